This design comes from an exercise in tuning for small area, a short achievable clock period and few clock cycles on the open sky130 flow, not from production work.
RTL that was checked went through simulation tests only; none was proved equivalent to the original.
The runs stand in the order in which they began. Some may have run side by side, so a run need not build on the results above it, and the first need not be the original design.
Some runs may be left out. An edit can pass the tests and still lose a function that they never use.
No functional check of the RTL was part of runs 1 to 7.
Power is estimated from default activity; no workload was simulated.

`flow/run.sh`:
```
#!/bin/bash
# synth_recipe.tcl (not shown) runs the flow's synth.tcl, then flattens the netlist and writes it again
# the make line also repeats each setting of config.mk as NAME=value (left out here)
make -C /OpenROAD-flow-scripts/flow DESIGN_CONFIG=/design/flow/config.mk WORK_HOME=/design/flow/orfs CLKGATE_MAP_FILE= SYNTH_SCRIPT=/design/flow/synth_recipe.tcl finish
```
`flow/config.mk`:
```
export PLATFORM = sky130hd
export DESIGN_NAME = sdes12_engine
export DESIGN_NICKNAME = sdes12_engine
export VERILOG_FILES = /design/flow/design.v
export SDC_FILE = /design/flow/constraint.sdc
export NUM_CORES = 4
export LEC_CHECK = 0
export ABC_CLOCK_PERIOD_IN_PS = 4500
export CAP_MARGIN = 20
export CORE_MARGIN = 2
export CORE_UTILIZATION = 40
export SETUP_SLACK_MARGIN = 5
export SLEW_MARGIN = 20
```
`flow/constraint.sdc`:
```
create_clock -name core_clock -period 10.0 [get_ports {clk}]
set_input_delay 2.0000 -clock core_clock [delete_from_list [all_inputs] [get_ports {clk}]]
set_output_delay 2.0000 -clock core_clock [all_outputs]
set_load 0.01 [all_outputs]
```
`flow/design.v`:
```
module sdes12_engine (
    input  wire        clk,
    input  wire        rst,
    input  wire        cmd_valid,
    input  wire [31:0] cmd,
    output wire        cmd_ready,
    output wire [31:0] status,
    output wire [11:0] result
);
    localparam integer SPLIT = 4;
    localparam [3:0] OP_NOP     = 4'h0;
    localparam [3:0] OP_KEYGEN  = 4'h1;
    localparam [3:0] OP_ENCRYPT = 4'h2;
    localparam [3:0] OP_DECRYPT = 4'h3;
    localparam [3:0] OP_WRKEY   = 4'h4;
    localparam [3:0] OP_RDKEY   = 4'h5;
    localparam [3:0] OP_EXPAND  = 4'h6;
    localparam [3:0] OP_SUBST   = 4'h7;
    localparam [3:0] OP_ROUNDF  = 4'h8;
    localparam [3:0] OP_ROUND   = 4'h9;
    localparam [3:0] OP_FPERM   = 4'hA;
    localparam [2:0] E_NONE         = 3'd0;
    localparam [2:0] E_ROUNDS_RANGE = 3'd1;
    localparam [2:0] E_KEY_INVALID  = 3'd2;
    localparam [2:0] E_INDEX_RANGE  = 3'd3;
    localparam [2:0] E_ILLEGAL_CMD  = 3'd4;
    function [7:0] expand;
        input [5:0] h;
        expand = {h[5], h[4], h[2], h[3], h[2], h[3], h[1], h[0]};
    endfunction
    function [2:0] s1;
        input [3:0] j;
        case (j)
            4'd0:  s1 = 3'd5;  4'd1:  s1 = 3'd2;  4'd2:  s1 = 3'd1;  4'd3:  s1 = 3'd6;
            4'd4:  s1 = 3'd3;  4'd5:  s1 = 3'd4;  4'd6:  s1 = 3'd7;  4'd7:  s1 = 3'd0;
            4'd8:  s1 = 3'd1;  4'd9:  s1 = 3'd4;  4'd10: s1 = 3'd6;  4'd11: s1 = 3'd2;
            4'd12: s1 = 3'd0;  4'd13: s1 = 3'd7;  4'd14: s1 = 3'd5;  default: s1 = 3'd3;
        endcase
    endfunction
    function [2:0] s2;
        input [3:0] j;
        case (j)
            4'd0:  s2 = 3'd4;  4'd1:  s2 = 3'd0;  4'd2:  s2 = 3'd6;  4'd3:  s2 = 3'd5;
            4'd4:  s2 = 3'd7;  4'd5:  s2 = 3'd1;  4'd6:  s2 = 3'd3;  4'd7:  s2 = 3'd2;
            4'd8:  s2 = 3'd5;  4'd9:  s2 = 3'd3;  4'd10: s2 = 3'd0;  4'd11: s2 = 3'd7;
            4'd12: s2 = 3'd6;  4'd13: s2 = 3'd2;  4'd14: s2 = 3'd1;  default: s2 = 3'd4;
        endcase
    endfunction
    function [5:0] sbox;
        input [7:0] y;
        sbox = {s1(y[7:4]), s2(y[3:0])};
    endfunction
    function [5:0] feistel;
        input [5:0] h;
        input [7:0] k;
        feistel = sbox(expand(h) ^ k);
    endfunction
    function [11:0] stage;
        input [11:0] s;
        input [7:0]  k;
        input        on;
        stage = {s[5:0], s[11:6] ^ (on ? feistel(s[5:0], k) : 6'd0)};
    endfunction
    function [11:0] swap;
        input [11:0] s;
        swap = {s[5:0], s[11:6]};
    endfunction
    function [7:0] key_sched;
        input [8:0] k;
        input integer i;
        integer b;
        begin
            for (b = 0; b < 8; b = b + 1)
                key_sched[b] = k[(b + 1 + 9 - i) % 9];
            if (i == 8)
                key_sched[6] = 1'b0;
        end
    endfunction
    function stage_on;
        input [3:0] op;
        input [3:0] n;
        input integer v;
        case (op)
            OP_ENCRYPT:         stage_on = (v < n);
            OP_DECRYPT:         stage_on = (n >= 9 - v);
            OP_ROUND, OP_ROUNDF: stage_on = (v == 8);
            default:            stage_on = 1'b0;
        endcase
    endfunction
    reg        busy;
    reg        done;
    reg [2:0]  err;
    reg [8:0]  rkv;
    reg [71:0] rk;       
    reg [11:0] res;
    reg [3:0]  p_op;
    reg [3:0]  p_n;
    reg [2:0]  p_err;
    reg [11:0] st;       
    assign cmd_ready = ~busy & ~rst;
    wire accept = cmd_valid & ~busy & ~rst;
    wire [3:0]  c_op = cmd[31:28];
    wire [3:0]  c_n  = cmd[27:24];
    wire [11:0] c_d  = cmd[11:0];
    reg c_illegal;
    always @* begin
        c_illegal = (cmd[23:12] != 12'd0);
        case (c_op)
            OP_NOP:     if (c_n != 4'd0 || c_d != 12'd0)       c_illegal = 1'b1;
            OP_KEYGEN:  if (c_d[11:9] != 3'd0)                 c_illegal = 1'b1;
            OP_ENCRYPT: ;
            OP_DECRYPT: ;
            OP_WRKEY:   if (c_d[11:8] != 4'd0)                 c_illegal = 1'b1;
            OP_RDKEY:   if (c_d != 12'd0)                      c_illegal = 1'b1;
            OP_EXPAND:  if (c_n != 4'd0 || c_d[11:6] != 6'd0)  c_illegal = 1'b1;
            OP_SUBST:   if (c_n != 4'd0 || c_d[11:8] != 4'd0)  c_illegal = 1'b1;
            OP_ROUNDF:  if (c_d[11:6] != 6'd0)                 c_illegal = 1'b1;
            OP_ROUND:   ;
            OP_FPERM:   if (c_n != 4'd0)                       c_illegal = 1'b1;
            default:    c_illegal = 1'b1;
        endcase
    end
    wire [8:0] c_mask       = (9'd1 << c_n) - 9'd1;
    wire       c_keys_valid = ((rkv & c_mask) == c_mask);
    wire       c_key_valid  = rkv[c_n];
    reg [2:0] c_err;
    always @* begin
        c_err = E_NONE;
        if (c_illegal)
            c_err = E_ILLEGAL_CMD;
        else case (c_op)
            OP_KEYGEN:
                if (c_n > 4'd9) c_err = E_ROUNDS_RANGE;
            OP_ENCRYPT, OP_DECRYPT:
                if (c_n > 4'd9)         c_err = E_ROUNDS_RANGE;
                else if (!c_keys_valid) c_err = E_KEY_INVALID;
            OP_WRKEY:
                if (c_n > 4'd8) c_err = E_INDEX_RANGE;
            OP_RDKEY, OP_ROUNDF, OP_ROUND:
                if (c_n > 4'd8)        c_err = E_INDEX_RANGE;
                else if (!c_key_valid) c_err = E_KEY_INVALID;
            default: ;
        endcase
    end
    wire c_dec = (c_op == OP_DECRYPT);
    reg [11:0] ca [0:SPLIT];
    integer va;
    always @* begin
        ca[0] = (c_dec && !c_n[0]) ? swap(c_d) : c_d;
        for (va = 0; va < SPLIT; va = va + 1)
            ca[va + 1] = stage(ca[va],
                               c_dec ? rk[8 * (8 - va) +: 8] : rk[8 * va +: 8],
                               stage_on(c_op, c_n, va));
    end
    always @(posedge clk) begin
        p_op  <= c_op;
        p_n   <= c_n;
        p_err <= c_err;
        st    <= ca[SPLIT];
    end
    wire p_enc = (p_op == OP_ENCRYPT);
    wire p_dec = (p_op == OP_DECRYPT);
    wire [3:0] k8_idx = p_enc ? 4'd8 : p_dec ? 4'd0 : p_n;
    wire [7:0] k8     = rk[8 * k8_idx +: 8];
    reg [11:0] cb [SPLIT:9];
    integer vb;
    always @* begin
        cb[SPLIT] = st;
        for (vb = SPLIT; vb < 9; vb = vb + 1)
            cb[vb + 1] = stage(cb[vb],
                               (vb == 8) ? k8 :
                               p_dec ? rk[8 * (8 - vb) +: 8] : rk[8 * vb +: 8],
                               stage_on(p_op, p_n, vb));
    end
    wire [11:0] out = cb[9];
    wire [11:0] d   = st;
    reg [11:0] p_res;
    always @* begin
        case (p_op)
            OP_ENCRYPT: p_res = p_n[0] ? swap(out) : out;
            OP_DECRYPT: p_res = swap(out);
            OP_RDKEY:   p_res = {4'd0, k8};
            OP_EXPAND:  p_res = {4'd0, expand(d[5:0])};
            OP_SUBST:   p_res = {6'd0, sbox(d[7:0])};
            OP_ROUNDF:  p_res = {6'd0, out[5:0]};
            default:    p_res = out;    
        endcase
    end
    wire commit = busy && (p_err == E_NONE);
    wire p_has_res = (p_op == OP_ENCRYPT) || (p_op == OP_DECRYPT) ||
                     (p_op == OP_RDKEY)   || (p_op == OP_EXPAND)  ||
                     (p_op == OP_SUBST)   || (p_op == OP_ROUNDF)  ||
                     (p_op == OP_ROUND)   || (p_op == OP_FPERM);
    always @(posedge clk) begin
        if (rst) begin
            busy <= 1'b0;
            done <= 1'b0;
            err  <= E_NONE;
            rkv  <= 9'd0;
            res  <= 12'd0;
        end else if (accept) begin
            busy <= 1'b1;
            done <= 1'b0;
            err  <= E_NONE;
        end else if (busy) begin
            busy <= 1'b0;
            done <= 1'b1;
            err  <= p_err;
            if (p_op == OP_KEYGEN && p_err == E_ROUNDS_RANGE)
                rkv <= 9'd0;
            if (commit) begin
                if (p_op == OP_KEYGEN)
                    rkv <= (9'd1 << p_n) - 9'd1;
                if (p_op == OP_WRKEY)
                    rkv[p_n] <= 1'b1;
                if (p_has_res)
                    res <= p_res;
            end
        end
    end
    genvar gi;
    generate
        for (gi = 0; gi < 9; gi = gi + 1) begin : g_rk
            always @(posedge clk) begin
                if (commit && p_op == OP_KEYGEN)
                    rk[8 * gi +: 8] <= key_sched(d[8:0], gi);
                else if (commit && p_op == OP_WRKEY && p_n == gi)
                    rk[8 * gi +: 8] <= d[7:0];
            end
        end
    endgenerate
    assign status = {7'd0, rkv, 11'd0, err, done, busy};
    assign result = res;
endmodule
```
==> impl_metrics.toml, run 1 <==
[cells_and_area]
area_growth_pct = 26.9
multi_input_area_um2 = 10800
layout-drive-gt1-share_pct = 24.7
final_nets = 1840
ff_latch_area_um2 = 3260
fillers = 3065
num_antenna_cells = 0
fin_cells = 2192
design_area_um2 = 17200

[cts]
cts_root_buf = "clkbuf_16"
cts_max_level = 4
clock_path_buffers = 2
clock_latency_ns = 0.44
clk_pin_slew_ns = 0.07
cts_tree = "done"
cts_buffers = 17
cts.sinks = 127

[power]
p_leak_uw = 0.00673
swShare_pct = 38.3
p_per_area_nw_per_um2 = 123
combPwrFrac_pct = 39.4
seq_power_share_pct = 29.4
irDropWorstVdd_uv = 112
power_frac_clock_pct = 31.2
switchingPower_uw = 807
p_int_uw = 1300

[placement]
dp_hpwl_mm = 34.9
gp_congestion = 0.949
dp.cells = 2070
numPortBuffers = 61
postPlaceCellArea_um2 = 15000

[worst_setup_path]
r2r_cells = 33
crit_cells = 31
worst-setup-path-type = "in2reg"
path_max_fanout = 8
startpoint = "cmd[31]"
cp_slowest_stage_delay_ns = 0.52
crit_slowest_cell = "or4b_4"
cp_top_family = "simple AND/OR/NAND/NOR gates"
start_kind = "input pin"
end_kind = "register"
r2r_start = "st[0]$_DFF_P_"
arrival_ns = 8.01
r2r-end = "res[6]$_SDFFE_PP0P_"
worstPathRequired_ns = 10.39
cp.buffers_inverters = 6
regToRegSetupSlack_ns = 2.74

[sta]
finalCritPeriodShare_pct = 76.2
clock.fmax_ghz = 0.131
tns_ns = 0
setup_viol = 0
worst_hold_slack_ns = 0.501
hold_violations = 0
grt_setup_unrepaired = "true"
fin_crit_ns = 7.62
finalClockSkew_ns = 0.00990
tightestPinTransition_ns = 0.920
slew-limit-headroom_pct = 38.2
drv_slew = 0

[floorplan]
die_height_um = 188
ioPinCount = 80
design.core.area_um2 = 33400
die-area_um2 = 35300
die_w_um = 188
row_count = 67
initial_utilization_pct = 40.5

[global_route]
antenna_found_initial = 0
grt_max_degree = 43
first_global_vias = 12362
grtUsageTotal_pct = 26.1
grt_remaining_overflow = 0
grt_pass1_wl_mm = 72.1

[synth]
syn_area_per_cell_um2 = 8.39
ys_types = 114
synth_area_um2 = 13500
async_reset_ff_share_pct = 0
synth_top_area_cell = "edfxtp_1"
yosys-top-cells-area = "edfxtp_1, dfxtp_1, mux2i_1"
synth_seq_cells = 127
synthFlopType = "edfxtp_1"
synth_top_area_share_pct = 15.7
synth_cells = 1613
synth_edf_count = 71
ys_seq_area_share_pct = 24.0
yosysWarningCount = 3

[route]
wl_mm = 47.0
dr.pass1.iters = 9
drc = 0
wl_per_cell_um = 21.4
dr.first_iter.drc_count = 1108
vias = 12956
viasPerCell = 5.91
ant_nets = 0

[run]
max_cap_violations = 0

[status]
status = "finished clean"

[min_path]
hp-start = "res[4]$_SDFFE_PP0P_"
min_path_type = "reg2reg"
-- worst reg2reg max path: cells and delay by family (launching register included) --
family | cells | cell delay, ns
xor gates and xnor gates | 7 | 1.94
muxes | 4 | 1.23
AOI/OAI and AO/OA | 9 | 1.21
adders and majority gates | 5 | 1.10
DFF | 1 | 0.60
and+or+nand+nor | 4 | 0.58
buffers and inverters | 4 | 0.53
-- metal layers --
metal  wire [um]  share of wire, %  track usage, %  up-vias
li1            -                 -               -     6093
met1       20300                43            36.2     6207
met2       21600                46            41.8      569
met3        3440               7.3            2.84       87
met4        1630               3.5            9.75        0
met5           0                 0               0        -
-- worst min path at each step --
stage	cells after the start	slack, ns	endpoint
detailed placement	2	0.49	res[4]$_SDFFE_PP0P_
global placement	2	0.47	done$_SDFFE_PP0P_
CTS	2	0.51	err[1]$_SDFFE_PP0P_
floorplan	0	0.40	rk[11]$_DFFE_PP_
global route	2	0.53	err[1]$_SDFFE_PP0P_
finish	2	0.50	res[4]$_SDFFE_PP0P_
-- power groups by stage --
stage          Clock (uW)  Combinational (uW)  Sequential [uW]
2_1_floorplan           0                 584              592
3_3_place_gp            0                 699              631
3_5_place_dp            0                 711              632
4_1_cts               661                 783              621
5_1_grt               680                 910              621
6_report              658                 831              621
-- synthesized netlist by cell type (all sizes together) (20+ instances only) --
cell type  count
mux2          27
xor2          50
xnor2         92
o211ai        20
nor2         123
inv           69
nor3          46
mux2i        109
clkbuf        38
and2          21
ha            74
o21ai         93
nor4          20
nand3         50
buf           54
a21oi        116
dfxtp         56
edfxtp        71
nand2        173
a211oi        22
-- flip-flops by register name (all words and copies together) (netlist names), 3 cells and up, named ones only --
name,flops
res,12
rkv,9
p_op,4
p_err,3
p_n,4
st,12
err,3
rk,72
-- cell type report --
class	instances	area share, %
flip-flops and latches	127	19.0
clock inverters	15	1.06
well taps	448	3.26
repair buffers	174	9.54
inverters	70	1.61
clock buffers	17	2.48
multi-input cells	1341	63.1
-- cell usage in the layout, fill, tap and decap left out, types with 15 or more instances in the layout --
master,netlist,final
a21oi_1,113,101
buf_4,24,94
clkbuf_16,0,17
clkdlybuf4s50_1,0,40
conb_1,1,18
dfxtp_1,56,51
edfxtp_1,71,71
ha_1,74,50
ha_4,0,16
inv_1,65,50
inv_2,4,15
mux2_2,27,24
mux2i_1,107,100
nand2_1,173,168
nand2b_1,16,15
nand3_1,49,47
nor2_1,120,115
nor3_1,43,35
nor4_1,19,16
o211ai_1,20,20
o21ai_0,74,65
o21ai_1,17,19
or3_1,17,15
xnor2_1,83,61
xnor2_2,9,25
xor2_1,48,36
-- kinds of logic (layout without fill, tap and decap cells) --
logic type	Yosys count	in the layout	share of synthesized area [%]
buffers and inverters	162	276	5.54
multiplexers	144	144	11.8
AO/OA/AOI/OAI	397	397	19.8
XOR/XNOR	152	152	11.6
other	1	18	0.0277
AND/OR/NAND/NOR	555	555	20.4
flip-flops	127	127	24.0
adder cells (fa/ha/maj)	75	75	6.91
-- through the flow --
| stage | util, % | power (uW) | setup slack [ns] |
|---|---|---|---|
| finish | 51.4 | 2110 | 2.38 |
| CTS | 50.1 | 2070 | 2.55 |
| global placement | 44.8 | 1330 | 0.837 |
| floorplan | - | 1180 | 2.16 |
| global route | 51.4 | 2210 | 2.12 |
| detailed placement | 44.8 | 1340 | 0.720 |
-- what timing repair did --
action                                  4_1_cts  5_1_grt
pin swaps                                    53       39
hold buffers                                  0        0
resized for setup                           197       46
endpoints found under the setup margin       31       30
cloned                                        2        0
setup buffers                                64       24
==> run 2, diff against run 1 <==
--- a/flow/config.mk
+++ b/flow/config.mk
@@ -7,3 +7,2 @@
 export LEC_CHECK = 0
-export ABC_CLOCK_PERIOD_IN_PS = 4500
 export CAP_MARGIN = 20
@@ -11,3 +10,2 @@
 export CORE_UTILIZATION = 40
-export SETUP_SLACK_MARGIN = 5
 export SLEW_MARGIN = 20
==> run 2 against run 1 <==
Still clean. Wire length fell by 3.7%. First-iteration DRC count grew 3.2%. Combinational power shrank 17%.
==> impl_metrics.toml, run 2 <==
[status]
status = "finished clean"

[synth]
synth_edf_count = 71
synth_most_common_cell = "nand2_1"
synth_seq_cells = 127
yosys-top-cells-area = "edfxtp_1, dfxtp_1, mux2i_1"
ys_seq_area_share_pct = 24.0
syn_area_per_cell_um2 = 8.39
synth_area_um2 = 13500
yosysWarningCount = 3
async_reset_ff_share_pct = 0
synthTopCellsByCount = "nand2_1, nor2_1, a21oi_1"
ys_types = 114
synth_top_area_cell = "edfxtp_1"
synth_cells = 1613
synthFlopType = "edfxtp_1"
synth_top_area_share_pct = 15.7

[floorplan]
row_count = 67
initial_utilization_pct = 40.5
ioPinCount = 80
die_w_um = 188
die-area_um2 = 35300
design.core.area_um2 = 33400
die_height_um = 188

[cells_and_area]
largest_reg_flops = 72
num_antenna_cells = 0
final_common_cell = "nand2_1"
top_register = "rk"
fillers = 3250
layout-drive-gt1-share_pct = 9.87
fin_cells = 2109
top_regs = "rk: 72 flops, res: 12 flops, st: 12 flops"
mostFrequentLayoutCells = "nand2_1, nor2_1, a21oi_1, mux2i_1, xnor2_1"
area_growth_pct = 11.9
final_nets = 1757
design_area_um2 = 15100

[cts]
postCtsSetupRepairBufs = 0
cts_resized = 0
cts_buffers = 17
cts_tree = "done"
clock_latency_ns = 0.43
cts_max_level = 4
clock_path_buffers = 2
cts.sinks = 127
clk_pin_slew_ns = 0.06
cts_root_buf = "clkbuf_16"
ctsHoldBuffers = 0

[global_route]
first_global_vias = 11654
grtUsageTotal_pct = 25.1
grt_pass1_wl_mm = 68.8
antenna_found_initial = 0
grt_remaining_overflow = 0
grt_max_degree = 42

[route]
drc = 0
vias = 12575
wl_per_cell_um = 21.5
dr.first_iter.drc_count = 1144
viasPerCell = 5.96
ant_nets = 0
dr.pass1.iters = 7
wl_mm = 45.2

[sta]
finalCritPeriodShare_pct = 91.6
clock.fmax_ghz = 0.109
finalClockSkew_ns = 0.0134
grt_setup_unrepaired = "false"
setup_viol = 0
tns_ns = 0
fin_crit_ns = 9.16
drv_slew = 0
hold_violations = 0
tightestPinTransition_ns = 1.09
slew-limit-headroom_pct = 26.8

[placement]
numPortBuffers = 61
dp_hpwl_mm = 35.2
postPlaceCellArea_um2 = 14500
gp_congestion = 0.960
dp.cells = 2077

[power]
p_leak_uw = 0.00594
irDropWorstVdd_uv = 107
p_per_area_nw_per_um2 = 128
total_power_uw = 1940

[run]
max_cap_violations = 0

[worst_setup_path]
arrival_ns = 9.49
r2r_cells = 34
regToRegSetupSlack_ns = 1.31
r2r-end = "res[6]$_SDFFE_PP0P_"
end_kind = "register"
start_kind = "input pin"
worst-setup-path-type = "in2reg"
path_max_fanout = 12
worstPathRequired_ns = 10.33
startpoint = "cmd[31]"
r2r_start = "st[1]$_DFF_P_"

[min_path]
min_path_type = "reg2reg"
## run 2: through the flow
step / hold slack (ns) / setup WS, ns / utilization (%)
global route: 0.539 / 0.108 / 45.3
CTS: 0.501 / 0.859 / 45.3
detailed placement: 0.486 / 0.423 / 43.5
global placement: 0.472 / 0.642 / 43.5
floorplan: 0.403 / 1.69 / -
finish: 0.499 / 0.839 / 45.3
## run 2: how the worst min path moves through the flow
stage,cells past startpoint,to,from,slack [ns]
6_report,2,done$_SDFFE_PP0P_,done$_SDFFE_PP0P_,0.50
5_1_grt,2,err[1]$_SDFFE_PP0P_,p_err[1]$_SDFF_PP0_,0.54
4_1_cts,2,done$_SDFFE_PP0P_,done$_SDFFE_PP0P_,0.50
3_5_place_dp,2,done$_SDFFE_PP0P_,done$_SDFFE_PP0P_,0.49
3_3_place_gp,2,done$_SDFFE_PP0P_,done$_SDFFE_PP0P_,0.47
2_1_floorplan,0,rk[11]$_DFFE_PP_,st[3]$_DFF_P_,0.40
## run 2: layer usage
metal	wire [um]	part of all wire, %	GRT usage, %
met3	3710	8.2	3.69
met2	20700	46	40.5
met5	0	0	0
met4	1560	3.5	9.24
met1	19300	43	34.1
## run 2: logic make-up (layout without fill, tap and decap cells)
family | count (synthesis) | in the layout | synth area share (%)
flops | 127 | 127 | 24.0
xor+xnor | 152 | 152 | 11.6
buf+inv | 162 | 193 | 5.54
simple gates | 555 | 555 | 20.4
fa+ha+maj | 75 | 75 | 6.91
mux | 144 | 144 | 11.8
compound gates | 397 | 397 | 19.8
other cells | 1 | 18 | 0.0277
## run 2: area by class of cell
type	instances	area, um^2	share of cell area (%)
inverters	70	263	1.73
clock buffers	19	464	3.06
multi-input cells	1341	9640	63.6
clock inverters	13	134	0.884
flip-flops and latches	127	3250	21.5
well taps	448	561	3.70
repair buffers	91	836	5.52
## run 2: power breakdown
part           internal, uW  switching, uW  leakage, uW
clock                   387            252     0.000284
sequential              573           39.0      0.00112
combinational           275            413      0.00454
total                  1240            704      0.00594
## run 2: worst max-delay path, stage by stage
cell and delay [ns]:
clkdlybuf4s50_1 0.64, nand4bb_2 0.52, o21ai_1 0.41, inv_1 0.15, ha_1 0.32, mux2_2 0.29, nor3_1 0.27, nor2_1 0.19
xnor2_1 0.25, inv_1 0.11, ha_1 0.42, or3_1 0.42, a2111oi_2 0.34, a2111oi_2 0.11, nand3_1 0.19, a21oi_1 0.09
or4b_1 0.54, xor2_1 0.25, inv_2 0.07, xnor2_1 0.50, mux2i_1 0.28, o2bb2ai_1 0.09, xnor2_1 0.34, inv_1 0.19
ha_1 0.31, mux2i_1 0.19
==> run 3, diff against run 2 <==
--- a/flow/design.v
+++ b/flow/design.v
@@ -9,3 +9,3 @@
 );
-    localparam integer SPLIT = 4;
+    localparam integer SPLIT = 3;
     localparam [3:0] OP_NOP     = 4'h0;
@@ -145,10 +145,23 @@
     wire c_dec = (c_op == OP_DECRYPT);
-    reg [11:0] ca [0:SPLIT];
+    wire        c_pre = c_dec & ~c_n[0];
+    reg  [5:0]  al [0:SPLIT];    
+    reg  [5:0]  ar [0:SPLIT];    
+    reg  [5:0]  af [0:SPLIT];    
+    reg  [7:0]  ak [0:SPLIT];    
     integer va;
     always @* begin
-        ca[0] = (c_dec && !c_n[0]) ? swap(c_d) : c_d;
+        al[0] = c_pre ? c_d[5:0]  : c_d[11:6];
+        ar[0] = c_pre ? c_d[11:6] : c_d[5:0];
         for (va = 0; va < SPLIT; va = va + 1)
-            ca[va + 1] = stage(ca[va],
-                               c_dec ? rk[8 * (8 - va) +: 8] : rk[8 * va +: 8],
-                               stage_on(c_op, c_n, va));
+            ak[va] = c_dec ? rk[8 * (8 - va) +: 8] : rk[8 * va +: 8];
+        af[0] = stage_on(c_op, c_n, 0) ? sbox(expand(c_d[5:0]) ^ ak[0]) : 6'd0;
+        for (va = 1; va <= SPLIT; va = va + 1) begin
+            al[va] = ar[va - 1];
+            ar[va] = al[va - 1] ^ af[va - 1];
+            if (va < SPLIT)
+                af[va] = stage_on(c_op, c_n, va) ?
+                         sbox((expand(al[va - 1]) ^ ak[va]) ^ expand(af[va - 1])) : 6'd0;
+            else
+                af[va] = 6'd0;
+        end
     end
@@ -158,3 +171,3 @@
         p_err <= c_err;
-        st    <= ca[SPLIT];
+        st    <= {al[SPLIT], ar[SPLIT]};
     end
@@ -164,14 +177,26 @@
     wire [7:0] k8     = rk[8 * k8_idx +: 8];
-    reg [11:0] cb [SPLIT:9];
+    reg  [5:0]  bl [SPLIT:9];
+    reg  [5:0]  br [SPLIT:9];
+    reg  [5:0]  bf [SPLIT:9];
+    reg  [7:0]  bk [SPLIT:9];
     integer vb;
     always @* begin
-        cb[SPLIT] = st;
+        bl[SPLIT] = st[11:6];
+        br[SPLIT] = st[5:0];
         for (vb = SPLIT; vb < 9; vb = vb + 1)
-            cb[vb + 1] = stage(cb[vb],
-                               (vb == 8) ? k8 :
-                               p_dec ? rk[8 * (8 - vb) +: 8] : rk[8 * vb +: 8],
-                               stage_on(p_op, p_n, vb));
-    end
-    wire [11:0] out = cb[9];
-    wire [11:0] d   = st;
+            bk[vb] = (vb == 8) ? k8 : p_dec ? rk[8 * (8 - vb) +: 8] : rk[8 * vb +: 8];
+        bk[9] = 8'd0;
+        bf[SPLIT] = stage_on(p_op, p_n, SPLIT) ? sbox(expand(br[SPLIT]) ^ bk[SPLIT]) : 6'd0;
+        for (vb = SPLIT + 1; vb <= 9; vb = vb + 1) begin
+            bl[vb] = br[vb - 1];
+            br[vb] = bl[vb - 1] ^ bf[vb - 1];
+            if (vb < 9)
+                bf[vb] = stage_on(p_op, p_n, vb) ?
+                         sbox((expand(bl[vb - 1]) ^ bk[vb]) ^ expand(bf[vb - 1])) : 6'd0;
+            else
+                bf[vb] = 6'd0;
+        end
+    end
+    wire [11:0] out = {bl[9], br[9]};
+    wire [11:0] d   = SPLIT[0] ? swap(st) : st;
     reg [11:0] p_res;
--- a/flow/config.mk
+++ b/flow/config.mk
@@ -7,2 +7,3 @@
 export LEC_CHECK = 0
+export ABC_AREA = 1
 export CAP_MARGIN = 20
==> run 3 against run 2 <==
Cell count grew 12%. Synthesized cell count grew 18%. Largest cell class unchanged. Clock skew decreased by 0.0022 ns. Critical path depth rose by 2. Highest routed layer unchanged. Clock-buffer cell count stayed put. Via count grew 0.33%. Non-clock buffer count fell by 19. Worst setup slack gained 1.2 ns.
==> impl_metrics.toml, run 3 <==
[synth]
synth_seq_cells = 127
synth_most_common_cell = "nand2_1"
synth_top_area_share_pct = 16.9
yosys-top-cells-area = "edfxtp_1, nand2_1, dfxtp_1"
synth_area_um2 = 12600
synth_edf_count = 71
synthFlopType = "edfxtp_1"
synth_top_area_cell = "edfxtp_1"
ys_seq_area_share_pct = 25.7
synth_cells = 1898
async_reset_ff_share_pct = 0
yosysWarningCount = 9
synthTopCellsByCount = "nand2_1, inv_1, nand3_1"
ys_types = 64
syn_area_per_cell_um2 = 6.66

[cells_and_area]
mostFrequentLayoutCells = "nand2_1, inv_1, nand3_1, o21ai_0, nor2_1"
final_nets = 2040
final_common_cell = "nand2_1"
design_area_um2 = 14100
top_regs = "rk: 72 flops, res: 12 flops, st: 12 flops"
num_antenna_cells = 0
area_growth_pct = 11.8
layout-drive-gt1-share_pct = 9.09
largest_reg_flops = 72
fillers = 3215
top_register = "rk"

[placement]
gp_congestion = 1.01
dp_hpwl_mm = 33.8
postPlaceCellArea_um2 = 13600
preCtsSetupSlack_ns = 1.75
numPortBuffers = 61

[worst_setup_path]
startpoint = "cmd[31]"
worstPathRequired_ns = 10.35
worst-setup-path-type = "in2reg"
arrival_ns = 8.28
r2r_start = "p_op[3]$_DFF_P_"
path_max_fanout = 39
end_kind = "register"
regToRegSetupSlack_ns = 3.10
start_kind = "input pin"

[sta]
setup_viol = 0
finalClockSkew_ns = 0.0112
slew-limit-headroom_pct = 33.6
hold_violations = 0
tns_ns = 0
grt_setup_unrepaired = "false"
finalCritPeriodShare_pct = 79.3
tightestPinTransition_ns = 0.990
setup_slack_ns = 2.07
clock.fmax_ghz = 0.126
drv_slew = 0
fin_crit_ns = 7.93

[cts]
cts_buffers = 17
cts_root_buf = "clkbuf_16"
cts.sinks = 127
ctsHoldBuffers = 0
cts_tree = "done"
clock_path_buffers = 2
postCtsSetupRepairBufs = 0
clk_pin_slew_ns = 0.06
cts_resized = 0
cts_max_level = 4
clock_latency_ns = 0.43

[power]
p_leak_uw = 0.00666
p_per_area_nw_per_um2 = 132
irDropWorstVdd_uv = 89.9
total_power_uw = 1870

[route]
ant_nets = 0
dr.first_iter.drc_count = 1410
wl_per_cell_um = 17.6
drc = 0
wl_mm = 41.5
dr.pass1.iters = 9
vias = 12617
viasPerCell = 5.35

[floorplan]
row_count = 65
die_height_um = 182
initial_utilization_pct = 40.4
ioPinCount = 80
design.core.area_um2 = 31300
die-area_um2 = 33100
die_w_um = 182

[global_route]
grt_max_degree = 63
first_global_vias = 11347
grtUsageTotal_pct = 24.8
antenna_found_initial = 0
grt_pass1_wl_mm = 62.9
grt_remaining_overflow = 0

[status]
status = "finished clean"

[min_path]
min_path_type = "reg2reg"
hp-start = "res[11]$_SDFFE_PP0P_"

[run]
max_cap_violations = 0
-- run 3: power by group --
group	switching [uW]	internal (uW)	leakage [uW]
combinational	447	227	0.00532
sequential	33.2	570	0.00108
clock	241	348	0.000257
-- run 3: area by class of cell --
| type | count | area (um^2) | area share [%] |
|---|---|---|---|
| inverter | 289 | 1090 | 7.69 |
| sequential | 127 | 3250 | 23.0 |
| tap | 402 | 503 | 3.56 |
| timing repair buffer | 72 | 693 | 4.90 |
| clock inverter | 13 | 115 | 0.814 |
| clock buffer | 19 | 443 | 3.13 |
| multi-input combinational | 1438 | 8050 | 56.9 |
-- run 3: path summary, 6_finish.rpt --
kind,to,cells after the start
max,register,28
min reg2reg,res[11]$_SDFFE_PP0P_,2
max reg2reg,res[6]$_SDFFE_PP0P_,60
min,res[11]$_SDFFE_PP0P_,2
-- run 3: metrics by stage --
step                std cells  utilization [%]  hold WS (ns)
floorplan                1915                -         0.406
global placement         2328             43.4         0.456
detailed placement       2328             43.4         0.454
CTS                      2360             45.2         0.464
global route             2360             45.2         0.471
finish                   2360             45.2         0.464
-- run 3: critical path: stages --
cell and delay (ns):
clkdlybuf4s50_1 0.51, nor2_4 0.22, inv_2 0.08, nor2_4 0.58, inv_2 0.24, o21ai_0 0.28, xor2_1 0.34, inv_1 0.16
ha_1 0.21, a21oi_1 0.16, o21ai_1 0.10, xnor2_1 0.38, xor2_1 0.39, inv_1 0.15, ha_1 0.22, o211ai_1 0.17
nand3_1 0.14, xnor2_2 0.27, xor2_1 0.33, inv_1 0.14, ha_1 0.23, o211ai_1 0.20, o211ai_2 0.11, xnor2_1 0.28
nand2_1 0.15, nand2_1 0.08, a21oi_1 0.04, a21oi_1 0.12
-- run 3: cells by family after synthesis --
kind of cell    synth area share (%)
simple gates                    32.7
compound gates                  14.6
buf+inv                         11.3
other cells                   0.0296
flops                           25.7
xor+xnor                        9.62
fa+ha+maj                       5.94
-- run 3: metal layers --
| metal | routed length [um] | track usage [%] |
|---|---|---|
| met3 | 3100 | 3.73 |
| met2 | 18800 | 41.0 |
| met1 | 18800 | 33.7 |
| met5 | 0 | 0 |
| met4 | 842 | 6.57 |
==> run 4, diff against run 3 <==
--- a/flow/design.v
+++ b/flow/design.v
@@ -9,3 +9,2 @@
 );
-    localparam integer SPLIT = 3;
     localparam [3:0] OP_NOP     = 4'h0;
@@ -52,7 +51,2 @@
     endfunction
-    function [5:0] feistel;
-        input [5:0] h;
-        input [7:0] k;
-        feistel = sbox(expand(h) ^ k);
-    endfunction
     function [11:0] stage;
@@ -61,3 +55,3 @@
         input        on;
-        stage = {s[5:0], s[11:6] ^ (on ? feistel(s[5:0], k) : 6'd0)};
+        stage = {s[5:0], s[11:6] ^ (on ? sbox(expand(s[5:0]) ^ k) : 6'd0)};
     endfunction
@@ -78,12 +72,5 @@
     endfunction
-    function stage_on;
-        input [3:0] op;
+    function [1:0] blocks;
         input [3:0] n;
-        input integer v;
-        case (op)
-            OP_ENCRYPT:         stage_on = (v < n);
-            OP_DECRYPT:         stage_on = (n >= 9 - v);
-            OP_ROUND, OP_ROUNDF: stage_on = (v == 8);
-            default:            stage_on = 1'b0;
-        endcase
+        blocks = (n == 4'd0) ? 2'd0 : (n <= 4'd3) ? 2'd1 : (n <= 4'd6) ? 2'd2 : 2'd3;
     endfunction
@@ -98,2 +85,7 @@
     reg [2:0]  p_err;
+    reg        p_dec;    
+    reg [1:0]  p_last;   
+    reg [1:0]  t;        
+    reg [2:0]  p_mask;   
+    reg [2:0]  on;       
     reg [11:0] st;       
@@ -144,59 +136,49 @@
     end
-    wire c_dec = (c_op == OP_DECRYPT);
-    wire        c_pre = c_dec & ~c_n[0];
-    reg  [5:0]  al [0:SPLIT];    
-    reg  [5:0]  ar [0:SPLIT];    
-    reg  [5:0]  af [0:SPLIT];    
-    reg  [7:0]  ak [0:SPLIT];    
-    integer va;
-    always @* begin
-        al[0] = c_pre ? c_d[5:0]  : c_d[11:6];
-        ar[0] = c_pre ? c_d[11:6] : c_d[5:0];
-        for (va = 0; va < SPLIT; va = va + 1)
-            ak[va] = c_dec ? rk[8 * (8 - va) +: 8] : rk[8 * va +: 8];
-        af[0] = stage_on(c_op, c_n, 0) ? sbox(expand(c_d[5:0]) ^ ak[0]) : 6'd0;
-        for (va = 1; va <= SPLIT; va = va + 1) begin
-            al[va] = ar[va - 1];
-            ar[va] = al[va - 1] ^ af[va - 1];
-            if (va < SPLIT)
-                af[va] = stage_on(c_op, c_n, va) ?
-                         sbox((expand(al[va - 1]) ^ ak[va]) ^ expand(af[va - 1])) : 6'd0;
-            else
-                af[va] = 6'd0;
-        end
-    end
-    always @(posedge clk) begin
-        p_op  <= c_op;
-        p_n   <= c_n;
-        p_err <= c_err;
-        st    <= {al[SPLIT], ar[SPLIT]};
-    end
-    wire p_enc = (p_op == OP_ENCRYPT);
-    wire p_dec = (p_op == OP_DECRYPT);
-    wire [3:0] k8_idx = p_enc ? 4'd8 : p_dec ? 4'd0 : p_n;
-    wire [7:0] k8     = rk[8 * k8_idx +: 8];
-    reg  [5:0]  bl [SPLIT:9];
-    reg  [5:0]  br [SPLIT:9];
-    reg  [5:0]  bf [SPLIT:9];
-    reg  [7:0]  bk [SPLIT:9];
-    integer vb;
-    always @* begin
-        bl[SPLIT] = st[11:6];
-        br[SPLIT] = st[5:0];
-        for (vb = SPLIT; vb < 9; vb = vb + 1)
-            bk[vb] = (vb == 8) ? k8 : p_dec ? rk[8 * (8 - vb) +: 8] : rk[8 * vb +: 8];
-        bk[9] = 8'd0;
-        bf[SPLIT] = stage_on(p_op, p_n, SPLIT) ? sbox(expand(br[SPLIT]) ^ bk[SPLIT]) : 6'd0;
-        for (vb = SPLIT + 1; vb <= 9; vb = vb + 1) begin
-            bl[vb] = br[vb - 1];
-            br[vb] = bl[vb - 1] ^ bf[vb - 1];
-            if (vb < 9)
-                bf[vb] = stage_on(p_op, p_n, vb) ?
-                         sbox((expand(bl[vb - 1]) ^ bk[vb]) ^ expand(bf[vb - 1])) : 6'd0;
-            else
-                bf[vb] = 6'd0;
-        end
-    end
-    wire [11:0] out = {bl[9], br[9]};
-    wire [11:0] d   = SPLIT[0] ? swap(st) : st;
+    wire       c_round  = (c_op == OP_ROUND) || (c_op == OP_ROUNDF);
+    wire       c_dec    = (c_op == OP_DECRYPT) && (c_n != 4'd0);
+    wire       c_enc    = (c_op == OP_ENCRYPT) && (c_n != 4'd0);
+    wire       c_pre    = c_dec && (c_n == 4'd2 || c_n == 4'd5 || c_n == 4'd8);
+    wire [1:0] c_first  = c_dec ? 2'd3 - blocks(c_n) : c_round ? 2'd2 : 2'd0;
+    wire [1:0] c_last   = (c_err != E_NONE) ? c_first :
+                          (c_dec || c_round) ? 2'd2 :
+                          c_enc ? blocks(c_n) - 2'd1 : 2'd0;
+    reg [2:0] c_mask3;
+    always @* begin
+        case (c_n)
+            4'd1, 4'd4, 4'd7: c_mask3 = c_dec ? 3'b100 : 3'b001;
+            4'd2, 4'd5, 4'd8: c_mask3 = c_dec ? 3'b110 : 3'b011;
+            4'd3, 4'd6, 4'd9: c_mask3 = 3'b111;
+            default:          c_mask3 = 3'b000;
+        endcase
+        if (c_round)
+            c_mask3 = 3'b100;
+        else if (!c_enc && !c_dec)
+            c_mask3 = 3'b000;
+    end
+    wire [2:0] c_on = (c_enc && c_n > 4'd3) ? 3'b111 : c_mask3;
+    wire p_enc   = (p_op == OP_ENCRYPT) && !p_dec;
+    wire p_round = (p_op == OP_ROUND) || (p_op == OP_ROUNDF);
+    wire [7:0] rk_n = rk[8 * p_n +: 8];
+    reg [7:0] k0, k1, k2;
+    always @* begin
+        case (t)
+            2'd0:    begin k0 = rk[8*0 +: 8]; k1 = rk[8*1 +: 8]; k2 = rk[8*2 +: 8]; end
+            2'd1:    begin k0 = rk[8*3 +: 8]; k1 = rk[8*4 +: 8]; k2 = rk[8*5 +: 8]; end
+            default: begin k0 = rk[8*6 +: 8]; k1 = rk[8*7 +: 8]; k2 = rk[8*8 +: 8]; end
+        endcase
+        if (p_dec) begin
+            case (t)
+                2'd0:    begin k0 = rk[8*8 +: 8]; k1 = rk[8*7 +: 8]; k2 = rk[8*6 +: 8]; end
+                2'd1:    begin k0 = rk[8*5 +: 8]; k1 = rk[8*4 +: 8]; k2 = rk[8*3 +: 8]; end
+                default: begin k0 = rk[8*2 +: 8]; k1 = rk[8*1 +: 8]; k2 = rk[8*0 +: 8]; end
+            endcase
+        end
+        if (p_round)
+            k2 = rk_n;
+    end
+    wire [11:0] s1o = stage(st,  k0, on[0]);
+    wire [11:0] s2o = stage(s1o, k1, on[1]);
+    wire [11:0] out = stage(s2o, k2, on[2]);
+    wire [11:0] d = st;
+    wire enc_swap = (p_n == 4'd0) || (p_n == 4'd2) || (p_n == 4'd5) || (p_n == 4'd8);
     reg [11:0] p_res;
@@ -204,5 +186,5 @@
         case (p_op)
-            OP_ENCRYPT: p_res = p_n[0] ? swap(out) : out;
-            OP_DECRYPT: p_res = swap(out);
-            OP_RDKEY:   p_res = {4'd0, k8};
+            OP_ENCRYPT: p_res = (p_dec || !enc_swap) ? swap(out) : out;
+            OP_DECRYPT: p_res = (p_dec || !enc_swap) ? swap(out) : out;
+            OP_RDKEY:   p_res = {4'd0, rk_n};
             OP_EXPAND:  p_res = {4'd0, expand(d[5:0])};
@@ -213,3 +195,2 @@
     end
-    wire commit = busy && (p_err == E_NONE);
     wire p_has_res = (p_op == OP_ENCRYPT) || (p_op == OP_DECRYPT) ||
@@ -218,2 +199,21 @@
                      (p_op == OP_ROUND)   || (p_op == OP_FPERM);
+    wire finish = (t == p_last);
+    wire commit = busy && finish && (p_err == E_NONE);
+    always @(posedge clk) begin
+        if (!busy) begin
+            p_op   <= c_op;
+            p_n    <= c_n;
+            p_err  <= c_err;
+            p_dec  <= c_dec;
+            p_last <= c_last;
+            t      <= c_first;
+            p_mask <= c_mask3;
+            on     <= c_on;
+            st     <= c_pre ? swap(c_d) : c_d;
+        end else begin
+            t      <= t + 2'd1;
+            on     <= (p_enc && t + 2'd1 == p_last) ? p_mask : 3'b111;
+            st     <= out;
+        end
+    end
     always @(posedge clk) begin
@@ -229,3 +229,3 @@
             err  <= E_NONE;
-        end else if (busy) begin
+        end else if (busy && finish) begin
             busy <= 1'b0;
==> run 4 against run 3 <==
Design area is 14% lower. Via count is 13% lower. Sequential power is 19% higher. Register-to-register slack improved by 0.69 ns. Flip-flop and latch count up 11. Clock power grew 12%. Clock-buffer cell count is 2 lower. Critical path depth is 17 higher. Core utilization is 0.53 points higher. Worst setup slack improved by 1.7 ns. Hold slack better by 0.0040 ns.
==> impl_metrics.toml, run 4 <==
[run]
max_cap_violations = 0

[cts]
cts_root_buf = "clkbuf_16"
clock_path_buffers = 2
clk_pin_slew_ns = 0.07
cts.sinks = 138
cts_buffers = 17
ctsHoldBuffers = 0
cts_max_level = 4
postCtsSetupRepairBufs = 0
cts_resized = 0
clock_latency_ns = 0.45
cts_tree = "done"

[cells_and_area]
top_regs = "rk: 72 flops, res: 12 flops, st: 12 flops"
final_common_cell = "nand2_1"
top_register = "rk"
final_nets = 1696
num_antenna_cells = 0
layout-drive-gt1-share_pct = 7.60
mostFrequentLayoutCells = "nand2_1, inv_1, nand3_1, nor2_1, o21ai_0"
area_growth_pct = 13.4
largest_reg_flops = 72

[route]
ant_nets = 0
dr.first_iter.drc_count = 900
wl_per_cell_um = 18.7
drc = 0
wl_mm = 36.9
vias = 10940
viasPerCell = 5.54
dr.pass1.iters = 6

[synth]
synthFlopType = "edfxtp_1"
synth-adder-area-share_pct = 4.88
ys_seq_area_share_pct = 33.8
async_reset_ff_share_pct = 0
synth_area_um2 = 10800
synth_cells = 1575
synth-simple-area-share_pct = 33.5
synth_comb_area_leader = "simple AND/OR/NAND/NOR gates"
synth_top_area_cell = "edfxtp_1"
synthTopCellsByCount = "nand2_1, inv_1, nand3_1"
synth_most_common_cell = "nand2_1"
synth_seq_cells = 138
synth_compound_area_share_pct = 16.4
ys_types = 53
yosysWarningCount = 1
synth_top_area_share_pct = 24.5
muxShareOfSynthArea_pct = 0
syn_area_per_cell_um2 = 6.84
synthXorXnorAreaFrac_pct = 0.871
yosys-top-cells-area = "edfxtp_1, nand2_1, dfxtp_1"
synth_edf_count = 88

[floorplan]
row_count = 60
die_height_um = 168
initial_utilization_pct = 40.3
die-area_um2 = 28200
die_w_um = 168
ioPinCount = 80
design.core.area_um2 = 26700

[sta]
grt_setup_unrepaired = "false"
finalCritPeriodShare_pct = 62.1
clock.fmax_ghz = 0.161
slew-limit-headroom_pct = 28.9
tns_ns = 0
finalClockSkew_ns = 0.0319
tightestPinTransition_ns = 1.06
hold_violations = 0
drv_slew = 0
setup_viol = 0
fin_crit_ns = 6.21

[placement]
numPortBuffers = 61
gp_congestion = 0.982
dp_hpwl_mm = 28.2

[global_route]
grt_remaining_overflow = 0
grtUsageTotal_pct = 26.1
grt_max_degree = 50
first_global_vias = 10192
grt_pass1_wl_mm = 56.8
antenna_found_initial = 0

[worst_setup_path]
worst-setup-path-type = "reg2reg"
worstPathRequired_ns = 10.32
end_kind = "register"
path_max_fanout = 49
start_kind = "register"
crit_slowest_cell = "nor2_4"
r2r_cells = 45
arrival_ns = 6.54
cp_common_cell = "nand2_1"
cp_top_family = "simple AND/OR/NAND/NOR gates"
r2r_start = "t[0]$_DFF_P_"
regToRegSetupSlack_ns = 3.79
cp.buffers_inverters = 11
cp_slowest_stage_delay_ns = 0.53

[min_path]
min_path_cells = 2
min_path_type = "reg2reg"
hp-start = "res[6]$_SDFFE_PP0P_"
hold-path-endpoint = "res[6]$_SDFFE_PP0P_"

[power]
irDropWorstVdd_uv = 120
total_power_uw = 2440
p_leak_uw = 0.00554
p_per_area_nw_per_um2 = 199

[status]
status = "finished clean"
==> run 4: worst max path at each step <==
stage	cells after the start	slack, ns	to	start
floorplan	50	5.25	register	t[0]$_DFF_P_
global placement	49	4.06	register	t[0]$_DFF_P_
detailed placement	49	3.89	register	t[0]$_DFF_P_
CTS	49	3.87	register	t[0]$_DFF_P_
global route	47	3.16	register	t[0]$_DFF_P_
finish	45	3.79	register	t[0]$_DFF_P_
==> run 4: routing by layer <==
| layer | vias to the layer above | track usage (%) | share of wire (%) |
|---|---|---|---|
| met5 | - | 0 | 0 |
| met2 | 499 | 44.2 | 47 |
| li1 | 5315 | - | - |
| met3 | 80 | 3.06 | 7.1 |
| met4 | 0 | 11.5 | 3.8 |
| met1 | 5046 | 33.7 | 42 |
==> run 4: cell type report <==
cell class                 count  area, um^2
fill                        2736       14500
multi-input combinational   1186        6060
sequential                   138        3640
inverter                     198         743
timing repair buffer          78         738
tap                          341         427
clock buffer                  17         425
clock inverter                15         174
==> run 4: power by group <==
part / internal [uW] / total (uW) / switching (uW)
clock network: 357 / 657 / 300
logic: 330 / 1060 / 734
registers: 657 / 716 / 59.0
total: 1340 / 2440 / 1090
==> run 4: kinds of logic after synthesis <==
kind of cell,after synthesis
compound gates,287
xor+xnor,9
fa+ha+maj,42
buf+inv,268
flops,138
other cells,1
simple gates,830
==> run 4: worst reg2reg max path: cells and delay by family, from the launching register on <==
| kind | cells | cell delay, ns |
|---|---|---|
| DFF | 1 | 0.39 |
| adders and majority gates | 5 | 1.02 |
| buffers and inverters | 11 | 1.36 |
| AOI/OAI and AO/OA | 2 | 0.35 |
| and+or+nand+nor | 27 | 3.01 |
==> run 4: per-stage QoR <==
step	std cells	util [%]	cell area [um^2]	setup WS [ns]	hold WS, ns
floorplan	1592	-	10800	5.25	0.403
global placement	1941	43.5	11600	4.06	0.458
detailed placement	1941	43.5	11600	3.89	0.459
CTS	1973	45.7	12200	3.87	0.469
global route	1973	45.7	12200	3.16	0.495
finish	1973	45.7	12200	3.79	0.468
==> run 5, diff against run 4 <==
--- a/flow/design.v
+++ b/flow/design.v
@@ -90,2 +90,3 @@
     reg [2:0]  on;       
+    reg [5:0]  ksel;     
     reg [11:0] st;       
@@ -161,22 +162,16 @@
     wire [7:0] rk_n = rk[8 * p_n +: 8];
-    reg [7:0] k0, k1, k2;
-    always @* begin
-        case (t)
-            2'd0:    begin k0 = rk[8*0 +: 8]; k1 = rk[8*1 +: 8]; k2 = rk[8*2 +: 8]; end
-            2'd1:    begin k0 = rk[8*3 +: 8]; k1 = rk[8*4 +: 8]; k2 = rk[8*5 +: 8]; end
-            default: begin k0 = rk[8*6 +: 8]; k1 = rk[8*7 +: 8]; k2 = rk[8*8 +: 8]; end
-        endcase
-        if (p_dec) begin
-            case (t)
-                2'd0:    begin k0 = rk[8*8 +: 8]; k1 = rk[8*7 +: 8]; k2 = rk[8*6 +: 8]; end
-                2'd1:    begin k0 = rk[8*5 +: 8]; k1 = rk[8*4 +: 8]; k2 = rk[8*3 +: 8]; end
-                default: begin k0 = rk[8*2 +: 8]; k1 = rk[8*1 +: 8]; k2 = rk[8*0 +: 8]; end
-            endcase
-        end
-        if (p_round)
-            k2 = rk_n;
-    end
-    wire [11:0] s1o = stage(st,  k0, on[0]);
-    wire [11:0] s2o = stage(s1o, k1, on[1]);
-    wire [11:0] out = stage(s2o, k2, on[2]);
+    wire [7:0] k0 = ({8{ksel[0]}} & rk[0 +: 8]) | ({8{ksel[1]}} & rk[24 +: 8]) |
+                    ({8{ksel[2]}} & rk[48 +: 8]) | ({8{ksel[3]}} & rk[64 +: 8]) |
+                    ({8{ksel[4]}} & rk[40 +: 8]) | ({8{ksel[5]}} & rk[16 +: 8]);
+    wire [7:0] k1 = ({8{ksel[0]}} & rk[8 +: 8]) | ({8{ksel[1]}} & rk[32 +: 8]) |
+                    ({8{ksel[2]}} & rk[56 +: 8]) | ({8{ksel[3]}} & rk[56 +: 8]) |
+                    ({8{ksel[4]}} & rk[32 +: 8]) | ({8{ksel[5]}} & rk[8 +: 8]);
+    wire [7:0] k2 = ({8{ksel[0]}} & rk[16 +: 8]) | ({8{ksel[1]}} & rk[40 +: 8]) |
+                    ({8{ksel[2]}} & rk[64 +: 8]) | ({8{ksel[3]}} & rk[48 +: 8]) |
+                    ({8{ksel[4]}} & rk[24 +: 8]) | ({8{ksel[5]}} & rk[0 +: 8]) |
+                    ({8{p_round}} & rk_n);
+    wire [11:0] s1o, s2o, out;
+    sdes12_stage u_s0 (.s(st),  .k(k0), .on(on[0]), .o(s1o));
+    sdes12_stage u_s1 (.s(s1o), .k(k1), .on(on[1]), .o(s2o));
+    sdes12_stage u_s2 (.s(s2o), .k(k2), .on(on[2]), .o(out));
     wire [11:0] d = st;
@@ -211,2 +206,4 @@
             on     <= c_on;
+            ksel   <= c_dec ? {3'b001 << c_first, 3'b000} :
+                      c_enc ? {3'b000, 3'b001 << c_first} : 6'd0;
             st     <= c_pre ? swap(c_d) : c_d;
@@ -215,2 +212,3 @@
             on     <= (p_enc && t + 2'd1 == p_last) ? p_mask : 3'b111;
+            ksel   <= {ksel[4:3], 1'b0, ksel[1:0], 1'b0};
             st     <= out;
@@ -259 +257,29 @@
 endmodule
+module sdes12_stage (
+    input  wire [11:0] s,
+    input  wire [7:0]  k,
+    input  wire        on,
+    output wire [11:0] o
+);
+    function [2:0] s1;
+        input [3:0] j;
+        case (j)
+            4'd0:  s1 = 3'd5;  4'd1:  s1 = 3'd2;  4'd2:  s1 = 3'd1;  4'd3:  s1 = 3'd6;
+            4'd4:  s1 = 3'd3;  4'd5:  s1 = 3'd4;  4'd6:  s1 = 3'd7;  4'd7:  s1 = 3'd0;
+            4'd8:  s1 = 3'd1;  4'd9:  s1 = 3'd4;  4'd10: s1 = 3'd6;  4'd11: s1 = 3'd2;
+            4'd12: s1 = 3'd0;  4'd13: s1 = 3'd7;  4'd14: s1 = 3'd5;  default: s1 = 3'd3;
+        endcase
+    endfunction
+    function [2:0] s2;
+        input [3:0] j;
+        case (j)
+            4'd0:  s2 = 3'd4;  4'd1:  s2 = 3'd0;  4'd2:  s2 = 3'd6;  4'd3:  s2 = 3'd5;
+            4'd4:  s2 = 3'd7;  4'd5:  s2 = 3'd1;  4'd6:  s2 = 3'd3;  4'd7:  s2 = 3'd2;
+            4'd8:  s2 = 3'd5;  4'd9:  s2 = 3'd3;  4'd10: s2 = 3'd0;  4'd11: s2 = 3'd7;
+            4'd12: s2 = 3'd6;  4'd13: s2 = 3'd2;  4'd14: s2 = 3'd1;  default: s2 = 3'd4;
+        endcase
+    endfunction
+    wire [7:0] y = {s[5], s[4], s[2], s[3], s[2], s[3], s[1], s[0]} ^ k;
+    wire [5:0] f = {s1(y[7:4]), s2(y[3:0])};
+    assign o = {s[5:0], s[11:6] ^ (on ? f : 6'd0)};
+endmodule
==> run 5 against run 4 <==
Still clean on timing, DRC and antenna. Sequential power increased by 1%. Die area decreased by 0.21%. Register-to-register slack improved by 1.0 ns. Cell count decreased by 2.2%. Power decreased by 13%. Area after synthesis decreased by 0.22%. First-iteration DRC count increased by 15%. Critical path depth decreased by 42. Clock skew decreased by 0.019 ns. Worst setup slack improved by 0.58 ns. Via count decreased by 3.5%. Critical path type is now in2out. Largest cell class unchanged. Highest routed layer is now met5.
==> impl_metrics.toml, run 5 <==
[status]
status = "finished clean"

[cts]
cts_root_buf = "clkbuf_16"
cts_max_level = 4
ctsHoldBuffers = 0
clock_path_buffers = 2
postCtsSetupRepairBufs = 0
clock_latency_ns = 0.44
clk_pin_slew_ns = 0.07
cts.sinks = 144
cts_resized = 0
cts_buffers = 17
cts_tree = "done"

[route]
wl_mm = 35.6
drc = 0
vias = 10553
wl_per_cell_um = 18.4
ant_nets = 0
viasPerCell = 5.47
dr.pass1.iters = 5
dr.first_iter.drc_count = 1034

[cells_and_area]
ff_latch_area_um2 = 3760
mostFrequentLayoutCells = "nand2_1, inv_1, nand3_1, o21ai_0, nor2_1"
largest_reg_flops = 72
num_antenna_cells = 0
top_register = "rk"
layout-drive-gt1-share_pct = 10.7
fillers = 2674
top_regs = "rk: 72 flops, res: 12 flops, st: 12 flops"
multi_input_area_um2 = 5920
design_area_um2 = 12100
final_nets = 1646
final_common_cell = "nand2_1"
area_growth_pct = 12.8

[placement]
preCtsSetupSlack_ns = 4.34
gp_congestion = 0.923
dp_hpwl_mm = 27.4
postPlaceCellArea_um2 = 11500
numPortBuffers = 61

[floorplan]
row_count = 59
ioPinCount = 80
die_height_um = 168
die_w_um = 168
initial_utilization_pct = 41.0
design.core.area_um2 = 26200
die-area_um2 = 28200

[sta]
grt_setup_unrepaired = "false"
setup_slack_ns = 4.37
tightestPinTransition_ns = 1.09
finalCritPeriodShare_pct = 56.3
clock.fmax_ghz = 0.178
setup_viol = 0
slew-limit-headroom_pct = 26.5
fin_crit_ns = 5.63
hold_violations = 0
tns_ns = 0
drv_slew = 0
finalClockSkew_ns = 0.0124

[synth]
yosysWarningCount = 2
async_reset_ff_share_pct = 0
synth_most_common_cell = "nand2_1"
synth_cells = 1533
ys_types = 65
ys_seq_area_share_pct = 35.0
synthTopCellsByCount = "nand2_1, inv_1, nand3_1"
synth_top_area_cell = "edfxtp_1"
synth_area_um2 = 10700
synth_top_area_share_pct = 24.6
synthFlopType = "edfxtp_1"
yosys-top-cells-area = "edfxtp_1, nand2_1, dfxtp_1"
synth_seq_cells = 144
synth_edf_count = 88
syn_area_per_cell_um2 = 7.01

[power]
p_leak_uw = 0.00557
irDropWorstVdd_uv = 117
p_per_area_nw_per_um2 = 174

[worst_setup_path]
start_kind = "input pin"
endpoint = "cmd_ready"
end_kind = "output pin"
path_max_fanout = 15
worstPathRequired_ns = 8.00
arrival_ns = 3.63
r2r_start = "ksel[4]$_DFF_P_"
startpoint = "rst"
worst-setup-path-type = "in2out"
regToRegSetupSlack_ns = 4.82
r2r_cells = 37

[global_route]
grt_remaining_overflow = 0
grt_max_degree = 41
grt_pass1_wl_mm = 55.5
first_global_vias = 9992
antenna_found_initial = 1
grtUsageTotal_pct = 25.6

[min_path]
min_path_type = "reg2reg"
hp-start = "res[11]$_SDFFE_PP0P_"

[run]
max_cap_violations = 0
## run 5: layout make-up
cell class	instances	share of cell area (%)
inverters	194	6.01
repair buffers	74	5.84
clock inverters	15	1.30
flip-flops and latches	144	31.0
multi-input cells	1150	48.8
well taps	335	3.46
clock buffers	17	3.51
## run 5: cell families after synthesis
group	after synthesis	share of synthesized area, %
compound gates	265	15.3
xor+xnor	9	0.734
fa+ha+maj	30	3.49
buf+inv	256	10.5
flops	144	35.0
other cells	1	0.0349
simple gates	828	34.9
## run 5: worst min-delay path by stage
stage / endpoint / cells past startpoint
2_1_floorplan: rk[10]$_DFFE_PP_ / 0
3_3_place_gp: res[6]$_SDFFE_PP0P_ / 2
3_5_place_dp: res[11]$_SDFFE_PP0P_ / 2
4_1_cts: res[7]$_SDFFE_PP0P_ / 2
5_1_grt: res[10]$_SDFFE_PP0P_ / 2
6_report: res[11]$_SDFFE_PP0P_ / 2
## run 5: metrics by stage
stage | util (%) | hold slack (ns) | power, uW | std cells
4_1_cts | 46.2 | 0.473 | 2100 | 1929
3_3_place_gp | 44.0 | 0.458 | 1450 | 1897
3_5_place_dp | 44.0 | 0.463 | 1470 | 1897
5_1_grt | 46.3 | 0.495 | 2240 | 1929
6_report | 46.3 | 0.469 | 2110 | 1929
2_1_floorplan | - | 0.403 | 1280 | 1550
## run 5: critical path, cell delays in order
cell             delay, ns
clkdlybuf4s50_1       0.77
nor2_1                0.29
clkdlybuf4s50_1       0.57
## run 5: power breakdown
part	switching, uW	total, uW	internal [uW]
clock	277	646	369
combinational	504	738	234
sequential	48.7	724	675
total	830	2110	1280
## run 5: per-layer routing
layer,vias to the layer above,part of all wire [%],track usage [%]
met5,-,0.034,0
met4,2,4.2,11.7
met3,93,7.8,4.04
met2,459,45,41.1
met1,4854,43,34.0
li1,5145,-,-
==> run 6, diff against run 5 <==
--- a/flow/design.v
+++ b/flow/design.v
@@ -86,4 +86,4 @@
     reg        p_dec;    
-    reg [1:0]  p_last;   
-    reg [1:0]  t;        
+    reg        p_kslot1;  
+    reg [1:0]  rem;      
     reg [2:0]  p_mask;   
@@ -140,7 +140,26 @@
     wire       c_enc    = (c_op == OP_ENCRYPT) && (c_n != 4'd0);
-    wire       c_pre    = c_dec && (c_n == 4'd2 || c_n == 4'd5 || c_n == 4'd8);
-    wire [1:0] c_first  = c_dec ? 2'd3 - blocks(c_n) : c_round ? 2'd2 : 2'd0;
-    wire [1:0] c_last   = (c_err != E_NONE) ? c_first :
-                          (c_dec || c_round) ? 2'd2 :
-                          c_enc ? blocks(c_n) - 2'd1 : 2'd0;
+    wire       c_pre    = (c_dec && (c_n == 4'd2 || c_n == 4'd5 || c_n == 4'd8)) ||
+                          (c_round && c_kslot1);
+    wire [1:0] c_first  = c_dec ? 2'd3 - blocks(c_n) : 2'd0;
+    wire [1:0] c_rem    = (c_err == E_NONE && (c_enc || c_dec)) ? blocks(c_n) - 2'd1 : 2'd0;
+    wire       c_keyop  = c_round || (c_op == OP_RDKEY);
+    wire       c_kslot1 = (c_n == 4'd1 || c_n == 4'd4 || c_n == 4'd7);
+    reg  [5:0] c_ksel;
+    always @* begin
+        if (c_keyop) begin
+            case (c_n)
+                4'd0, 4'd1: c_ksel = 6'b000001;
+                4'd3, 4'd4: c_ksel = 6'b000010;
+                4'd6, 4'd7: c_ksel = 6'b000100;
+                4'd8:       c_ksel = 6'b001000;
+                4'd5:       c_ksel = 6'b010000;
+                default:    c_ksel = 6'b100000;
+            endcase
+        end else if (c_dec)
+            c_ksel = {3'b001 << c_first, 3'b000};
+        else if (c_enc)
+            c_ksel = 6'b000001;
+        else
+            c_ksel = 6'b000000;
+    end
     reg [2:0] c_mask3;
@@ -154,3 +173,3 @@
         if (c_round)
-            c_mask3 = 3'b100;
+            c_mask3 = c_kslot1 ? 3'b010 : 3'b001;
         else if (!c_enc && !c_dec)
@@ -160,4 +179,2 @@
     wire p_enc   = (p_op == OP_ENCRYPT) && !p_dec;
-    wire p_round = (p_op == OP_ROUND) || (p_op == OP_ROUNDF);
-    wire [7:0] rk_n = rk[8 * p_n +: 8];
     wire [7:0] k0 = ({8{ksel[0]}} & rk[0 +: 8]) | ({8{ksel[1]}} & rk[24 +: 8]) |
@@ -170,8 +187,10 @@
                     ({8{ksel[2]}} & rk[64 +: 8]) | ({8{ksel[3]}} & rk[48 +: 8]) |
-                    ({8{ksel[4]}} & rk[24 +: 8]) | ({8{ksel[5]}} & rk[0 +: 8]) |
-                    ({8{p_round}} & rk_n);
-    wire [11:0] s1o, s2o, out;
-    sdes12_stage u_s0 (.s(st),  .k(k0), .on(on[0]), .o(s1o));
-    sdes12_stage u_s1 (.s(s1o), .k(k1), .on(on[1]), .o(s2o));
-    sdes12_stage u_s2 (.s(s2o), .k(k2), .on(on[2]), .o(out));
+                    ({8{ksel[4]}} & rk[24 +: 8]) | ({8{ksel[5]}} & rk[0 +: 8]);
+    wire [5:0] sl = st[11:6];
+    wire [5:0] sr = st[5:0];
+    wire [5:0] f0, f1, f2;
+    sdes12_kernel u_k0 (.e(k0),                .f(sr), .on(on[0]), .o(f0));
+    sdes12_kernel u_k1 (.e(expand(sl) ^ k1),   .f(f0), .on(on[1]), .o(f1));
+    sdes12_kernel u_k2 (.e(expand(sr) ^ k2),   .f(f1), .on(on[2]), .o(f2));
+    wire [11:0] out = {sr ^ f1, sl ^ f0 ^ f2};
     wire [11:0] d = st;
@@ -183,6 +202,7 @@
             OP_DECRYPT: p_res = (p_dec || !enc_swap) ? swap(out) : out;
-            OP_RDKEY:   p_res = {4'd0, rk_n};
+            OP_RDKEY:   p_res = {4'd0, p_kslot1 ? k1 : k0};
             OP_EXPAND:  p_res = {4'd0, expand(d[5:0])};
             OP_SUBST:   p_res = {6'd0, sbox(d[7:0])};
-            OP_ROUNDF:  p_res = {6'd0, out[5:0]};
+            OP_ROUNDF:  p_res = {6'd0, p_kslot1 ? out[11:6] : out[5:0]};
+            OP_ROUND:   p_res = p_kslot1 ? swap(out) : out;
             default:    p_res = out;    
@@ -194,3 +214,3 @@
                      (p_op == OP_ROUND)   || (p_op == OP_FPERM);
-    wire finish = (t == p_last);
+    wire finish = (rem == 2'd0);
     wire commit = busy && finish && (p_err == E_NONE);
@@ -202,12 +222,11 @@
             p_dec  <= c_dec;
-            p_last <= c_last;
-            t      <= c_first;
+            p_kslot1 <= c_kslot1;
+            rem    <= c_rem;
             p_mask <= c_mask3;
             on     <= c_on;
-            ksel   <= c_dec ? {3'b001 << c_first, 3'b000} :
-                      c_enc ? {3'b000, 3'b001 << c_first} : 6'd0;
+            ksel   <= c_ksel;
             st     <= c_pre ? swap(c_d) : c_d;
         end else begin
-            t      <= t + 2'd1;
-            on     <= (p_enc && t + 2'd1 == p_last) ? p_mask : 3'b111;
+            rem    <= rem - 2'd1;
+            on     <= (p_enc && rem == 2'd1) ? p_mask : 3'b111;
             ksel   <= {ksel[4:3], 1'b0, ksel[1:0], 1'b0};
@@ -257,7 +276,7 @@
 endmodule
-module sdes12_stage (
-    input  wire [11:0] s,
-    input  wire [7:0]  k,
-    input  wire        on,
-    output wire [11:0] o
+module sdes12_kernel (
+    input  wire [7:0] e,
+    input  wire [5:0] f,
+    input  wire       on,
+    output wire [5:0] o
 );
@@ -281,5 +300,4 @@
     endfunction
-    wire [7:0] y = {s[5], s[4], s[2], s[3], s[2], s[3], s[1], s[0]} ^ k;
-    wire [5:0] f = {s1(y[7:4]), s2(y[3:0])};
-    assign o = {s[5:0], s[11:6] ^ (on ? f : 6'd0)};
+    wire [7:0] y = e ^ {f[5], f[4], f[2], f[3], f[2], f[3], f[1], f[0]};
+    assign o = on ? {s1(y[7:4]), s2(y[3:0])} : 6'd0;
 endmodule
--- a/flow/config.mk
+++ b/flow/config.mk
@@ -10,3 +10,4 @@
 export CORE_MARGIN = 2
-export CORE_UTILIZATION = 40
+export CORE_UTILIZATION = 60
+export SETUP_SLACK_MARGIN = 4.5
 export SLEW_MARGIN = 20
==> run 6 against run 5 <==
Sequential power shrank 2%. Cell count shrank 9.7%. Critical path type unchanged. Critical endpoint unchanged. First-iteration DRC count down 3.8%. Largest cell class unchanged.
==> impl_metrics.toml, run 6 <==
[status]
status = "finished clean"

[sta]
tns_ns = 0
drv_slew = 0
grt_setup_unrepaired = "false"
tightestPinTransition_ns = 1.01
clock.fmax_ghz = 0.187
finalCritPeriodShare_pct = 53.4
setup_viol = 0
hold_violations = 0
slew-limit-headroom_pct = 31.9
finalClockSkew_ns = 0.0157
fin_crit_ns = 5.34

[synth]
syn_area_per_cell_um2 = 7.17
async_reset_ff_share_pct = 0
synth_most_common_cell = "nand2_1"
synth_top_area_share_pct = 25.0
synth_top_area_cell = "edfxtp_1"
ys_types = 55
synthTopCellsByCount = "nand2_1, inv_1, nand3_1"
yosysWarningCount = 2
synth_seq_cells = 143
yosys-top-cells-area = "edfxtp_1, nand2_1, dfxtp_1"
synth_area_um2 = 10500
synthFlopType = "edfxtp_1"
synth_cells = 1458
synth_edf_count = 87
ys_seq_area_share_pct = 35.7

[power]
p_leak_uw = 0.00544
seq_power_share_pct = 32.5
irDropWorstVdd_uv = 130
p_per_area_nw_per_um2 = 186
power_frac_clock_pct = 31.0
p_int_uw = 1300
combPwrFrac_pct = 36.5
swShare_pct = 40.4
switchingPower_uw = 880

[route]
drc = 0
vias = 9895
viasPerCell = 5.68
dr.pass1.iters = 9
wl_per_cell_um = 17.2
ant_nets = 0
dr.first_iter.drc_count = 995
wl_mm = 30.0

[cells_and_area]
layout-drive-gt1-share_pct = 9.56
final_nets = 1579
top_register = "rk"
top_regs = "rk: 72 flops, res: 12 flops, st: 12 flops"
num_antenna_cells = 0
fillers = 1551
design_area_um2 = 11700
largest_reg_flops = 72
multi_input_area_um2 = 5670
area_growth_pct = 12.1
mostFrequentLayoutCells = "nand2_1, inv_1, nand3_1, nor2_1, edfxtp_1"
ff_latch_area_um2 = 3740
postLayoutCoreUtil_pct = 68.2
fin_cells = 1741
final_common_cell = "nand2_1"

[floorplan]
row_count = 48
design.core.area_um2 = 17200
die_height_um = 136
die_w_um = 136
die-area_um2 = 18500
initial_utilization_pct = 60.8
ioPinCount = 80

[global_route]
grtUsageTotal_pct = 33.1
grt_remaining_overflow = 0
grt_max_degree = 31
grt_pass1_wl_mm = 46.7
first_global_vias = 9000
antenna_found_initial = 0

[worst_setup_path]
end_kind = "output pin"
crit_slowest_cell = "dlygate4sd2_1"
worstPathRequired_ns = 8.00
worst-setup-path-type = "in2out"
cp_slowest_stage_delay_ns = 0.74
start_kind = "input pin"
path_max_fanout = 22
path_cells = "dlygate4sd2_1, nor2_1, clkdlybuf4s50_1"
arrival_ns = 3.34

[cts]
clk_pin_slew_ns = 0.07
clock_path_buffers = 2
cts_tree = "done"
cts.sinks = 143
clock_latency_ns = 0.44
cts_max_level = 4
postCtsSetupRepairBufs = 0
ctsHoldBuffers = 0
cts_root_buf = "clkbuf_16"
cts_buffers = 17

[placement]
dp_hpwl_mm = 22.6
postPlaceCellArea_um2 = 11100
numPortBuffers = 61
gp_congestion = 0.936
dp.cells = 1709

[run]
max_cap_violations = 0

[min_path]
min_path_type = "reg2reg"
## run 6: changes by cell type after synthesis, sizes merged, moves of 5 or more
| cell | previous run | this run |
|---|---|---|
| a31oi | 5 | 10 |
| a221o | 7 | 0 |
| o21ai | 117 | 91 |
| a21oi | 64 | 30 |
| nor2 | 109 | 97 |
| nand2 | 526 | 505 |
| nor3 | 18 | 9 |
| xor2 | 6 | 36 |
| ha | 30 | 41 |
## run 6: power by group through the flow
stage	registers (uW)	clock network, uW	logic [uW]
after detailed placement	719	0	785
after global placement	719	0	768
after global routing	711	703	895
after floorplan	689	0	631
after CTS	706	676	788
final	708	675	796
## run 6: path summary, 6_finish.rpt
| check | start | cells after the start | slack, ns | endpoint |
|---|---|---|---|---|
| max | rst | 3 | 4.66 | cmd_ready |
| min | err[2]$_SDFFE_PP0P_ | 2 | 0.46 | err[2]$_SDFFE_PP0P_ |
| max reg2reg | ksel[5]$_DFF_P_ | 36 | 5.02 | register |
| min reg2reg | err[2]$_SDFFE_PP0P_ | 2 | 0.46 | err[2]$_SDFFE_PP0P_ |
## run 6: kinds of logic (layout without fill, tap and decap cells)
logic type	after synthesis	in the layout	share of synthesized area, %
XOR/XNOR	40	40	3.68
other	1	18	0.0359
adder cells (fa/ha/maj)	41	41	4.91
buffers and inverters	256	297	10.6
AO/OA/AOI/OAI	192	192	11.5
flip-flops	143	143	35.7
AND/OR/NAND/NOR	785	785	33.6
## run 6: repair_timing
action                                  in CTS  in global routing
cloned                                       0                  0
endpoints found under the setup margin       1                  4
resized for setup                            1                  3
endpoints found under the hold margin        0                  0
## run 6: critical path, delay by kind of cell
| family | cells | cell delay [ns] |
|---|---|---|
| AND/OR/NAND/NOR | 1 | 0.08 |
| buffers and inverters | 2 | 1.25 |
## run 6: cell type report
class | count | area share, %
Clock inverter | 15 | 1.63
Clock buffer | 17 | 3.63
Tap cell | 225 | 2.40
Inverter | 197 | 6.31
Sequential cell | 143 | 31.9
Multi-Input combinational cell | 1076 | 48.5
Timing Repair Buffer | 68 | 5.65
## run 6: stage by stage
step	worst slack, ns	total power [uW]	hold WS [ns]
floorplan	5.48	1320	0.403
global placement	4.35	1490	0.453
detailed placement	4.36	1500	0.455
CTS	4.66	2170	0.466
global route	4.53	2310	0.483
finish	4.66	2180	0.464
## run 6: metal layers
metal	up-vias	track usage, %	wire (um)
met4	0	13.8	962
li1	4819	-	-
met5	-	0	0
met3	78	7.35	2770
met2	492	52.4	13700
met1	4506	43.9	12500
==> run 7, diff against run 6 <==
==> flow/flow/run.sh (new file) <==
#!/bin/bash
set -euo pipefail
export BUFFER_PORTS_ARGS="-buffer_cell sky130_fd_sc_hd__buf_2"
bash standard.sh SETUP_SLACK_MARGIN=5.5 finish > flow_make.log 2>&1
==> flow/standard.sh (new file) <==
#!/bin/bash
# synth_recipe.tcl (not shown) runs the flow's synth.tcl, then flattens the netlist and writes it again
# the make line also repeats each setting of config.mk as NAME=value (left out here)
make -C /OpenROAD-flow-scripts/flow DESIGN_CONFIG=/design/flow/config.mk WORK_HOME=/design/flow/orfs CLKGATE_MAP_FILE= SYNTH_SCRIPT=/design/flow/synth_recipe.tcl "${@:-finish}"
--- a/flow/config.mk
+++ b/flow/config.mk
@@ -11,3 +11,3 @@
 export CORE_UTILIZATION = 60
-export SETUP_SLACK_MARGIN = 4.5
+export CTS_BUF_LIST = sky130_fd_sc_hd__clkbuf_8
 export SLEW_MARGIN = 20
removed: flow/run.sh
==> run 7 against run 6 <==
Still clean on timing, DRC and antenna. Via count is 0.14% lower. Sequential power hardly changed. Area after synthesis stayed put. Sequential share of layout area is 0.63 points higher. Wire length is 1.3% lower. Global-route usage is 1.2 points lower. Non-clock buffer count is 20 higher. Worst setup slack better by 0.88 ns. Combinational power is 7.0% higher. Core utilization is 0.95 points lower. Clock skew is 0.0047 ns higher. Critical endpoint unchanged. Largest cell class unchanged. Largest power group unchanged.
==> impl_metrics.toml, run 7 <==
[global_route]
antenna_found_initial = 0
grt_max_degree = 31
first_global_vias = 8546
grtUsageTotal_pct = 31.9
grt_remaining_overflow = 0
grt_pass1_wl_mm = 44.8

[cts]
cts_max_level = 4
cts_root_buf = "clkbuf_8"
cts.sinks = 143
clock_path_buffers = 2
ctsHoldBuffers = 0
clock_latency_ns = 0.46
cts_tree = "done"
clk_pin_slew_ns = 0.08
cts_buffers = 17

[sta]
hold_violations = 0
tns_ns = 0
setup_viol = 0
finalCritPeriodShare_pct = 44.6
grt_setup_unrepaired = "true"
tightestPinTransition_ns = 0.945
finalClockSkew_ns = 0.0204
slew-limit-headroom_pct = 36.7
clock.fmax_ghz = 0.224
drv_slew = 0
fin_crit_ns = 4.46
setup_slack_ns = 5.54
worst_hold_slack_ns = 0.464

[synth]
synth_seq_cells = 143
synth_top_area_cell = "edfxtp_1"
synth_edf_count = 87
ys_seq_area_share_pct = 35.7
yosysWarningCount = 2
synthFlopType = "edfxtp_1"
synth_area_um2 = 10500
synth_cells = 1458
async_reset_ff_share_pct = 0
synthTopCellsByCount = "nand2_1, inv_1, nand3_1"
ys_types = 55
syn_area_per_cell_um2 = 7.17
synth_top_area_share_pct = 25.0
synth_most_common_cell = "nand2_1"
yosys-top-cells-area = "edfxtp_1, nand2_1, dfxtp_1"

[status]
status = "finished clean"

[route]
dr.first_iter.drc_count = 841
drc = 0
wl_mm = 29.6
wl_per_cell_um = 16.8
vias = 9881
viasPerCell = 5.61
dr.pass1.iters = 5
ant_nets = 0

[cells_and_area]
fillers = 1569
layout-drive-gt1-share_pct = 17.3
area_growth_pct = 10.5
design_area_um2 = 11500
largest_reg_flops = 72
mostFrequentLayoutCells = "nand2_1, inv_1, nand3_1, edfxtp_1, nor2_1"
ff_latch_area_um2 = 3760
fin_cells = 1762
top_regs = "rk: 72 flops, res: 12 flops, st: 12 flops"
final_nets = 1599
multi_input_area_um2 = 5820
top_register = "rk"
final_common_cell = "nand2_1"

[worst_setup_path]
r2r_cells = 30
worstPathRequired_ns = 8.00
regToRegSetupSlack_ns = 5.71
startpoint = "rst"
r2r_start = "st[3]$_DFF_P_"
path_max_fanout = 22
worst-setup-path-type = "in2out"
end_kind = "output pin"
endpoint = "cmd_ready"
arrival_ns = 2.46
start_kind = "input pin"

[placement]
gp_congestion = 0.931
dp_hpwl_mm = 22.4
postPlaceCellArea_um2 = 10800
numPortBuffers = 61
dp.cells = 1710
preCtsSetupSlack_ns = 5.20

[floorplan]
row_count = 48
die_height_um = 136
die_w_um = 136
initial_utilization_pct = 60.8
ioPinCount = 80
design.core.area_um2 = 17200
die-area_um2 = 18500

[power]
p_per_area_nw_per_um2 = 178
irDropWorstVdd_uv = 108
p_leak_uw = 0.00553

[min_path]
min_path_type = "reg2reg"

[run]
max_cap_violations = 0
-- run 7: changes by cell type in the layout (fill, tap and decap cells not counted), moves of 10 or more --
cell / before / now
nand2_2: 40 / 50
clkbuf_16: 17 / 0
buf_4: 7 / 27
nand2_1: 461 / 447
buf_2: 0 / 60
clkbuf_8: 0 / 17
clkdlybuf4s50_1: 60 / 0
-- run 7: kinds of logic (layout without fill, tap and decap cells) --
kind of cell    after synthesis  in the layout  share of synthesized area [%]
simple gates                785            785                           33.6
buf+inv                     256            317                           10.6
compound gates              192            192                           11.5
flops                       143            143                           35.7
fa+ha+maj                    41             41                           4.91
xor+xnor                     40             40                           3.68
other cells                   1             19                         0.0359
-- run 7: final cells by class --
type	count	share of cell area, %
diodes	1	0.0217
clock buffers	17	2.03
clock inverters	15	1.63
inverters	197	6.42
multi-input cells	1076	50.4
flip-flops and latches	143	32.5
well taps	225	2.44
repair buffers	88	4.53
-- run 7: worst min path at each step --
stage	from	end	slack, ns	cells past startpoint
floorplan	st[2]$_DFF_P_	rk[10]$_DFFE_PP_	0.40	0
global placement	done$_SDFFE_PP0P_	done$_SDFFE_PP0P_	0.45	2
detailed placement	err[1]$_SDFFE_PP0P_	err[1]$_SDFFE_PP0P_	0.45	2
CTS	res[5]$_SDFFE_PP0P_	res[5]$_SDFFE_PP0P_	0.47	2
global route	res[5]$_SDFFE_PP0P_	res[5]$_SDFFE_PP0P_	0.48	2
finish	res[5]$_SDFFE_PP0P_	res[5]$_SDFFE_PP0P_	0.46	2
-- run 7: layer usage --
layer	up-vias	wire length, um	global-route usage [%]
met4	0	954	13.2
met1	4560	12900	43.4
li1	4855	-	-
met3	72	2050	6.00
met2	394	13700	50.2
met5	-	0	0
-- run 7: worst max-delay path: stages --
cell	delay (ns)
buf_4	0.25
nor2_1	0.07
buf_2	0.14
-- run 7: report_power, final --
| group | leakage, uW | internal, uW | total (uW) | switching (uW) |
|---|---|---|---|---|
| sequential | 0.00126 | 662 | 707 | 45.8 |
| combinational | 0.00406 | 282 | 852 | 570 |
| clock | 0.000214 | 236 | 500 | 264 |
| total | 0.00553 | 1180 | 2060 | 879 |
-- run 7: metrics by stage --
step	util, %	power (uW)
6_report	67.2	2060
5_1_grt	67.2	2190
4_1_cts	65.4	1990
3_5_place_dp	62.9	1490
3_3_place_gp	62.9	1480
2_1_floorplan	-	1320
-- run 7: timing repair --
action	CTS	global route
setup buffers	0	19
endpoints found under the setup margin	5	16
endpoints found under the hold margin	0	0
gates resized for setup	10	49
pin swaps	0	21
==> run 8, diff against run 7 <==
--- a/flow/design.v
+++ b/flow/design.v
@@ -29,30 +29,2 @@
     endfunction
-    function [2:0] s1;
-        input [3:0] j;
-        case (j)
-            4'd0:  s1 = 3'd5;  4'd1:  s1 = 3'd2;  4'd2:  s1 = 3'd1;  4'd3:  s1 = 3'd6;
-            4'd4:  s1 = 3'd3;  4'd5:  s1 = 3'd4;  4'd6:  s1 = 3'd7;  4'd7:  s1 = 3'd0;
-            4'd8:  s1 = 3'd1;  4'd9:  s1 = 3'd4;  4'd10: s1 = 3'd6;  4'd11: s1 = 3'd2;
-            4'd12: s1 = 3'd0;  4'd13: s1 = 3'd7;  4'd14: s1 = 3'd5;  default: s1 = 3'd3;
-        endcase
-    endfunction
-    function [2:0] s2;
-        input [3:0] j;
-        case (j)
-            4'd0:  s2 = 3'd4;  4'd1:  s2 = 3'd0;  4'd2:  s2 = 3'd6;  4'd3:  s2 = 3'd5;
-            4'd4:  s2 = 3'd7;  4'd5:  s2 = 3'd1;  4'd6:  s2 = 3'd3;  4'd7:  s2 = 3'd2;
-            4'd8:  s2 = 3'd5;  4'd9:  s2 = 3'd3;  4'd10: s2 = 3'd0;  4'd11: s2 = 3'd7;
-            4'd12: s2 = 3'd6;  4'd13: s2 = 3'd2;  4'd14: s2 = 3'd1;  default: s2 = 3'd4;
-        endcase
-    endfunction
-    function [5:0] sbox;
-        input [7:0] y;
-        sbox = {s1(y[7:4]), s2(y[3:0])};
-    endfunction
-    function [11:0] stage;
-        input [11:0] s;
-        input [7:0]  k;
-        input        on;
-        stage = {s[5:0], s[11:6] ^ (on ? sbox(expand(s[5:0]) ^ k) : 6'd0)};
-    endfunction
     function [11:0] swap;
@@ -88,3 +60,2 @@
     reg [1:0]  rem;      
-    reg [2:0]  p_mask;   
     reg [2:0]  on;       
@@ -174,2 +145,4 @@
             c_mask3 = c_kslot1 ? 3'b010 : 3'b001;
+        else if (c_op == OP_SUBST)
+            c_mask3 = 3'b001;
         else if (!c_enc && !c_dec)
@@ -179,3 +152,6 @@
     wire p_enc   = (p_op == OP_ENCRYPT) && !p_dec;
-    wire [7:0] k0 = ({8{ksel[0]}} & rk[0 +: 8]) | ({8{ksel[1]}} & rk[24 +: 8]) |
+    wire       p_subst  = (p_op == OP_SUBST);
+    wire [7:0] subst_k  = st[7:0] ^ expand(st[5:0]);
+    wire [7:0] k0 = ({8{p_subst}} & subst_k) |
+                    ({8{ksel[0]}} & rk[0 +: 8]) | ({8{ksel[1]}} & rk[24 +: 8]) |
                     ({8{ksel[2]}} & rk[48 +: 8]) | ({8{ksel[3]}} & rk[64 +: 8]) |
@@ -204,3 +180,3 @@
             OP_EXPAND:  p_res = {4'd0, expand(d[5:0])};
-            OP_SUBST:   p_res = {6'd0, sbox(d[7:0])};
+            OP_SUBST:   p_res = {6'd0, f0};
             OP_ROUNDF:  p_res = {6'd0, p_kslot1 ? out[11:6] : out[5:0]};
@@ -215,2 +191,10 @@
     wire finish = (rem == 2'd0);
+    reg [2:0] enc_last_on;
+    always @* begin
+        case (p_n)
+            4'd1, 4'd4, 4'd7: enc_last_on = 3'b001;
+            4'd2, 4'd5, 4'd8: enc_last_on = 3'b011;
+            default:          enc_last_on = 3'b111;
+        endcase
+    end
     wire commit = busy && finish && (p_err == E_NONE);
@@ -224,3 +208,2 @@
             rem    <= c_rem;
-            p_mask <= c_mask3;
             on     <= c_on;
@@ -230,3 +213,3 @@
             rem    <= rem - 2'd1;
-            on     <= (p_enc && rem == 2'd1) ? p_mask : 3'b111;
+            on     <= (p_enc && rem == 2'd1) ? enc_last_on : 3'b111;
             ksel   <= {ksel[4:3], 1'b0, ksel[1:0], 1'b0};
==> run 8 against run 7 <==
Still clean on timing, DRC and antenna. Worst setup slack better by 0.069 ns. Design area down 5.6%. Clock skew down 0.0025 ns. Power down 1.6%. Hold slack better by 0.0014 ns. Sequential power down 5.5%. Clock-buffer cell count unchanged. Maximum frequency up 1.6%.
==> impl_metrics.toml, run 8 <==
[sta]
finalCritPeriodShare_pct = 43.9
tightestPinTransition_ns = 1.01
finalClockSkew_ns = 0.0179
fin_crit_ns = 4.39
setup_viol = 0
drv_slew = 0
tns_ns = 0
hold_violations = 0
clock.fmax_ghz = 0.228
grt_setup_unrepaired = "false"
slew-limit-headroom_pct = 32.2

[synth]
yosys-top-cells-area = "edfxtp_1, nand2_1, dfxtp_1"
yosysWarningCount = 2
synth_most_common_cell = "nand2_1"
synth_edf_count = 84
synth_area_um2 = 9970
ys_seq_area_share_pct = 35.4
async_reset_ff_share_pct = 0
synthTopCellsByCount = "nand2_1, inv_1, nand3_1"
synth_seq_cells = 134
synth_top_area_cell = "edfxtp_1"
syn_area_per_cell_um2 = 6.95
synth_cells = 1434
ys_types = 52
synthFlopType = "edfxtp_1"
synth_top_area_share_pct = 25.3

[cells_and_area]
layout-drive-gt1-share_pct = 14.0
final_common_cell = "nand2_1"
postLayoutCoreUtil_pct = 66.5
top_regs = "rk: 72 flops, res: 12 flops, st: 12 flops"
num_antenna_cells = 0
area_growth_pct = 9.40
mostFrequentLayoutCells = "nand2_1, inv_1, nand3_1, nor2_1, edfxtp_1"
largest_reg_flops = 72
top_register = "rk"
final_nets = 1559

[cts]
cts_max_level = 4
cts.sinks = 134
clock_latency_ns = 0.46
cts_root_buf = "clkbuf_8"
cts_buffers = 17
clock_path_buffers = 2
cts_tree = "done"
clk_pin_slew_ns = 0.09

[route]
vias = 9661
wl_mm = 28.8
wl_per_cell_um = 16.7
dr.pass1.iters = 9
viasPerCell = 5.60
wl_met2_mm = 13.2
met3_length_mm = 2.30
wirelength_met1_mm = 12.4
top_layer = "met4"
ant_nets = 0
drc = 0
dr.first_iter.drc_count = 1060

[worst_setup_path]
worstPathRequired_ns = 8.00
arrival_ns = 2.39
path_max_fanout = 23
cp_slowest_stage_delay_ns = 0.19
end_kind = "output pin"
worst-setup-path-type = "in2out"
path_cells = "buf_6, nor2_1, buf_2"
start_kind = "input pin"
crit_slowest_cell = "buf_6"

[global_route]
grt_pass1_wl_mm = 45.4
grt_remaining_overflow = 0
first_global_vias = 8778
grtUsageTotal_pct = 33.0
antenna_found_initial = 0
grt_max_degree = 29

[power]
total_power_uw = 2030
irDropWorstVdd_uv = 121
p_leak_uw = 0.00537
p_per_area_nw_per_um2 = 186

[placement]
numPortBuffers = 61
gp_congestion = 0.926
dp_hpwl_mm = 21.7

[min_path]
min_path_type = "reg2reg"

[floorplan]
initial_utilization_pct = 60.7
die-area_um2 = 17700
die_height_um = 133
design.core.area_um2 = 16400
die_w_um = 133
ioPinCount = 80
row_count = 47

[status]
status = "finished clean"

[run]
max_cap_violations = 0
run 8: kinds of logic after synthesis:
| logic type | count (synthesis) | share of synthesized area (%) |
|---|---|---|
| xor gates and xnor gates | 36 | 3.35 |
| buffers and inverters | 260 | 11.1 |
| adders and majority gates | 33 | 4.14 |
| and+or+nand+nor | 791 | 35.1 |
| other | 1 | 0.0376 |
| DFF | 134 | 35.4 |
| AOI/OAI and AO/OA | 177 | 10.7 |
| muxes | 2 | 0.201 |
run 8: path summary, 6_finish.rpt:
kind / start / to / cells after the start / slack, ns
worst min register to register: res[10]$_SDFFE_PP0P_ / res[10]$_SDFFE_PP0P_ / 2 / 0.47
worst min-delay path: res[10]$_SDFFE_PP0P_ / res[10]$_SDFFE_PP0P_ / 2 / 0.47
worst max-delay path: rst / cmd_ready / 3 / 5.61
worst max register to register: ksel[0]$_SDFF_PP0_ / res[1]$_SDFFE_PP0P_ / 34 / 5.86
run 8: final cells by class:
type,instances,area [um^2]
inverters,199,747
well taps,220,275
clock buffers,17,234
clock inverters,15,184
multi-input cells,1057,5460
fillers,1523,5500
repair buffers,82,480
flip-flops and latches,134,3530
run 8: critical path: cells and delay by family:
kind          cells  cell delay, ns
buf+inv           2            0.33
simple gates      1            0.05
run 8: timing repair:
item                       4_1_cts  5_1_grt
hold buffers                     0        0
setup endpoints to repair        1       20
pin swaps                        0        6
setup buffers                    0        6
resized for setup                1       31
run 8: metrics by stage:
stage               hold WS, ns  worst slack (ns)  std cells  cell area (um^2)
floorplan                 0.403              5.62       1451             10000
global placement          0.452              5.27       1686             10400
detailed placement        0.455              5.22       1686             10400
CTS                       0.469              5.52       1718             10800
global route              0.490              5.49       1724             10900
finish                    0.465              5.61       1724             10900
run 8: per-layer routing:
metal | up-vias | global-route usage, %
met5 | - | 0
met4 | 0 | 12.7
met3 | 61 | 7.20
met2 | 403 | 52.2
met1 | 4438 | 44.3
li1 | 4759 | -
run 8: power by group:
part / internal (uW) / switching (uW)
Sequential: 621 / 47.0
Combinational: 277 / 594
Clock: 233 / 255
Testbench counts for the RTL of run 8, summed over its fixed seeds: cycles 11,757.
==> run 9, diff against run 8 <==
--- a/flow/design.v
+++ b/flow/design.v
@@ -245,2 +245,4 @@
     end
+    wire rk_kg = commit && (p_op == OP_KEYGEN);
+    wire rk_wr = commit && (p_op == OP_WRKEY);
     genvar gi;
@@ -248,8 +250,9 @@
         for (gi = 0; gi < 9; gi = gi + 1) begin : g_rk
-            always @(posedge clk) begin
-                if (commit && p_op == OP_KEYGEN)
-                    rk[8 * gi +: 8] <= key_sched(d[8:0], gi);
-                else if (commit && p_op == OP_WRKEY && p_n == gi)
-                    rk[8 * gi +: 8] <= d[7:0];
-            end
+            wire       wr_i   = rk_wr && (p_n == gi);
+            wire       hold_i = !rk_kg && !wr_i;
+            wire [7:0] rk_nxt = ({8{rk_kg}}  & key_sched(d[8:0], gi)) |
+                                ({8{wr_i}}   & d[7:0]) |
+                                ({8{hold_i}} & rk[8 * gi +: 8]);
+            always @(posedge clk)
+                rk[8 * gi +: 8] <= rk_nxt;
         end
==> flow/flow/run.sh (replaced) <==
#!/bin/bash
set -euo pipefail
export BUFFER_PORTS_ARGS="-buffer_cell sky130_fd_sc_hd__buf_2"
bash standard.sh SETUP_SLACK_MARGIN=5.7 finish > flow_make.log 2>&1
==> run 9 against run 8 <==
Still clean on timing, DRC and antenna. Cell count grew 3.4%. Global-route usage grew 2.6 points. Clock skew grew 0.0020 ns. Maximum frequency grew 2.3%. First-iteration DRC count grew 29%. Non-clock buffer count grew 20. Worst setup slack gained 0.098 ns. Critical path type unchanged. Critical endpoint unchanged.
==> impl_metrics.toml, run 9 <==
[sta]
setup_viol = 0
tns_ns = 0
finalCritPeriodShare_pct = 42.9
drv_slew = 0
finalClockSkew_ns = 0.0199
clock.fmax_ghz = 0.233
slew-limit-headroom_pct = 35.7
grt_setup_unrepaired = "true"
hold_violations = 0
tightestPinTransition_ns = 0.957
fin_crit_ns = 4.29

[min_path]
min_path_type = "reg2reg"

[run]
max_cap_violations = 0

[power]
p_per_area_nw_per_um2 = 164
p_leak_uw = 0.00539
irDropWorstVdd_uv = 117

[synth]
synth_top_area_cell = "dfxtp_1"
async_reset_ff_share_pct = 0
synth_edf_count = 13
ys_types = 60
synthTopCellsByCount = "nand2_1, inv_1, nand3_1"
syn_area_per_cell_um2 = 6.58
synth_top_area_share_pct = 24.7
ys_seq_area_share_pct = 28.6
synth_most_common_cell = "nand2_1"
synthFlopType = "dfxtp_1"
synth_seq_cells = 134
yosys-top-cells-area = "dfxtp_1, nand2_1, inv_1"
synth_area_um2 = 9820
yosysWarningCount = 2
synth_cells = 1492

[cells_and_area]
fillers = 1487
multi_input_area_um2 = 5940
largest_reg_flops = 72
fin_cells = 1783
top_regs = "rk: 72 flops, res: 12 flops, st: 12 flops"
mostFrequentLayoutCells = "nand2_1, inv_1, nand3_1, dfxtp_1, nor2_1"
final_common_cell = "nand2_1"
top_register = "rk"
final_nets = 1621
area_growth_pct = 12.2
ff_latch_area_um2 = 2840
layout-drive-gt1-share_pct = 16.5
postLayoutCoreUtil_pct = 69.1
num_antenna_cells = 0

[worst_setup_path]
path_max_fanout = 2
start_kind = "input pin"
regToRegSetupSlack_ns = 5.81
worstPathRequired_ns = 8.00
end_kind = "output pin"
worst-setup-path-type = "in2out"
arrival_ns = 2.29

[route]
ant_nets = 0
vias = 10411
viasPerCell = 5.84
wl_mm = 31.8
dr.first_iter.drc_count = 1370
wl_per_cell_um = 17.9
drc = 0
dr.pass1.iters = 6

[cts]
ctsHoldBuffers = 0
clk_pin_slew_ns = 0.09
clock_latency_ns = 0.47
cts_tree = "done"
cts_buffers = 17
cts_max_level = 4
clock_path_buffers = 2
cts_root_buf = "clkbuf_8"
cts.sinks = 134

[global_route]
grt_pass1_wl_mm = 49.6
grtUsageTotal_pct = 35.6
grt_max_degree = 48
first_global_vias = 9442
grt_remaining_overflow = 0
antenna_found_initial = 0

[floorplan]
design.core.area_um2 = 15900
die-area_um2 = 17400
row_count = 46
initial_utilization_pct = 61.6
ioPinCount = 80
die_height_um = 132
die_w_um = 132

[placement]
dp_hpwl_mm = 23.2
gp_congestion = 0.994
numPortBuffers = 61
dp.cells = 1717

[status]
status = "finished clean"
[run 9: routing by layer]
metal	routed length (um)	track usage, %	vias up
li1	-	-	5042
met5	0	0	-
met1	13700	49.1	4738
met4	1100	13.1	0
met3	2670	6.38	96
met2	14400	55.7	535
[run 9: path summary, 6_finish.rpt]
kind,from,to,cells past startpoint
setup / recovery,rst,cmd_ready,3
hold / removal,res[10]$_SDFFE_PP0P_,res[10]$_SDFFE_PP0P_,2
setup reg to reg,ksel[0]$_SDFF_PP0_,res[7]$_SDFFE_PP0P_,34
hold reg to reg,res[10]$_SDFFE_PP0P_,res[10]$_SDFFE_PP0P_,2
[run 9: area by class of cell]
class / count / area share, %
inverter: 221 / 7.66
tap: 216 / 2.45
clock inverter: 14 / 1.40
multi-input combinational: 1078 / 53.9
clock buffer: 18 / 2.25
timing repair buffer: 102 / 6.54
sequential: 134 / 25.8
[run 9: stage by stage]
stage | worst slack (ns) | instance area (um^2) | total power (uW) | hold slack (ns)
global route | 5.67 | 11000 | 1920 | 0.486
detailed placement | 5.39 | 10100 | 1290 | 0.447
floorplan | 5.72 | 9890 | 1130 | 0.429
global placement | 5.42 | 10100 | 1280 | 0.441
finish | 5.71 | 11000 | 1810 | 0.463
CTS | 5.69 | 10600 | 1760 | 0.465
[run 9: cell families after synthesis]
kind of cell             count (synthesis)  share of synthesized area (%)
adder cells (fa/ha/maj)                 32                           4.08
AO/OA/AOI/OAI                          264                           17.8
XOR/XNOR                                36                           3.48
multiplexers                             1                          0.102
flip-flops                             134                           28.6
AND/OR/NAND/NOR                        727                           33.4
other                                    1                         0.0382
buffers and inverters                  297                           12.5
[run 9: where the power goes]
group	leakage (uW)	switching (uW)	internal [uW]	total, uW
registers	0.00112	39.9	561	601
clock network	0.000206	257	215	472
logic	0.00407	496	242	738
[run 9: worst max-delay path: stages]
cell and delay (ns):
buf_16 0.11, nor2_4 0.07, buf_6 0.10
[run 9: what timing repair did]
action                                  4_1_cts  5_1_grt
pin swaps                                     1       20
cloned                                        1        2
resized for setup                            15       49
endpoints found under the setup margin       14       21
setup buffers                                 1       30
endpoints found under the hold margin         0        0
Testbench counts for the RTL of run 9, summed over its fixed seeds: cycles 11,757.
==> run 10, diff against run 9 <==
--- a/flow/design.v
+++ b/flow/design.v
@@ -57,4 +57,2 @@
     reg [2:0]  p_err;
-    reg        p_dec;    
-    reg        p_kslot1;  
     reg [1:0]  rem;      
@@ -151,3 +149,4 @@
     wire [2:0] c_on = (c_enc && c_n > 4'd3) ? 3'b111 : c_mask3;
-    wire p_enc   = (p_op == OP_ENCRYPT) && !p_dec;
+    wire p_enc    = (p_op == OP_ENCRYPT);
+    wire p_kslot1 = (p_n == 4'd1 || p_n == 4'd4 || p_n == 4'd7);
     wire       p_subst  = (p_op == OP_SUBST);
@@ -176,4 +175,4 @@
         case (p_op)
-            OP_ENCRYPT: p_res = (p_dec || !enc_swap) ? swap(out) : out;
-            OP_DECRYPT: p_res = (p_dec || !enc_swap) ? swap(out) : out;
+            OP_ENCRYPT: p_res = enc_swap ? out : swap(out);
+            OP_DECRYPT: p_res = ksel[5] ? swap(out) : out;
             OP_RDKEY:   p_res = {4'd0, p_kslot1 ? k1 : k0};
@@ -205,4 +204,2 @@
             p_err  <= c_err;
-            p_dec  <= c_dec;
-            p_kslot1 <= c_kslot1;
             rem    <= c_rem;
==> run 10 against run 9 <==
Synthesized cell count fell by 6.6%. Clock-buffer cell count did not move. Sequential power is 3% lower. Register-to-register slack gained 0.13 ns. Critical path type unchanged. Largest cell class unchanged. Largest power group unchanged. Highest routed layer unchanged.
==> impl_metrics.toml, run 10 <==
[status]
status = "finished clean"

[synth]
synth_cells = 1393
yosysWarningCount = 2
synth_compound_area_share_pct = 19.2
yosys-top-cells-area = "dfxtp_1, nand2_1, inv_1"
synth-simple-area-share_pct = 30.6
synthTopCellsByCount = "nand2_1, inv_1, dfxtp_1"
synth_top_area_cell = "dfxtp_1"
synth_edf_count = 11
synth_area_um2 = 9340
async_reset_ff_share_pct = 0
synth-adder-area-share_pct = 4.29
synthFlopType = "dfxtp_1"
synthXorXnorAreaFrac_pct = 3.63
ys_types = 56
muxShareOfSynthArea_pct = 0.322
ys_seq_area_share_pct = 29.5
syn_area_per_cell_um2 = 6.70
synth_seq_cells = 132
synth_top_area_share_pct = 25.9
synth_comb_area_leader = "simple AND/OR/NAND/NOR gates"
synth_most_common_cell = "nand2_1"

[sta]
fin_crit_ns = 4.29
hold_violations = 0
setup_viol = 0
grt_setup_unrepaired = "true"
finalCritPeriodShare_pct = 42.9
clock.fmax_ghz = 0.233
tns_ns = 0
finalClockSkew_ns = 0.0119
drv_slew = 0
tightestPinTransition_ns = 0.795
slew-limit-headroom_pct = 46.8
setup_slack_ns = 5.71
worst_hold_slack_ns = 0.468

[global_route]
met3_usage_pct = 6.90
grt_pass1_wl_mm = 46.0
first_global_vias = 8900
top_usage_layer = "met2"
grt_remaining_overflow = 0
grtUsageTotal_pct = 35.4
use_met2_pct = 58.2
antenna_found_initial = 0
grt_max_degree = 36
grt_use_met1_pct = 45.6

[floorplan]
die_w_um = 129
initial_utilization_pct = 61.4
die-area_um2 = 16600
design.core.area_um2 = 15200
row_count = 45
die_height_um = 129
ioPinCount = 80

[route]
dr.pass1.iters = 6
drc = 0
viasPerCell = 5.95
ant_nets = 0
dr.first_iter.drc_count = 1087
wl_per_cell_um = 18.0
wl_mm = 29.5
vias = 9764

[power]
p_per_area_nw_per_um2 = 162
p_leak_uw = 0.00509
irDropWorstVdd_uv = 101

[min_path]
min_path_cells = 2
hp-start = "res[11]$_SDFFE_PP0P_"
min_path_type = "reg2reg"
hold-path-endpoint = "res[11]$_SDFFE_PP0P_"

[worst_setup_path]
regToRegSetupSlack_ns = 5.94
path_cells = "buf_16, nor2_4, buf_6"
crit_slowest_cell = "buf_16"
cp_slowest_stage_delay_ns = 0.11
path_max_fanout = 6
cp.buffers_inverters = 2
r2r_start = "ksel[0]$_SDFF_PP0_"
cp_top_family = "buffers and inverters"
arrival_ns = 2.29
r2r-end = "res[6]$_SDFFE_PP0P_"
r2r_cells = 32
worst-setup-path-type = "in2out"
worstPathRequired_ns = 8.00
end_kind = "output pin"
start_kind = "input pin"

[cts]
cts.sinks = 132
cts_root_buf = "clkbuf_8"
clk_pin_slew_ns = 0.07
clock_latency_ns = 0.45
cts_max_level = 4
ctsHoldBuffers = 0
clock_path_buffers = 2
cts_buffers = 17
cts_tree = "done"

[placement]
preCtsSetupSlack_ns = 5.17
numPortBuffers = 61
gp_congestion = 0.970
dp_hpwl_mm = 22.0

[cells_and_area]
num_antenna_cells = 0
final_common_cell = "nand2_1"
top_regs = "rk: 72 flops, res: 12 flops, st: 12 flops"
area_growth_pct = 9.28
largest_reg_flops = 72
mostFrequentLayoutCells = "nand2_1, inv_1, nor2_1, dfxtp_1, nand3_1"
top_register = "rk"
layout-drive-gt1-share_pct = 13.4
final_nets = 1510
fillers = 1445

[run]
max_cap_violations = 0
-- run 10: changes by cell type in the layout (fill, tap and decap cells not counted), sizes merged, moves of 11 or more --
cell	previous run	this run
buf	99	79
inv	226	211
nand2	418	363
nand3	145	107
nor2	111	122
o211ai	52	33
o21ai	84	72
o221ai	31	54
-- run 10: how the worst max path moves through the flow --
stage / startpoint / to / cells past startpoint
after floorplan: rst / cmd_ready / 3
after global placement: cmd[26] / rem[1]$_DFF_P_ / 14
after detailed placement: cmd[26] / rem[1]$_DFF_P_ / 14
after CTS: rst / cmd_ready / 3
after global routing: ksel[3]$_SDFF_PP0_ / res[1]$_SDFFE_PP0P_ / 36
final: rst / cmd_ready / 3
-- run 10: power breakdown --
part           switching, uW  internal, uW  total (uW)  leakage, uW
clock                    216           222         438     0.000190
combinational            428           201         629      0.00380
sequential              33.9           551         584      0.00110
total                    678           973        1650      0.00509
-- run 10: area by class of cell --
cell class | count | area [um^2] | share of cell area, %
tap | 188 | 235 | 2.30
multi-input combinational | 1000 | 5550 | 54.4
clock inverter | 11 | 118 | 1.15
sequential | 132 | 2770 | 27.2
timing repair buffer | 79 | 477 | 4.67
clock buffer | 18 | 248 | 2.43
inverter | 213 | 803 | 7.87
-- run 10: metal layers --
| metal | routed length, um | up-vias |
|---|---|---|
| met5 | 0 | - |
| met4 | 1240 | 0 |
| met3 | 2450 | 87 |
| met2 | 13600 | 458 |
| met1 | 12200 | 4498 |
| li1 | - | 4721 |
-- run 10: through the flow --
| stage | std cells | area, um^2 | util (%) | total power (uW) |
|---|---|---|---|---|
| 2_1_floorplan | 1410 | 9450 | - | 1060 |
| 3_3_place_gp | 1601 | 9640 | 63.4 | 1190 |
| 3_5_place_dp | 1601 | 9650 | 63.5 | 1200 |
| 4_1_cts | 1631 | 10000 | 66.1 | 1630 |
| 5_1_grt | 1641 | 10200 | 67.1 | 1750 |
| 6_report | 1641 | 10200 | 67.1 | 1650 |
-- run 10: kinds of logic (layout without fill, tap and decap cells) --
group / after synthesis / after routing
simple gates: 644 / 644
buf+inv: 278 / 321
compound gates: 266 / 266
flops: 132 / 132
xor+xnor: 37 / 37
fa+ha+maj: 32 / 32
mux: 3 / 3
other cells: 1 / 18
-- run 10: worst register-to-register path: cells and delay by family (launching register included) --
| family | cells | cell delay, ns |
|---|---|---|
| compound gates | 1 | 0.15 |
| buf+inv | 5 | 0.36 |
| fa+ha+maj | 3 | 0.60 |
| flops | 1 | 0.42 |
| simple gates | 23 | 2.42 |
-- run 10: repair_timing --
| item | in CTS | in global routing |
|---|---|---|
| pin swaps | 0 | 2 |
| cloned | 0 | 0 |
| setup buffers | 1 | 10 |
| endpoints found under the hold margin | 0 | 0 |
| setup endpoints to repair | 13 | 55 |
| gates resized for setup | 10 | 27 |
Testbench counts for the RTL of run 10, summed over its fixed seeds: cycles 11,757.

what the ideal ports hide:
Ports are ideal in the flow. The routed layouts listed here were re-timed in OpenROAD.
Step 1 sets driving cells, clkbuf_16 on the clock port and buf_2 on the other inputs (assumed; they add their load-dependent delay and slew).
Step 2 times the ports against the registers' clock, not the clock port: input delays grow and output delays shrink by t, the midpoint of the rising clock arrivals with the driver on.
a / b / c = no drivers / after step 1 / after step 2; a / b = the first two.
run | shift t [ns] | setup slack, ns | hold WS [ns] | worst setup path after step 2
run 1 | 0.480 | 2.380 / 2.374 / 1.894 | 0.501 / 0.501 / 0.501 | input to register
run 2 | 0.475 | 0.839 / 0.864 / 0.389 | 0.499 / 0.499 / 0.499 | input to register
run 3 | 0.473 | 2.066 / 2.095 / 1.622 | 0.464 / 0.464 / 0.464 | input to register
run 4 | 0.478 | 3.786 / 3.786 / 3.786 | 0.468 / 0.468 / 0.468 | register to register
run 5 | 0.480 | 4.369 / 4.346 / 4.346 | 0.469 / 0.469 / 0.469 | input to output
run 6 | 0.476 | 4.662 / 4.646 / 4.616 | 0.464 / 0.464 / 0.464 | input to register
run 7 | 0.491 | 5.538 / 5.513 / 5.340 | 0.464 / 0.464 / 0.464 | input to register
run 8 | 0.495 | 5.607 / 5.569 / 5.365 | 0.465 / 0.465 / 0.465 | input to register
run 9 | 0.500 | 5.706 / 5.593 / 5.517 | 0.463 / 0.463 / 0.463 | input to register
run 10 | 0.487 | 5.710 / 5.644 / 5.569 | 0.468 / 0.468 / 0.468 | input to register
After both steps every run listed still meets setup and hold. The setup slack of run 1, which loses most, moves by -0.006 ns with the drivers and by -0.486 ns with both steps.
